This is an optimization exercise on Yosys and OpenROAD, whose aim is small area, a short achievable clock period and few clock cycles, not a production implementation. The RTL was checked by simulation tests, not by an equivalence proof against the original design. Order is by start time. A run may have started before the one above it ended, and the first run may already hold edits. The series may have gaps, and a smaller design here may also do less where the tests do not look. Power and IR drop assume default switching activity.

**flow/config.mk**
```make
export PLATFORM = sky130hd
export DESIGN_NAME = ecm_fce
export DESIGN_NICKNAME = ecm_fce
export VERILOG_FILES = /design/flow/design.v
export SDC_FILE = /design/flow/constraint.sdc
export NUM_CORES = 4
export LEC_CHECK = 0
export CAP_MARGIN = 30
export CORE_MARGIN = 2
export CORE_UTILIZATION = 35
export SLEW_MARGIN = 40
```
**flow/constraint.sdc**
```tcl
create_clock -name core_clock -period 8.0 [get_ports {clk}]
set_input_delay 1.6000 -clock core_clock [delete_from_list [all_inputs] [get_ports {clk}]]
set_output_delay 1.6000 -clock core_clock [all_outputs]
set_load 0.01 [all_outputs]
```
**flow/design.v**
```verilog
module ecm_fce (
    input  logic        clk,
    input  logic        rst,       
    input  logic        req,
    input  logic        we,
    input  logic [7:0]  addr,
    input  logic [31:0] wdata,
    output logic        ack,
    output logic        err,
    output logic [31:0] rdata
);
    localparam int LINE_CAP = 64;
    logic [2:0]  st_err;
    logic [3:0]  st_cause;
    logic [15:0] st_index;
    logic [31:0] can_id, bus_id, len, dgram_len, line_len;
    logic [17:0] wide;
    logic [15:0][31:0] data;
    logic [15:0][7:0]  dgram;
    logic [LINE_CAP-1:0][7:0] line;
    typedef enum logic [2:0] {
        S_IDLE, S_PARSE, S_PCOMMIT, S_ENCODE, S_DECODE, S_SRST, S_DONE
    } state_t;
    state_t state;
    logic        cmd_v;        
    logic        cmd_pe;       
    logic [6:0]  p_pos;
    logic        p_intok;
    logic [5:0]  p_ntok;       
    logic        p_bad;
    logic [5:0]  p_badidx;
    logic [31:0] p_acc;
    logic        p_accw;
    logic [31:0] sh_id;
    logic        sh_idw;
    logic [15:0][31:0] sh_data;
    logic [15:0] sh_dw;
    wire addr_bad = (addr[1:0] != 2'b00) || (addr >= 8'hC0);
    wire is_cmd   = (addr == 8'h00);
    wire idle     = (state == S_IDLE);
    wire acc_ok   = req && idle && !addr_bad;
    wire host_wr  = acc_ok && we && !is_cmd;
    wire [3:0] data_idx = {addr[6], addr[4:2]};    
    wire cmd_wr   = acc_ok && we && is_cmd;
    assign ack = req && ((idle && !(we && is_cmd && !addr_bad)) || state == S_DONE);
    assign err = req && idle && addr_bad;
    logic [LINE_CAP/4-1:0][31:0] line_word;
    logic [3:0][31:0]            dgram_word;
    assign line_word  = line;
    assign dgram_word = dgram;
    always_comb begin
        rdata = 32'h0;
        if (addr >= 8'h80)
            rdata = line_word[addr[5:2]];
        else if (addr >= 8'h60 && addr < 8'h70)
            rdata = dgram_word[addr[3:2]];
        else if (addr >= 8'h20 && addr < 8'h60)
            rdata = data[data_idx];
        else begin
            case (addr)
                8'h04: rdata = {st_index, 8'h00, st_cause, 1'b0, st_err};
                8'h08: rdata = can_id;
                8'h0C: rdata = bus_id;
                8'h10: rdata = len;
                8'h14: rdata = {14'h0, wide};
                8'h18: rdata = dgram_len;
                8'h1C: rdata = line_len;
                8'h70: rdata = LINE_CAP;
                default: rdata = 32'h0;
            endcase
        end
    end
    wire [7:0] p_byte = (p_pos < line_len[6:0]) ? line[p_pos[5:0]] : 8'h20;
    wire p_ws = (p_byte == 8'h20) || (p_byte >= 8'h09 && p_byte <= 8'h0D);
    logic       p_hex;
    logic [3:0] p_hv;
    always_comb begin
        p_hex = 1'b1;
        p_hv  = 4'h0;
        if (p_byte >= 8'h30 && p_byte <= 8'h39)
            p_hv = p_byte[3:0];
        else if ((p_byte >= 8'h41 && p_byte <= 8'h46) ||
                 (p_byte >= 8'h61 && p_byte <= 8'h66))
            p_hv = p_byte[3:0] + 4'd9;
        else
            p_hex = 1'b0;
    end
    wire [5:0]  p_ntok_m1 = p_ntok - 6'd1;
    wire [3:0]  p_slot  = p_ntok_m1[3:0];    
    wire [31:0] p_base  = p_intok ? p_acc  : 32'h0;
    wire        p_basew = p_intok ? p_accw : 1'b0;
    logic        enc_fail;
    logic [3:0]  enc_cause;
    logic [15:0] enc_index;
    always_comb begin
        enc_fail  = 1'b1;
        enc_cause = 4'd0;
        enc_index = 16'd0;
        if (wide[0] || can_id > 32'd2047)
            enc_cause = 4'd1;
        else if (wide[1] || bus_id > 32'h0FFFFFFF)
            enc_cause = 4'd2;
        else if (len > 32'd15)
            enc_cause = 4'd3;
        else begin
            enc_fail = 1'b0;
            for (int i = 14; i >= 0; i--) begin
                if (i < len && (wide[2+i] || data[i] > 32'd255)) begin
                    enc_fail  = 1'b1;
                    enc_cause = 4'd4;
                    enc_index = 16'(i);
                end
            end
        end
    end
    always_ff @(posedge clk) begin
        if (rst) begin
            state <= S_IDLE;
        end else begin
            case (state)
                S_IDLE:
                    if (cmd_wr) begin
                        cmd_v  <= wdata[4];
                        cmd_pe <= (wdata[3:0] == 4'h4);
                        case (wdata)
                            32'h11, 32'h01: state <= S_ENCODE;
                            32'h02:         state <= S_DECODE;
                            32'h03, 32'h14, 32'h04:
                                state <= (line_len > LINE_CAP) ? S_DONE : S_PARSE;
                            32'h0F:         state <= S_SRST;
                            default:        state <= S_DONE;
                        endcase
                    end
                S_PARSE:
                    if (p_pos == line_len[6:0])
                        state <= S_PCOMMIT;
                S_PCOMMIT:
                    if (p_ntok == 0 || p_bad) state <= S_DONE;
                    else if (cmd_pe)          state <= S_ENCODE;
                    else                      state <= S_DONE;
                S_ENCODE, S_DECODE, S_SRST:
                    state <= S_DONE;
                S_DONE:
                    if (req) state <= S_IDLE;
                default:
                    state <= S_IDLE;
            endcase
        end
    end
    always_ff @(posedge clk) begin
        if (state == S_IDLE) begin
            p_pos    <= 7'd0;
            p_intok  <= 1'b0;
            p_ntok   <= 6'd0;
            p_bad    <= 1'b0;
            p_badidx <= 6'd0;
        end else if (state == S_PARSE) begin
            p_pos <= p_pos + 7'd1;
            if (p_ws) begin
                if (p_intok) begin
                    if (p_ntok == 0) begin
                        sh_id  <= p_acc;
                        sh_idw <= p_accw;
                    end else if (p_ntok <= 16) begin
                        sh_data[p_slot] <= p_acc;
                        sh_dw[p_slot]   <= p_accw;
                    end
                    p_ntok  <= p_ntok + 6'd1;
                    p_intok <= 1'b0;
                end
            end else begin
                p_intok <= 1'b1;
                if (p_hex) begin
                    p_acc  <= {p_base[27:0], p_hv};
                    p_accw <= p_basew || (p_base[31:28] != 4'h0);
                end else if (!p_bad) begin
                    p_bad    <= 1'b1;
                    p_badidx <= p_ntok;
                end
            end
        end
    end
    always_ff @(posedge clk) begin
        if (rst || state == S_SRST) begin
            st_err    <= 3'd0;
            st_cause  <= 4'd0;
            st_index  <= 16'd0;
            can_id    <= 32'd0;
            bus_id    <= 32'd0;
            len       <= 32'd0;
            wide      <= 18'd0;
            dgram_len <= 32'd0;
            line_len  <= 32'd0;
            data      <= '0;
            dgram     <= '0;
            line      <= '0;
        end else begin
            if (host_wr) begin
                if (addr >= 8'h80) begin
                    line[{addr[5:2], 2'd0}] <= wdata[7:0];
                    line[{addr[5:2], 2'd1}] <= wdata[15:8];
                    line[{addr[5:2], 2'd2}] <= wdata[23:16];
                    line[{addr[5:2], 2'd3}] <= wdata[31:24];
                end else if (addr >= 8'h60 && addr < 8'h70) begin
                    dgram[{addr[3:2], 2'd0}] <= wdata[7:0];
                    dgram[{addr[3:2], 2'd1}] <= wdata[15:8];
                    dgram[{addr[3:2], 2'd2}] <= wdata[23:16];
                    dgram[{addr[3:2], 2'd3}] <= wdata[31:24];
                end else if (addr >= 8'h20 && addr < 8'h60) begin
                    data[data_idx] <= wdata;
                end else begin
                    case (addr)
                        8'h08: can_id    <= wdata;
                        8'h0C: bus_id    <= wdata;
                        8'h10: len       <= wdata;
                        8'h14: wide      <= wdata[17:0];
                        8'h18: dgram_len <= wdata;
                        8'h1C: line_len  <= wdata;
                        default: ;
                    endcase
                end
            end
            case (state)
                S_IDLE:
                    if (cmd_wr) begin
                        case (wdata)
                            32'h11, 32'h01, 32'h02, 32'h0F: ;
                            32'h03, 32'h14, 32'h04:
                                if (line_len > LINE_CAP) begin
                                    st_err   <= 3'd2;
                                    st_cause <= 4'd3;
                                    st_index <= 16'd0;
                                end
                            default: begin
                                st_err   <= 3'd4;
                                st_cause <= 4'd0;
                                st_index <= 16'd0;
                            end
                        endcase
                    end
                S_PCOMMIT:
                    if (p_ntok == 0) begin
                        st_err   <= 3'd2;
                        st_cause <= 4'd1;
                        st_index <= 16'd0;
                    end else if (p_bad) begin
                        st_err   <= 3'd2;
                        st_cause <= 4'd2;
                        st_index <= {10'd0, p_badidx};
                    end else begin
                        can_id  <= sh_id;
                        wide[0] <= sh_idw;
                        len     <= {26'd0, p_ntok} - 32'd1;
                        for (int i = 0; i < 16; i++) begin
                            if (i + 1 < 32'(p_ntok)) begin
                                data[i]     <= sh_data[i];
                                wide[2 + i] <= sh_dw[i];
                            end else begin
                                data[i]     <= 32'd0;
                                wide[2 + i] <= 1'b0;
                            end
                        end
                        st_err   <= 3'd0;
                        st_cause <= 4'd0;
                        st_index <= 16'd0;
                    end
                S_ENCODE:
                    if (cmd_v && enc_fail) begin
                        st_err   <= 3'd1;
                        st_cause <= enc_cause;
                        st_index <= enc_index;
                    end else begin
                        dgram[0]  <= 8'h00;
                        dgram[1]  <= 8'h00;
                        dgram[2]  <= {can_id[2:0], 5'd0};
                        dgram[3]  <= can_id[10:3];
                        dgram[4]  <= {bus_id[3:0], len[3:0]};
                        dgram[5]  <= bus_id[11:4];
                        dgram[6]  <= bus_id[19:12];
                        dgram[7]  <= bus_id[27:20];
                        for (int k = 0; k < 8; k++)
                            dgram[8 + k] <= (k < len) ? data[k][7:0] : 8'h00;
                        dgram_len <= 32'd16;
                        st_err    <= 3'd0;
                        st_cause  <= 4'd0;
                        st_index  <= 16'd0;
                    end
                S_DECODE:
                    if (dgram_len != 32'd16) begin
                        st_err   <= 3'd3;
                        st_cause <= 4'd1;
                        st_index <= 16'd0;
                    end else if (dgram[4][3:0] > 4'd8) begin
                        st_err   <= 3'd3;
                        st_cause <= 4'd2;
                        st_index <= {12'd0, dgram[4][3:0]};
                    end else begin
                        can_id <= {21'd0, dgram[3], dgram[2][7:5]};
                        bus_id <= {4'd0, dgram[7], dgram[6], dgram[5], dgram[4][7:4]};
                        len    <= {28'd0, dgram[4][3:0]};
                        for (int i = 0; i < 8; i++)
                            data[i] <= (i < dgram[4][3:0]) ? {24'd0, dgram[8 + i]} : 32'd0;
                        for (int i = 8; i < 16; i++)
                            data[i] <= 32'd0;
                        wide     <= 18'd0;
                        st_err   <= 3'd0;
                        st_cause <= 4'd0;
                        st_index <= 16'd0;
                    end
                default: ;
            endcase
        end
    end
endmodule
```
**flow/run.sh**
```bash
#!/bin/bash
# synth_recipe.tcl (not shown) runs the flow's synth.tcl, then flattens the netlist and writes it again
# the make line also repeats each setting of config.mk as NAME=value (left out here)
make -C /OpenROAD-flow-scripts/flow DESIGN_CONFIG=/design/flow/config.mk WORK_HOME=/design/flow/orfs CLKGATE_MAP_FILE= SYNTH_SCRIPT=/design/flow/synth_recipe.tcl finish
```
==> impl_metrics.sql, run 1 <==
INSERT INTO impl_metrics (metric_group, metric, value, unit) VALUES
('yosys', 'synth.net_count', '9203', ''),
('sta', 'min_cycle_time_layout', '7.44', 'ns'),
('clocking', 'tritoncts', 'built', ''),
('placed_design', 'portBuffers', '77', ''),
('worst_setup_path', 'crit_type', 'primary input to output pin', ''),
('sta', 'final_max_slew_viol_count', '0', ''),
('worst_setup_path', 'path_cells', 'buf_8, buf_16, buf_4, mux4_2, mux4_2, a211oi_1, buf_4, a21oi_1, clkdlybuf4s50_1', ''),
('yosys', 'synth_seq_cells', '1962', ''),
('floorplanning', 'dieArea', '0.276', 'mm^2'),
('sta', 'rsz0062_at_grt', 'no', ''),
('floorplanning', 'core_region_area', '0.271', 'mm^2'),
('route', 'detail_route.iter0.violations', '17921', ''),
('yosys', 'yosys_most_used_dff', 'sky130_fd_sc_hd__dfxtp_1', ''),
('worst_setup_path', 'timing.critical_path.slowest_stage_cell', 'sky130_fd_sc_hd__mux4_2', ''),
('route', 'antenna_violating_nets_post_route', '0', ''),
('floorplanning', 'initial_utilization', '35.2', '%'),
('worst_setup_path', 'data_arrival_time_at_the_worst_slack_endpoint', '5.84', 'ns'),
('yosys', 'synth_largest_type_area_fraction', '28.7', '%'),
('route', 'wire_per_inst', '43.2', 'um'),
('power_and_ir_drop', 'worst_ir_drop_vdd', '0.000213', 'V'),
('sta', 'hold_ws', '0.453', 'ns'),
('yosys', 'ys_warns', '1', ''),
('yosys', 'synth_edf_count', '596', ''),
('yosys', 'synth-async-reset-ratio', '0', '%'),
('route', 'post_drt_via_cell_ratio', '7.15', ''),
('floorplanning', 'overall_die_width', '525', 'um'),
('outcome', 'status', 'timing/DRC/antenna clean', ''),
('placed_design', 'total_half_perimeter_wirelength_after_legalization_and_detailed_placement', '374000', 'um'),
('layout', 'share_of_cells_above_drive_strength_1', '17.1', '%'),
('worst_setup_path', 'crit_fanout', '51', ''),
('clocking', 'clkLatencyLatePin', '0.94', 'ns'),
('clocking', 'post_cts_buffers', '0', ''),
('yosys', 'cell_type_with_the_highest_aggregate_area_in_the_netlist', 'sky130_fd_sc_hd__dfxtp_1', ''),
('clocking', 'root_buffer', 'sky130_fd_sc_hd__clkbuf_16', ''),
('hold_path', 'hold_class', 'flop to flop', ''),
('yosys', 'yosysMostFrequentCell', 'sky130_fd_sc_hd__dfxtp_1', ''),
('grt', 'antenna_found_initial', '56', ''),
('clocking', 'cts-htree-levels', '4', ''),
('floorplanning', 'die-height', '525', 'um'),
('yosys', 'synth_area_per_cell', '10.4', 'um^2'),
('sta', 'max_slew.worst_pin.slew', '0.963', 'ns'),
('sta', 'finalClockSkew', '0.0806', 'ns'),
('grt', 'grt_overflow', '0', ''),
('clocking', 'cts.repair.resized', '0', ''),
('yosys', 'synth.cell_area', '0.0952', 'mm^2'),
('route', 'finalWirelength', '544000', 'um'),
('clocking', 'post_cts_hold_buffer_count', '0', ''),
('sta', 'final_min_period_over_clock_period', '93.0', '%'),
('worst_setup_path', 'critical_path.n_buffers_inverters', '5', ''),
('placed_design', 'dpl_cell_area', '0.101', 'mm^2'),
('clocking', 'clk_pin_slew_worst_paths', '0.06', 'ns'),
('route', 'drc', '0', ''),
('yosys', 'synth_cell_type_count', '82', ''),
('clocking', 'numCtsBuffers', '224', ''),
('grt', 'grt_max_degree', '181', ''),
('grt', 'wire_length_of_the_first_global_routing_pass', '727000', 'um'),
('sta', 'max-slew-margin-rel', '35.8', '%'),
('route', 'vias', '90104', ''),
('power_and_ir_drop', 'powerDensity', '203', 'mW/mm^2'),
('sta', 'setup-violations-final', '0', ''),
('flow_run', 'maxCapViolations', '0', ''),
('sta', 'max_freq', '134', 'MHz'),
('floorplanning', 'boundaryPins', '78', ''),
('power_and_ir_drop', 'cellLeakagePower', '0.0357', 'uW'),
('yosys', 'yosys-top-cells-count', 'sky130_fd_sc_hd__dfxtp_1, sky130_fd_sc_hd__a22oi_1, sky130_fd_sc_hd__nor2_1', ''),
('worst_setup_path', 'timing.critical_path.from_type', 'primary input', ''),
('clocking', 'clkSinkCount', '1962', ''),
('yosys', 'synth_seq_area_share', '47.5', '%'),
('worst_setup_path', 'cp_top_family', 'buffers and inverters', ''),
('grt', 'grt_pass1_vias', '81375', ''),
('clocking', 'cts.path.max_buffers', '4', '');
[logic make-up (layout without fill, tap and decap cells)]
logic type	Yosys count	count (layout)	share of synthesized area, %
other	0	39	0
adder cells (fa/ha/maj)	30	30	0.394
multiplexers	871	871	15.4
flip-flops	1962	1962	47.5
buffers and inverters	1082	945	4.47
XOR/XNOR	9	9	0.0828
AND/OR/NAND/NOR	2411	2411	11.2
AO/OA/AOI/OAI	2764	2764	20.9
[worst paths after layout]
kind,from,end,slack (ns),cells after the start
worst max-delay path,addr[3],rdata[25],0.56,9
worst min-delay path,sh_id[12]$_DFFE_PP_,can_id[12]$_SDFF_PP0_,0.45,2
worst max register to register,p_pos[0]$_SDFFE_PP0P_,sh_data[275]$_DFFE_PP_,0.94,20
worst min register to register,sh_id[12]$_DFFE_PP_,can_id[12]$_SDFF_PP0_,0.45,2
[state kept, by name, summed over array words and instances (netlist names), 128 cells and up]
signal   flops
sh_data    512
dgram      128
line       512
data       512
[through the flow]
step / utilization [%] / worst slack [ns] / cells / TNS, ns / total power (uW)
2_1_floorplan: - / -7.85 / 9129 / -4146.00 / 10900
3_3_place_gp: 36.9 / 0.593 / 12118 / 0 / 11500
3_5_place_dp: 37.2 / 0.786 / 12143 / 0 / 11500
4_1_cts: 39.9 / 0.786 / 12557 / 0 / 21900
5_1_grt: 40.0 / 0.642 / 12569 / 0 / 22300
6_report: 40.0 / 0.562 / 12601 / 0 / 22000
[power breakdown]
group          switching (uW)  total (uW)  internal [uW]
clock network            4540       10700           6130
logic                     891        1120            229
registers                15.1       10200          10200
total                    5450       22000          16600
[tightest hold or removal path, stage by stage (launching register included)]
cell and delay, ns:
sky130_fd_sc_hd__edfxtp_1 0.32, sky130_fd_sc_hd__nand2_1 0.04, sky130_fd_sc_hd__o21ai_0 0.05
[metal layers]
layer	vias to the layer above	wire [um]	part of all wire [%]	track usage, %
met5	-	182	0.033	0
met4	22	44800	8.2	25.6
met3	1738	76100	14	12.2
met2	7860	224000	41	53.7
met1	45857	199000	37	48.5
li1	34627	-	-	-
[cell type report]
class	instances	area (um^2)
fill	26166	162000
multi-input combinational	6085	46500
sequential	1962	45300
clock buffer	332	6640
tap	3570	4470
timing repair buffer	463	4270
clock inverter	82	777
inverter	68	255
antenna	39	97.6
[cell usage in the layout, fill, tap and decap left out, types with 36 or more instances in the layout]
| master | instances |
|---|---|
| sky130_fd_sc_hd__dfxtp_1 | 1359 |
| sky130_fd_sc_hd__a22oi_1 | 974 |
| sky130_fd_sc_hd__nor2_1 | 854 |
| sky130_fd_sc_hd__nand2_1 | 760 |
| sky130_fd_sc_hd__edfxtp_1 | 596 |
| sky130_fd_sc_hd__a21oi_1 | 506 |
| sky130_fd_sc_hd__mux4_2 | 457 |
| sky130_fd_sc_hd__a32o_1 | 391 |
| sky130_fd_sc_hd__o21ai_0 | 373 |
| sky130_fd_sc_hd__buf_4 | 324 |
| sky130_fd_sc_hd__clkbuf_16 | 235 |
| sky130_fd_sc_hd__mux2i_1 | 222 |
| sky130_fd_sc_hd__mux2_2 | 161 |
| sky130_fd_sc_hd__nor3_1 | 132 |
| sky130_fd_sc_hd__nand3_1 | 124 |
| sky130_fd_sc_hd__a22o_1 | 107 |
| sky130_fd_sc_hd__nor4_1 | 103 |
| sky130_fd_sc_hd__and2_1 | 82 |
| sky130_fd_sc_hd__o22ai_1 | 76 |
| sky130_fd_sc_hd__a221oi_1 | 70 |
| sky130_fd_sc_hd__a222oi_1 | 64 |
| sky130_fd_sc_hd__clkdlybuf4s50_1 | 64 |
| sky130_fd_sc_hd__inv_1 | 62 |
| sky130_fd_sc_hd__and3_1 | 62 |
| sky130_fd_sc_hd__clkbuf_1 | 58 |
| sky130_fd_sc_hd__nand4_1 | 48 |
| sky130_fd_sc_hd__a211oi_1 | 46 |
| sky130_fd_sc_hd__diode_2 | 39 |
| sky130_fd_sc_hd__clkbuf_8 | 39 |
| sky130_fd_sc_hd__nor2b_1 | 36 |
Testbench counts, summed over its fixed seeds: cycles 14,770.
==> run 2, diff against run 1 <==
==> flow/design.v (replaced) <==
module ecm_fce (
    input  logic        clk,
    input  logic        rst,       
    input  logic        req,
    input  logic        we,
    input  logic [7:0]  addr,
    input  logic [31:0] wdata,
    output logic        ack,
    output logic        err,
    output logic [31:0] rdata
);
    localparam int LINE_CAP = 64;
    logic [2:0]  st_err;
    logic [2:0]  st_cause;       
    logic [4:0]  st_index;       
    logic [31:0] can_id, bus_id, len, dgram_len, line_len;
    logic [17:0] wide;
    logic [15:0][31:0] data;
    logic [15:0][7:0]  dgram;
    logic [15:0][31:0] line_w;   
    localparam logic [1:0] S_IDLE = 2'd0, S_PARSE = 2'd1, S_ENC = 2'd2, S_SRST = 2'd3;
    logic [1:0]  state;
    logic        cmd_v;        
    logic        cmd_pe;       
    logic [4:0]  p_win;        
    logic        p_intok;      
    logic [5:0]  p_ntok;       
    logic [31:0] p_acc;        
    logic        p_accw;       
    wire idle = (state == S_IDLE);
    wire clr  = rst || (state == S_SRST);
    wire addr_bad = (addr[1:0] != 2'b00) || (addr[7:6] == 2'b11);
    wire [5:0] aw = addr[7:2];
    wire acc_wr   = req && we && idle && !addr_bad && !rst;
    wire cmd_wr   = acc_wr && (aw == 6'd0);
    wire host_wr  = acc_wr && (aw != 6'd0);
    wire wd_hi0   = (wdata[31:5] == 27'd0);
    wire c_enc_v  = wd_hi0 && (wdata[4:0] == 5'h11);
    wire c_enc_u  = wd_hi0 && (wdata[4:0] == 5'h01);
    wire c_dec    = wd_hi0 && (wdata[4:0] == 5'h02);
    wire c_parse  = wd_hi0 && (wdata[4:0] == 5'h03);
    wire c_pe_v   = wd_hi0 && (wdata[4:0] == 5'h14);
    wire c_pe_u   = wd_hi0 && (wdata[4:0] == 5'h04);
    wire c_srst   = wd_hi0 && (wdata[4:0] == 5'h0F);
    wire c_anyp   = c_parse || c_pe_v || c_pe_u;
    wire c_ill    = !(c_enc_v || c_enc_u || c_dec || c_anyp || c_srst);
    wire        len_big = (line_len > 32'd64);
    wire [6:0]  L = line_len[6:0];
    logic [63:0] v_nws, v_bad, v_start, v_cnt;
    logic        v_any, v_anybad;
    logic [4:0]  v_badidx;
    always_comb begin
        logic [7:0] b;
        logic       seen_bad;
        logic [5:0] cnt;
        for (int i = 0; i < 64; i++) begin
            b = line_w[i / 4][8 * (i % 4) +: 8];
            v_nws[i] = (7'(i) < L) && !((b == 8'h20) || (b >= 8'h09 && b <= 8'h0D));
            v_bad[i] = v_nws[i] && !((b >= 8'h30 && b <= 8'h39) ||
                                     (b >= 8'h41 && b <= 8'h46) ||
                                     (b >= 8'h61 && b <= 8'h66));
        end
        for (int i = 0; i < 64; i++)
            v_start[i] = v_nws[i] && (i == 0 || !v_nws[(i == 0) ? 0 : i - 1]);
        seen_bad = 1'b0;
        for (int i = 0; i < 64; i++) begin
            v_cnt[i] = v_start[i] && !seen_bad;
            seen_bad = seen_bad || v_bad[i];
        end
        v_any    = |v_nws;
        v_anybad = |v_bad;
        cnt = 6'd0;
        for (int i = 0; i < 64; i++)
            cnt = cnt + 6'(v_cnt[i]);
        v_badidx = 5'(cnt - 6'd1);
    end
    wire parse_ok = !len_big && v_any && !v_anybad;
    wire [31:0] win = line_w[p_win[3:0]];
    logic [3:0]  w_nws, w_end;
    logic [3:0][31:0] w_rin;    
    logic [3:0]  w_win;         
    logic [31:0] w_r3;          
    logic        w_w3;
    always_comb begin
        logic [7:0]  b;
        logic [3:0]  hv;
        logic        pn;
        logic [31:0] rin, r;
        logic        win_w, ww;
        pn    = p_intok;
        rin   = p_intok ? p_acc : 32'd0;
        win_w = p_intok ? p_accw : 1'b0;
        r  = 32'd0;
        ww = 1'b0;
        for (int j = 0; j < 4; j++) begin
            b = win[8 * j +: 8];
            w_nws[j] = ({p_win, 2'(j)} < L) &&
                       !((b == 8'h20) || (b >= 8'h09 && b <= 8'h0D));
            hv = (b[6]) ? (b[3:0] + 4'd9) : b[3:0];
            w_end[j] = !w_nws[j] && pn;
            w_rin[j] = rin;
            w_win[j] = win_w;
            r  = {rin[27:0], hv};
            ww = win_w || (rin[31:28] != 4'h0);
            rin   = w_nws[j] ? r  : 32'd0;
            win_w = w_nws[j] ? ww : 1'b0;
            pn = w_nws[j];
        end
        w_r3 = r;
        w_w3 = ww;
    end
    wire        e_one = |w_end;
    wire        e_two = (w_end[0] && (w_end[2] || w_end[3])) || (w_end[1] && w_end[3]);
    wire [31:0] e_v0  = w_end[0] ? w_rin[0] : w_end[1] ? w_rin[1] : w_end[2] ? w_rin[2] : w_rin[3];
    wire        e_w0  = w_end[0] ? w_win[0] : w_end[1] ? w_win[1] : w_end[2] ? w_win[2] : w_win[3];
    wire [31:0] e_v1  = (w_end[0] && w_end[2]) ? w_rin[2] : w_rin[3];
    wire        e_w1  = (w_end[0] && w_end[2]) ? w_win[2] : w_win[3];
    wire [31:0] b_ev  = p_ntok[0] ? e_v1 : e_v0;
    wire        b_evw = p_ntok[0] ? e_w1 : e_w0;
    wire [31:0] b_od  = p_ntok[0] ? e_v0 : e_v1;
    wire        b_odw = p_ntok[0] ? e_w0 : e_w1;
    wire [5:0]  ntok_nx = p_ntok + {4'd0, e_two, e_one && !e_two};
    wire        p_last  = (p_win == L[6:2]);
    wire parsing = (state == S_PARSE) && !rst;
    logic [16:0] tok_we;
    always_comb begin
        for (int t = 0; t < 17; t++)
            tok_we[t] = parsing && ((p_ntok == 6'(t) && e_one) ||
                                    (t > 0 && p_ntok == 6'(t - 1) && e_two));
    end
    logic        enc_fail;
    logic [2:0]  enc_cause;
    logic [4:0]  enc_index;
    always_comb begin
        enc_fail  = 1'b1;
        enc_cause = 3'd0;
        enc_index = 5'd0;
        if (wide[0] || can_id[31:11] != 21'd0)
            enc_cause = 3'd1;
        else if (wide[1] || bus_id[31:28] != 4'd0)
            enc_cause = 3'd2;
        else if (len[31:4] != 28'd0)
            enc_cause = 3'd3;
        else begin
            enc_fail = 1'b0;
            for (int i = 14; i >= 0; i--) begin
                if (4'(i) < len[3:0] && (wide[2+i] || data[i][31:8] != 24'd0)) begin
                    enc_fail  = 1'b1;
                    enc_cause = 3'd4;
                    enc_index = 5'(i);
                end
            end
        end
    end
    wire        enc_go  = (cmd_wr && (c_enc_v || c_enc_u)) || (state == S_ENC && !rst);
    wire        enc_chk = (cmd_wr && c_enc_v) || (state == S_ENC && cmd_v);
    wire        enc_ok  = enc_go && !(enc_chk && enc_fail);
    wire        enc_bad = enc_go && enc_chk && enc_fail;
    wire [3:0]  dec_l   = dgram[4][3:0];
    wire        dec_go  = cmd_wr && c_dec;
    wire        dec_ok  = dec_go && (dgram_len == 32'd16) && (dec_l <= 4'd8);
    wire        p_go    = cmd_wr && c_anyp;
    wire        p_start = p_go && parse_ok;
    wire        p_end   = parsing && p_last;
    always_comb begin
        case (state)
            S_IDLE:  ack = req && !(we && !addr_bad && aw == 6'd0 && ((c_anyp && parse_ok) || c_srst));
            S_PARSE: ack = req && p_last && !cmd_pe;
            default: ack = req;
        endcase
    end
    assign err = req && idle && addr_bad;
    always_comb begin
        rdata = 32'h0;
        if (addr[7])
            rdata = line_w[addr[5:2]];
        else if (addr[6:4] == 3'b110)
            rdata = {dgram[{addr[3:2], 2'd3}], dgram[{addr[3:2], 2'd2}],
                     dgram[{addr[3:2], 2'd1}], dgram[{addr[3:2], 2'd0}]};
        else if (addr[6:5] == 2'b01 || addr[6:5] == 2'b10)
            rdata = data[{addr[6], addr[4:2]}];
        else begin
            case (addr[6:2])
                5'h01: rdata = {11'h0, st_index, 8'h00, 1'b0, st_cause, 1'b0, st_err};
                5'h02: rdata = can_id;
                5'h03: rdata = bus_id;
                5'h04: rdata = len;
                5'h05: rdata = {14'h0, wide};
                5'h06: rdata = dgram_len;
                5'h07: rdata = line_len;
                5'h1C: rdata = LINE_CAP;
                default: rdata = 32'h0;
            endcase
        end
    end
    always_ff @(posedge clk) begin
        if (rst) begin
            state <= S_IDLE;
        end else begin
            case (state)
                S_IDLE:
                    if (cmd_wr) begin
                        if (c_srst)       state <= S_SRST;
                        else if (p_start) state <= S_PARSE;
                    end
                S_PARSE:
                    if (p_last) state <= cmd_pe ? S_ENC : S_IDLE;
                default:
                    state <= S_IDLE;
            endcase
        end
    end
    always_ff @(posedge clk) begin
        if (p_start) begin
            cmd_v  <= c_pe_v;
            cmd_pe <= c_pe_v || c_pe_u;
        end
        if (p_start) begin
            p_win   <= 5'd0;
            p_intok <= 1'b0;
            p_ntok  <= 6'd0;
        end else if (state == S_PARSE) begin
            p_win   <= p_win + 5'd1;
            p_intok <= w_nws[3];
            p_ntok  <= ntok_nx;
            p_acc   <= w_r3;
            p_accw  <= w_w3;
        end
    end
    wire hw_can  = host_wr && aw == 6'h02;
    wire hw_bus  = host_wr && aw == 6'h03;
    wire hw_len  = host_wr && aw == 6'h04;
    wire hw_wide = host_wr && aw == 6'h05;
    wire hw_dgl  = host_wr && aw == 6'h06;
    wire hw_ll   = host_wr && aw == 6'h07;
    wire hw_data = host_wr && !aw[5] && (aw[4:3] == 2'b01 || aw[4:3] == 2'b10);
    wire hw_dg   = host_wr && aw[5:2] == 4'b0110;
    wire hw_line = host_wr && aw[5];
    wire [31:0] x_ev = parsing ? b_ev : wdata;
    wire [31:0] x_od = parsing ? b_od : wdata;
    always_ff @(posedge clk) begin
        for (int j = 0; j < 16; j++)
            if (clr || (hw_line && aw[3:0] == 4'(j)))
                line_w[j] <= clr ? 32'd0 : wdata;
    end
    always_ff @(posedge clk) begin
        if (clr || hw_ll)
            line_len <= clr ? 32'd0 : wdata;
        if (clr || hw_dgl || enc_ok)
            dgram_len <= clr ? 32'd0 : (hw_dgl ? wdata : 32'd16);
        if (clr || hw_bus || dec_ok)
            bus_id <= clr ? 32'd0 :
                      (hw_bus ? wdata : {4'd0, dgram[7], dgram[6], dgram[5], dgram[4][7:4]});
    end
    always_ff @(posedge clk) begin
        if (clr || hw_can || dec_ok || tok_we[0])
            can_id <= clr ? 32'd0 :
                      (dec_ok ? {21'd0, dgram[3], dgram[2][7:5]} : x_ev);
        if (clr || hw_len || dec_ok || p_end)
            len <= clr ? 32'd0 :
                   (hw_len ? wdata : (dec_ok ? {28'd0, dec_l} : {26'd0, ntok_nx - 6'd1}));
    end
    always_ff @(posedge clk) begin
        if (clr || hw_wide || dec_ok || p_start || tok_we[0])
            wide[0] <= clr ? 1'b0 : (hw_wide ? wdata[0] : (tok_we[0] ? b_evw : 1'b0));
        if (clr || hw_wide || dec_ok)
            wide[1] <= clr ? 1'b0 : (hw_wide ? wdata[1] : 1'b0);
        for (int i = 0; i < 16; i++) begin
            if (clr || (hw_data && {aw[4], aw[2:0]} == 4'(i)) || tok_we[i + 1])
                data[i] <= clr ? 32'd0 : (((i + 1) % 2 == 0) ? x_ev : x_od);
            else if (dec_ok || p_start)
                data[i] <= (dec_ok && i < 8 && 4'(i) < dec_l) ? {24'd0, dgram[8 + i]} : 32'd0;
            if (clr || hw_wide || dec_ok || p_start || tok_we[i + 1])
                wide[2 + i] <= clr ? 1'b0 :
                               (hw_wide ? wdata[2 + i] :
                                (tok_we[i + 1] ? (((i + 1) % 2 == 0) ? b_evw : b_odw) : 1'b0));
        end
    end
    always_ff @(posedge clk) begin
        for (int j = 0; j < 4; j++) begin
            if (clr || (hw_dg && aw[1:0] == 2'(j))) begin
                for (int n = 0; n < 4; n++)
                    dgram[4 * j + n] <= clr ? 8'd0 : wdata[8 * n +: 8];
            end else if (enc_ok) begin
                for (int n = 0; n < 4; n++) begin
                    case (4 * j + n)
                        0, 1: dgram[4 * j + n] <= 8'h00;
                        2:    dgram[4 * j + n] <= {can_id[2:0], 5'd0};
                        3:    dgram[4 * j + n] <= can_id[10:3];
                        4:    dgram[4 * j + n] <= {bus_id[3:0], len[3:0]};
                        5:    dgram[4 * j + n] <= bus_id[11:4];
                        6:    dgram[4 * j + n] <= bus_id[19:12];
                        7:    dgram[4 * j + n] <= bus_id[27:20];
                        default:
                            dgram[4 * j + n] <= (len > 32'(4 * j + n - 8)) ?
                                                data[4 * j + n - 8][7:0] : 8'h00;
                    endcase
                end
            end
        end
    end
    always_ff @(posedge clk) begin
        if (clr) begin
            st_err   <= 3'd0;
            st_cause <= 3'd0;
            st_index <= 5'd0;
        end else if (cmd_wr && c_ill) begin
            st_err   <= 3'd4;
            st_cause <= 3'd0;
            st_index <= 5'd0;
        end else if (p_go && len_big) begin
            st_err   <= 3'd2;
            st_cause <= 3'd3;
            st_index <= 5'd0;
        end else if (p_go && !v_any) begin
            st_err   <= 3'd2;
            st_cause <= 3'd1;
            st_index <= 5'd0;
        end else if (p_go && v_anybad) begin
            st_err   <= 3'd2;
            st_cause <= 3'd2;
            st_index <= v_badidx;
        end else if (dec_go && dgram_len != 32'd16) begin
            st_err   <= 3'd3;
            st_cause <= 3'd1;
            st_index <= 5'd0;
        end else if (dec_go && !dec_ok) begin
            st_err   <= 3'd3;
            st_cause <= 3'd2;
            st_index <= {1'b0, dec_l};
        end else if (enc_bad) begin
            st_err   <= 3'd1;
            st_cause <= enc_cause;
            st_index <= enc_index;
        end else if (dec_ok || enc_ok || p_end) begin
            st_err   <= 3'd0;
            st_cause <= 3'd0;
            st_index <= 5'd0;
        end
    end
endmodule
==> run 2 against run 1 <==
  * Sequential share of layout area is 1.8 points higher
  * Synthesized cell count decreased by 30%
  * Highest routed layer unchanged
  * Cell count down 17%
  * Die area is 19% lower
  * Routed wire length fell by 33%
  * The layout now fails its checks (setup timing)
  * Flip-flop and latch count decreased by 572
  * Hold slack better by 0.081 ns
  * Area after synthesis shrank 19%
  * Clock power fell by about 30%
  * Largest power group is now registers
==> impl_metrics.sql, run 2 <==
INSERT INTO impl_metrics (metric_group, metric, value, unit) VALUES
('hold_path', 'min_delay_path_depth', '2', ''),
('yosys', 'synth.cell_area', '0.0770', 'mm^2'),
('route', 'finalWirelength', '365000', 'um'),
('layout', 'synthToLayoutAreaGrowth', '23.7', '%'),
('route', 'drt_pass1_iterations', '8', ''),
('hold_path', 'worst_hold_path.endpoint', 'st_index[3]$_SDFFE_PP0P_', ''),
('layout', 'mostFrequentLayoutCell', 'sky130_fd_sc_hd__edfxtp_1', ''),
('layout', 'n_fill_cell', '20190', ''),
('power_and_ir_drop', 'cellLeakagePower', '0.0347', 'uW'),
('layout', 'multi_input_gate_area', '0.0341', 'mm^2'),
('worst_setup_path', 'crit_type', 'flop to flop', ''),
('placed_design', 'cell_count_post_placement', '10135', ''),
('worst_setup_path', 'timing.reg2reg.setup_slack', '-0.72', 'ns'),
('worst_setup_path', 'worst_setup_path_end_kind', 'flop', ''),
('floorplanning', 'dieArea', '0.224', 'mm^2'),
('sta', 'max_freq', '115', 'MHz'),
('outcome', 'status', 'failed layout checks', ''),
('flow_run', 'maxCapViolations', '0', ''),
('route', 'antenna_violating_nets_post_route', '0', ''),
('placed_design', 'total_half_perimeter_wirelength_after_legalization_and_detailed_placement', '276000', 'um'),
('route', 'drc', '0', ''),
('floorplanning', 'fp-row-count', '172', ''),
('grt', 'grt_pass1_vias', '62053', ''),
('worst_setup_path', 'data_arrival_time_at_the_worst_slack_endpoint', '9.47', 'ns'),
('layout', 'share_of_cells_above_drive_strength_1', '28.6', '%'),
('clocking', 'cts-htree-levels', '4', ''),
('sta', 'setup_ws', '-0.722', 'ns'),
('worst_setup_path', 'crit_fanout', '8', ''),
('sta', 'rsz0062_at_grt', 'yes', ''),
('hold_path', 'hold_class', 'flop to flop', ''),
('clocking', 'tritoncts', 'built', ''),
('outcome', 'failed_layout_checks', 'setup timing', ''),
('layout', 'postLayoutCoreUtil', '43.5', '%'),
('sta', 'max_slew.worst_pin.slew', '0.984', 'ns'),
('worst_setup_path', 'timing.critical_path.slowest_stage_cell', 'sky130_fd_sc_hd__fa_1', ''),
('yosys', 'synth_area_per_cell', '12.1', 'um^2'),
('placed_design', 'portBuffers', '77', ''),
('worst_setup_path', 'cp_top_family', 'adder cells', ''),
('yosys', 'synth_edf_count', '1365', ''),
('layout', 'fin_cells', '10453', ''),
('floorplanning', 'overall_die_width', '473', 'um'),
('worst_setup_path', 'rr_endpoint', 'st_index[3]$_SDFFE_PP0P_', ''),
('grt', 'grt_max_degree', '82', ''),
('floorplanning', 'core_region_area', '0.219', 'mm^2'),
('layout', 'sequential_cell_area', '0.0415', 'mm^2'),
('worst_setup_path', 'worstPathRequired', '8.75', 'ns'),
('clocking', 'clkSinkCount', '1390', ''),
('sta', 'final_min_period_over_clock_period', '109', '%'),
('yosys', 'synth_seq_cells', '1390', ''),
('sta', 'setup-violations-final', '5', ''),
('route', 'wire_per_inst', '34.9', 'um'),
('worst_setup_path', 'critical-path-top-cell-by-count', 'sky130_fd_sc_hd__fa_1', ''),
('grt', 'grt_overflow', '0', ''),
('yosys', 'synth_largest_type_area_fraction', '53.3', '%'),
('sta', 'final_max_slew_viol_count', '0', ''),
('floorplanning', 'boundaryPins', '78', ''),
('yosys', 'synthCells', '6379', ''),
('layout', 'reg.largest.list', 'data (512), line_w (512), dgram (128)', ''),
('yosys', 'synth_cell_type_count', '99', ''),
('layout', 'layout_common_cells', 'sky130_fd_sc_hd__edfxtp_1, sky130_fd_sc_hd__buf_4, sky130_fd_sc_hd__nor2_1, sky130_fd_sc_hd__nand2_1, sky130_fd_sc_hd__mux4_2', ''),
('yosys', 'yosys-top-cells-count', 'sky130_fd_sc_hd__edfxtp_1, sky130_fd_sc_hd__nor2_1, sky130_fd_sc_hd__nand2_1', ''),
('grt', 'wire_length_of_the_first_global_routing_pass', '497000', 'um'),
('sta', 'number_of_hold_violations_in_the_final_report', '0', ''),
('worst_setup_path', 'critical_path.n_buffers_inverters', '13', ''),
('floorplanning', 'initial_utilization', '35.1', '%'),
('placed_design', 'final_estimated_routing_congestion_in_global_placement', '1.05', ''),
('clocking', 'numCtsBuffers', '157', ''),
('clocking', 'clkLatencyLatePin', '0.90', 'ns'),
('clocking', 'clk_pin_slew_worst_paths', '0.06', 'ns'),
('hold_path', 'timing.hold.worst.start', 'st_index[3]$_SDFFE_PP0P_', ''),
('power_and_ir_drop', 'worst_ir_drop_vdd', '0.000201', 'V'),
('sta', 'min_cycle_time_layout', '8.72', 'ns'),
('route', 'detail_route.iter0.violations', '11279', ''),
('sta', 'finalClockSkew', '0.0884', 'ns'),
('yosys', 'post_synth_main_area_contributors', 'sky130_fd_sc_hd__edfxtp_1, sky130_fd_sc_hd__mux4_2, sky130_fd_sc_hd__nor2_1', ''),
('yosys', 'ys_warns', '9', ''),
('worst_setup_path', 'timing.critical_path.slowest_cell_delay', '0.57', 'ns'),
('layout', 'fin_nets', '7579', ''),
('floorplanning', 'die-height', '473', 'um'),
('sta', 'max-slew-margin-rel', '34.2', '%'),
('clocking', 'cts.path.max_buffers', '3', ''),
('yosys', 'synth-async-reset-ratio', '0', '%'),
('route', 'vias', '66355', ''),
('route', 'post_drt_via_cell_ratio', '6.35', ''),
('yosys', 'synth_seq_area_share', '53.9', '%'),
('worst_setup_path', 'worst_r2r_path_depth', '35', ''),
('worst_setup_path', 'launch_point_of_the_worst_reg_to_reg_path', 'line_len[1]$_DFFE_PP_', ''),
('grt', 'groute.usage.overall', '31.9', '%'),
('grt', 'antenna_found_initial', '23', ''),
('clocking', 'root_buffer', 'sky130_fd_sc_hd__clkbuf_16', ''),
('power_and_ir_drop', 'powerDensity', '209', 'mW/mm^2'),
('placed_design', 'dp_worst_setup_slack', '-0.834', 'ns'),
('yosys', 'yosysMostFrequentCell', 'sky130_fd_sc_hd__edfxtp_1', ''),
('yosys', 'yosys_most_used_dff', 'sky130_fd_sc_hd__edfxtp_1', ''),
('worst_setup_path', 'timing.critical_path.from_type', 'flop', ''),
('yosys', 'cell_type_with_the_highest_aggregate_area_in_the_netlist', 'sky130_fd_sc_hd__edfxtp_1', ''),
('yosys', 'synth.net_count', '6511', '');
==> run 2: cell type report <==
cell class | instances | area share, %
multi-input cells | 4469 | 35.9
repair buffers | 1261 | 10.5
clock inverters | 100 | 1.31
diodes | 5 | 0.0131
clock buffers | 189 | 4.25
flip-flops and latches | 1390 | 43.6
inverters | 168 | 0.665
well taps | 2871 | 3.77
==> run 2: worst register-to-register path, delay by kind of cell (launching register included) <==
| family | cells | cell delay, ns |
|---|---|---|
| compound gates | 6 | 0.89 |
| buf+inv | 13 | 1.19 |
| simple gates | 6 | 1.42 |
| fa+ha+maj | 9 | 4.48 |
| xor+xnor | 1 | 0.13 |
| flops | 1 | 0.56 |
==> run 2: worst max path at each step <==
| stage | end | from | cells after the start |
|---|---|---|---|
| floorplan | st_index[4]$_SDFFE_PP0P_ | line_w[1]$_DFFE_PP_ | 31 |
| global placement | st_index[4]$_SDFFE_PP0P_ | line_w[352]$_DFFE_PP_ | 33 |
| detailed placement | st_index[4]$_SDFFE_PP0P_ | line_w[64]$_DFFE_PP_ | 32 |
| CTS | st_index[4]$_SDFFE_PP0P_ | line_w[1]$_DFFE_PP_ | 32 |
| global route | st_index[4]$_SDFFE_PP0P_ | line_w[3]$_DFFE_PP_ | 33 |
| finish | st_index[3]$_SDFFE_PP0P_ | line_len[1]$_DFFE_PP_ | 35 |
==> run 2: timing repair <==
| item | CTS | global route |
|---|---|---|
| pin swaps | 25 | 13 |
| gates resized for setup | 57 | 24 |
| endpoints found under the hold margin | 0 | 0 |
| hold buffers | 0 | 0 |
| setup buffers | 14 | 10 |
| setup endpoints to repair | 5 | 5 |
==> run 2: kinds of logic after synthesis <==
kind of cell    Yosys count  synth area share, %
mux                     552                 14.4
buf+inv                 520                 2.92
compound gates         1198                 10.0
flops                  1390                 53.9
xor+xnor                 34                0.387
simple gates           2596                 16.4
fa+ha+maj                89                 1.98
==> run 2: report_power, final <==
part | internal (uW) | switching (uW) | total [uW]
Sequential | 8520 | 348 | 8870
Combinational | 1380 | 2190 | 3570
Clock | 4150 | 3300 | 7450
Total | 14000 | 5840 | 19900
==> run 2: routing by layer <==
metal / track usage [%] / wire, um
met4: 18.2 / 25500
met5: 0 / 34
met1: 42.3 / 136000
met2: 46.7 / 155000
met3: 8.94 / 48200
==> run 2: per-stage QoR <==
stage	area [um^2]	TNS [ns]	total power (uW)	hold WS (ns)
final	95200	-2.80	19900	0.534
after global routing	95200	-3.84	20300	0.550
after CTS	95000	-2.44	19800	0.526
after detailed placement	89400	-3.38	12400	0.516
after global placement	89100	-3.90	12300	0.509
after floorplan	77100	-0.333	10400	0.461
Testbench counts for the RTL of run 2, summed over its fixed seeds: cycles 9,046.
==> run 3, diff against run 2 <==
--- a/flow/design.v
+++ b/flow/design.v
@@ -18,8 +18,9 @@
     logic [15:0][31:0] data;
     logic [15:0][7:0]  dgram;
     logic [15:0][31:0] line_w;   
-    localparam logic [1:0] S_IDLE = 2'd0, S_PARSE = 2'd1, S_ENC = 2'd2, S_SRST = 2'd3;
-    logic [1:0]  state;
+    localparam logic [2:0] S_IDLE = 3'd0, S_PARSE = 3'd1, S_ENC = 3'd2, S_SRST = 3'd3,
+                           S_BAD = 3'd4, S_FIN = 3'd5, S_ENCA = 3'd6;
+    logic [2:0]  state;
     logic        cmd_v;        
     logic        cmd_pe;       
     logic [4:0]  p_win;        
@@ -46,13 +47,10 @@
     wire c_ill    = !(c_enc_v || c_enc_u || c_dec || c_anyp || c_srst);
     wire        len_big = (line_len > 32'd64);
     wire [6:0]  L = line_len[6:0];
-    logic [63:0] v_nws, v_bad, v_start, v_cnt;
+    logic [63:0] v_nws, v_bad;
     logic        v_any, v_anybad;
-    logic [4:0]  v_badidx;
     always_comb begin
         logic [7:0] b;
-        logic       seen_bad;
-        logic [5:0] cnt;
         for (int i = 0; i < 64; i++) begin
             b = line_w[i / 4][8 * (i % 4) +: 8];
             v_nws[i] = (7'(i) < L) && !((b == 8'h20) || (b >= 8'h09 && b <= 8'h0D));
@@ -60,23 +58,15 @@
                                      (b >= 8'h41 && b <= 8'h46) ||
                                      (b >= 8'h61 && b <= 8'h66));
         end
-        for (int i = 0; i < 64; i++)
-            v_start[i] = v_nws[i] && (i == 0 || !v_nws[(i == 0) ? 0 : i - 1]);
-        seen_bad = 1'b0;
-        for (int i = 0; i < 64; i++) begin
-            v_cnt[i] = v_start[i] && !seen_bad;
-            seen_bad = seen_bad || v_bad[i];
-        end
         v_any    = |v_nws;
         v_anybad = |v_bad;
-        cnt = 6'd0;
-        for (int i = 0; i < 64; i++)
-            cnt = cnt + 6'(v_cnt[i]);
-        v_badidx = 5'(cnt - 6'd1);
     end
     wire parse_ok = !len_big && v_any && !v_anybad;
-    wire [31:0] win = line_w[p_win[3:0]];
-    logic [3:0]  w_nws, w_end;
+    wire p_go     = cmd_wr && c_anyp;
+    wire p_start  = p_go && parse_ok;
+    logic [31:0] win_q;
+    wire [31:0] win = win_q;
+    logic [3:0]  w_nws, w_end, w_bad;
     logic [3:0][31:0] w_rin;    
     logic [3:0]  w_win;         
     logic [31:0] w_r3;          
@@ -96,6 +86,9 @@
             b = win[8 * j +: 8];
             w_nws[j] = ({p_win, 2'(j)} < L) &&
                        !((b == 8'h20) || (b >= 8'h09 && b <= 8'h0D));
+            w_bad[j] = w_nws[j] && !((b >= 8'h30 && b <= 8'h39) ||
+                                     (b >= 8'h41 && b <= 8'h46) ||
+                                     (b >= 8'h61 && b <= 8'h66));
             hv = (b[6]) ? (b[3:0] + 4'd9) : b[3:0];
             w_end[j] = !w_nws[j] && pn;
             w_rin[j] = rin;
@@ -121,7 +114,17 @@
     wire        b_odw = p_ntok[0] ? e_w0 : e_w1;
     wire [5:0]  ntok_nx = p_ntok + {4'd0, e_two, e_one && !e_two};
     wire        p_last  = (p_win == L[6:2]);
-    wire parsing = (state == S_PARSE) && !rst;
+    logic [4:0] w_badidx;
+    always_comb begin
+        w_badidx = p_ntok[4:0];
+        if (!w_bad[0]) begin
+            if (w_bad[1])      w_badidx = p_ntok[4:0] + 5'(w_end[0]);
+            else if (w_bad[2]) w_badidx = p_ntok[4:0] + 5'(w_end[0]) + 5'(w_end[1]);
+            else               w_badidx = p_ntok[4:0] + 5'(w_end[0]) + 5'(w_end[1]) + 5'(w_end[2]);
+        end
+    end
+    wire w_anybad = |w_bad;
+    wire parsing = ((state == S_PARSE) || p_start) && !rst;
     logic [16:0] tok_we;
     always_comb begin
         for (int t = 0; t < 17; t++)
@@ -152,47 +155,57 @@
             end
         end
     end
-    wire        enc_go  = (cmd_wr && (c_enc_v || c_enc_u)) || (state == S_ENC && !rst);
-    wire        enc_chk = (cmd_wr && c_enc_v) || (state == S_ENC && cmd_v);
+    wire        enc_late = (state == S_ENC || state == S_ENCA) && !rst;
+    wire        enc_go  = (cmd_wr && (c_enc_v || c_enc_u)) || enc_late;
+    wire        enc_chk = (cmd_wr && c_enc_v) || (enc_late && cmd_v);
     wire        enc_ok  = enc_go && !(enc_chk && enc_fail);
     wire        enc_bad = enc_go && enc_chk && enc_fail;
     wire [3:0]  dec_l   = dgram[4][3:0];
     wire        dec_go  = cmd_wr && c_dec;
     wire        dec_ok  = dec_go && (dgram_len == 32'd16) && (dec_l <= 4'd8);
-    wire        p_go    = cmd_wr && c_anyp;
-    wire        p_start = p_go && parse_ok;
     wire        p_end   = parsing && p_last;
     always_comb begin
         case (state)
-            S_IDLE:  ack = req && !(we && !addr_bad && aw == 6'd0 && ((c_anyp && parse_ok) || c_srst));
-            S_PARSE: ack = req && p_last && !cmd_pe;
+            S_IDLE:  ack = req && !(!we && !addr_bad && rd_slow && !rd_pend) &&
+                           !(we && !addr_bad && aw == 6'd0 && (c_anyp || c_srst));
+            S_BAD:   ack = 1'b0;
+            S_PARSE: ack = req && p_last;
+            S_ENCA:  ack = req && !we && addr == 8'h04;
             default: ack = req;
         endcase
     end
     assign err = req && idle && addr_bad;
+    logic        rd_pend;
+    logic [31:0] rd_q;
+    wire         rd_slow = aw[5] || (aw[4:3] == 2'b10);
+    logic [31:0] rd_fast;
     always_comb begin
-        rdata = 32'h0;
-        if (addr[7])
-            rdata = line_w[addr[5:2]];
-        else if (addr[6:4] == 3'b110)
-            rdata = {dgram[{addr[3:2], 2'd3}], dgram[{addr[3:2], 2'd2}],
-                     dgram[{addr[3:2], 2'd1}], dgram[{addr[3:2], 2'd0}]};
-        else if (addr[6:5] == 2'b01 || addr[6:5] == 2'b10)
-            rdata = data[{addr[6], addr[4:2]}];
-        else begin
-            case (addr[6:2])
-                5'h01: rdata = {11'h0, st_index, 8'h00, 1'b0, st_cause, 1'b0, st_err};
-                5'h02: rdata = can_id;
-                5'h03: rdata = bus_id;
-                5'h04: rdata = len;
-                5'h05: rdata = {14'h0, wide};
-                5'h06: rdata = dgram_len;
-                5'h07: rdata = line_len;
-                5'h1C: rdata = LINE_CAP;
-                default: rdata = 32'h0;
-            endcase
-        end
+        case (aw[4:0])
+            5'h01: rd_fast = (state == S_ENCA && cmd_v && enc_fail) ?
+                             {11'h0, enc_index, 8'h00, 1'b0, enc_cause, 1'b0, 3'd1} :
+                             (state == S_ENCA) ? 32'h0 :
+                             {11'h0, st_index, 8'h00, 1'b0, st_cause, 1'b0, st_err};
+            5'h02: rd_fast = can_id;
+            5'h03: rd_fast = bus_id;
+            5'h04: rd_fast = len;
+            5'h05: rd_fast = {14'h0, wide};
+            5'h06: rd_fast = dgram_len;
+            5'h07: rd_fast = line_len;
+            5'h08, 5'h09, 5'h0A, 5'h0B, 5'h0C, 5'h0D, 5'h0E, 5'h0F:
+                   rd_fast = data[{1'b0, aw[2:0]}];
+            5'h18, 5'h19, 5'h1A, 5'h1B:
+                   rd_fast = {dgram[{aw[1:0], 2'd3}], dgram[{aw[1:0], 2'd2}],
+                              dgram[{aw[1:0], 2'd1}], dgram[{aw[1:0], 2'd0}]};
+            5'h1C: rd_fast = LINE_CAP;
+            default: rd_fast = 32'h0;
+        endcase
     end
+    wire [31:0] rd_slowv = aw[5] ? line_w[aw[3:0]] : data[{1'b1, aw[2:0]}];
+    always_ff @(posedge clk) begin
+        rd_q    <= rd_slowv;
+        rd_pend <= !rst && req && !we && idle && !addr_bad && rd_slow && !rd_pend;
+    end
+    assign rdata = rd_pend ? rd_q : rd_fast;
     always_ff @(posedge clk) begin
         if (rst) begin
             state <= S_IDLE;
@@ -201,10 +214,16 @@
                 S_IDLE:
                     if (cmd_wr) begin
                         if (c_srst)       state <= S_SRST;
-                        else if (p_start) state <= S_PARSE;
+                        else if (p_go && !len_big && v_any && v_anybad)
+                                          state <= S_BAD;
+                        else if (p_start)
+                            state <= !p_last ? S_PARSE : ((c_pe_v || c_pe_u) ? S_ENC : S_FIN);
+                        else if (p_go)    state <= S_FIN;
                     end
                 S_PARSE:
-                    if (p_last) state <= cmd_pe ? S_ENC : S_IDLE;
+                    if (p_last) state <= cmd_pe ? S_ENCA : S_IDLE;
+                S_BAD:
+                    if (w_anybad) state <= S_FIN;
                 default:
                     state <= S_IDLE;
             endcase
@@ -215,16 +234,16 @@
             cmd_v  <= c_pe_v;
             cmd_pe <= c_pe_v || c_pe_u;
         end
-        if (p_start) begin
-            p_win   <= 5'd0;
-            p_intok <= 1'b0;
-            p_ntok  <= 6'd0;
-        end else if (state == S_PARSE) begin
+        if ((parsing && !p_last) || (state == S_BAD && !rst && !w_anybad)) begin
             p_win   <= p_win + 5'd1;
             p_intok <= w_nws[3];
             p_ntok  <= ntok_nx;
             p_acc   <= w_r3;
             p_accw  <= w_w3;
+        end else begin
+            p_win   <= 5'd0;
+            p_intok <= 1'b0;
+            p_ntok  <= 6'd0;
         end
     end
     wire hw_can  = host_wr && aw == 6'h02;
@@ -236,8 +255,14 @@
     wire hw_data = host_wr && !aw[5] && (aw[4:3] == 2'b01 || aw[4:3] == 2'b10);
     wire hw_dg   = host_wr && aw[5:2] == 4'b0110;
     wire hw_line = host_wr && aw[5];
-    wire [31:0] x_ev = parsing ? b_ev : wdata;
-    wire [31:0] x_od = parsing ? b_od : wdata;
+    wire        x_host = idle && (aw != 6'd0);
+    wire [31:0] x_ev = x_host ? wdata : b_ev;
+    wire [31:0] x_od = x_host ? wdata : b_od;
+    wire       scan    = parsing || (state == S_BAD && !rst);
+    wire [3:0] nxt_win = (scan && !p_last) ? p_win[3:0] + 4'd1 : 4'd0;
+    always_ff @(posedge clk) begin
+        win_q <= clr ? 32'd0 : ((hw_line && aw[3:0] == 4'd0) ? wdata : line_w[nxt_win]);
+    end
     always_ff @(posedge clk) begin
         for (int j = 0; j < 16; j++)
             if (clr || (hw_line && aw[3:0] == 4'(j)))
@@ -316,10 +341,10 @@
             st_err   <= 3'd2;
             st_cause <= 3'd1;
             st_index <= 5'd0;
-        end else if (p_go && v_anybad) begin
+        end else if (state == S_BAD && w_anybad) begin
             st_err   <= 3'd2;
             st_cause <= 3'd2;
-            st_index <= v_badidx;
+            st_index <= w_badidx;
         end else if (dec_go && dgram_len != 32'd16) begin
             st_err   <= 3'd3;
             st_cause <= 3'd1;
--- a/flow/config.mk
+++ b/flow/config.mk
@@ -7,5 +7,6 @@
 export LEC_CHECK = 0
 export CAP_MARGIN = 30
 export CORE_MARGIN = 2
-export CORE_UTILIZATION = 35
+export CORE_UTILIZATION = 45
+export SETUP_SLACK_MARGIN = 3.0
 export SLEW_MARGIN = 40
==> run 3 against run 2 <==
  * Now clean on timing, DRC and antenna
  * Final area up 1.3%
  * Sequential power up 16%
  * Largest power group unchanged
  * Critical endpoint is now rdata[17]
  * Flip-flop and latch count up 66
  * Total power up 28%
  * Area after synthesis up 4.2%
  * Critical path type is now flop to output pin
  * Routed wire length up 25%
  * Maximum frequency up 50%
==> impl_metrics.sql, run 3 <==
INSERT INTO impl_metrics (metric_group, metric, value, unit) VALUES
('worst_setup_path', 'timing.reg2reg.setup_slack', '2.90', 'ns'),
('power_and_ir_drop', 'internal-power', '15900', 'uW'),
('yosys', 'synth_edf_count', '1365', ''),
('layout', 'n_fill_cell', '14992', ''),
('sta', 'max-slew-margin-rel', '30.6', '%'),
('worst_setup_path', 'data_arrival_time_at_the_worst_slack_endpoint', '4.22', 'ns'),
('worst_setup_path', 'critical-path-top-cell-by-count', 'sky130_fd_sc_hd__a21oi_2', ''),
('clocking', 'cts.path.max_buffers', '3', ''),
('yosys', 'yosysMostFrequentCell', 'sky130_fd_sc_hd__edfxtp_1', ''),
('yosys', 'post_synth_main_area_contributors', 'sky130_fd_sc_hd__edfxtp_1, sky130_fd_sc_hd__mux4_2, sky130_fd_sc_hd__nor2_1', ''),
('yosys', 'synth_compound_area_share', '14.4', '%'),
('floorplanning', 'overall_die_width', '426', 'um'),
('layout', 'sequential_cell_area', '0.0428', 'mm^2'),
('route', 'vias', '75214', ''),
('yosys', 'cell_type_with_the_highest_aggregate_area_in_the_netlist', 'sky130_fd_sc_hd__edfxtp_1', ''),
('outcome', 'status', 'timing/DRC/antenna clean', ''),
('clocking', 'root_buffer', 'sky130_fd_sc_hd__clkbuf_16', ''),
('clocking', 'clk_pin_slew_worst_paths', '0.06', 'ns'),
('hold_path', 'hold_class', 'flop to flop', ''),
('power_and_ir_drop', 'netSwitchingPower', '9490', 'uW'),
('route', 'drc', '0', ''),
('worst_setup_path', 'path_cells', 'nor4_2, nand4_1, nor2_2, o2111ai_1, a21oi_2, o21bai_1, a211oi_2, buf_4, a22o_4, a21oi_2, o21ai_0, buf_2', ''),
('yosys', 'synth_seq_cells', '1456', ''),
('floorplanning', 'initial_utilization', '45.4', '%'),
('worst_setup_path', 'critical_path.n_buffers_inverters', '2', ''),
('grt', 'grt_max_degree', '122', ''),
('sta', 'setup_ws', '2.18', 'ns'),
('placed_design', 'dp_worst_setup_slack', '1.35', 'ns'),
('floorplanning', 'dieArea', '0.182', 'mm^2'),
('power_and_ir_drop', 'powerDensity', '263', 'mW/mm^2'),
('yosys', 'synth.cell_area', '0.0802', 'mm^2'),
('worst_setup_path', 'timing.critical_path.from_type', 'flop', ''),
('grt', 'groute.usage.overall', '49.3', '%'),
('hold_path', 'timing.hold.worst.start', 'st_index[0]$_SDFFE_PP0P_', ''),
('sta', 'number_of_hold_violations_in_the_final_report', '0', ''),
('hold_path', 'worst_hold_path.endpoint', 'st_index[0]$_SDFFE_PP0P_', ''),
('route', 'finalWirelength', '456000', 'um'),
('layout', 'mostFrequentLayoutCell', 'sky130_fd_sc_hd__edfxtp_1', ''),
('placed_design', 'total_half_perimeter_wirelength_after_legalization_and_detailed_placement', '328000', 'um'),
('yosys', 'synth_simple_gate_area_share', '15.8', '%'),
('sta', 'max_freq', '172', 'MHz'),
('layout', 'postLayoutCoreUtil', '54.7', '%'),
('worst_setup_path', 'worst_r2r_path_depth', '13', ''),
('floorplanning', 'boundaryPins', '78', ''),
('layout', 'stdcell_area', '0.0965', 'mm^2'),
('layout', 'fin_nets', '7431', ''),
('sta', 'finalClockSkew', '0.0655', 'ns'),
('worst_setup_path', 'worstPathRequired', '6.40', 'ns'),
('sta', 'min_cycle_time_layout', '5.82', 'ns'),
('clocking', 'numCtsBuffers', '165', ''),
('clocking', 'clkLatencyLatePin', '0.88', 'ns'),
('worst_setup_path', 'crit_type', 'flop to output pin', ''),
('hold_path', 'min_delay_path_depth', '2', ''),
('route', 'antenna_violating_nets_post_route', '0', ''),
('yosys', 'synth_largest_type_area_fraction', '51.1', '%'),
('yosys', 'synth_cell_type_count', '91', ''),
('power_and_ir_drop', 'total_power', '25400', 'uW'),
('yosys', 'yosys_most_used_dff', 'sky130_fd_sc_hd__edfxtp_1', ''),
('grt', 'wire_length_of_the_first_global_routing_pass', '600000', 'um'),
('clocking', 'cts-htree-levels', '4', ''),
('yosys', 'ys_warns', '9', ''),
('sta', 'setup_tns', '0', 'ns'),
('yosys', 'main_combinational_cell_family_by_area_after_synthesis', 'simple AND/OR/NAND/NOR gates', ''),
('layout', 'multi_input_gate_area', '0.0380', 'mm^2'),
('yosys', 'synth-async-reset-ratio', '0', '%'),
('power_and_ir_drop', 'clock_power_share', '31.8', '%'),
('clocking', 'clkSinkCount', '1456', ''),
('grt', 'grt_overflow', '0', ''),
('yosys', 'synth_area_per_cell', '11.4', 'um^2'),
('layout', 'synthToLayoutAreaGrowth', '20.3', '%'),
('yosys', 'synth.net_count', '7117', ''),
('worst_setup_path', 'rr_endpoint', 'data[3]$_DFFE_PP_', ''),
('power_and_ir_drop', 'worst_ir_drop_vdd', '0.000218', 'V'),
('placed_design', 'final_estimated_routing_congestion_in_global_placement', '1.13', ''),
('clocking', 'post_cts_hold_buffer_count', '0', ''),
('flow_run', 'maxCapViolations', '0', ''),
('grt', 'antenna_found_initial', '70', ''),
('route', 'wire_per_inst', '46.1', 'um'),
('worst_setup_path', 'launch_point_of_the_worst_reg_to_reg_path', 'line_len[3]$_DFFE_PP_', ''),
('power_and_ir_drop', 'power_frac_seq', '40.4', '%'),
('power_and_ir_drop', 'switching_share', '37.4', '%'),
('layout', 'reg.largest.list', 'data (512), line_w (512), dgram (128)', ''),
('power_and_ir_drop', 'share_comb_of_total_power', '27.8', '%'),
('clocking', 'tritoncts', 'built', ''),
('sta', 'final_max_slew_viol_count', '0', ''),
('yosys', 'synth-xor-area-share', '0.382', '%'),
('route', 'drt_pass1_iterations', '11', ''),
('floorplanning', 'fp-row-count', '154', ''),
('sta', 'setup-violations-final', '0', ''),
('worst_setup_path', 'crit_fanout', '3', ''),
('floorplanning', 'core_region_area', '0.176', 'mm^2'),
('layout', 'share_of_cells_above_drive_strength_1', '23.4', '%'),
('yosys', 'synth_mux_area_share', '12.5', '%'),
('yosys', 'yosys-top-cells-count', 'sky130_fd_sc_hd__edfxtp_1, sky130_fd_sc_hd__nor2_1, sky130_fd_sc_hd__nand2_1', ''),
('worst_setup_path', 'worst_setup_path_end_kind', 'output pin', ''),
('route', 'post_drt_via_cell_ratio', '7.61', ''),
('route', 'detail_route.iter0.violations', '15152', ''),
('sta', 'rsz0062_at_grt', 'yes', ''),
('floorplanning', 'die-height', '426', 'um'),
('placed_design', 'portBuffers', '77', ''),
('yosys', 'synth_adder_area_share', '0.540', '%'),
('worst_setup_path', 'timing.critical_path.slowest_stage_cell', 'sky130_fd_sc_hd__a21oi_2', ''),
('layout', 'layout_common_cells', 'sky130_fd_sc_hd__edfxtp_1, sky130_fd_sc_hd__nor2_1, sky130_fd_sc_hd__nand2_1, sky130_fd_sc_hd__a21oi_1, sky130_fd_sc_hd__o21ai_0', ''),
('yosys', 'synthCells', '7039', ''),
('power_and_ir_drop', 'cellLeakagePower', '0.0329', 'uW'),
('sta', 'max_slew.worst_pin.slew', '1.01', 'ns'),
('worst_setup_path', 'timing.critical_path.slowest_cell_delay', '0.45', 'ns'),
('yosys', 'synth_seq_area_share', '53.4', '%'),
('worst_setup_path', 'cp_top_family', 'compound AO/OA/AOI/OAI gates', ''),
('placed_design', 'dpl_cell_area', '0.0860', 'mm^2'),
('grt', 'grt_pass1_vias', '67035', ''),
('sta', 'final_min_period_over_clock_period', '72.8', '%');
run 3: logic make-up after synthesis:
family	count (synthesis)
flops	1456
buf+inv	604
fa+ha+maj	34
simple gates	2566
xor+xnor	35
mux	560
compound gates	1784
run 3: through the flow:
step                hold slack [ns]  instances
detailed placement            0.498       9314
CTS                           0.513       9789
finish                        0.516       9884
global placement              0.495       9287
global route                  0.523       9838
floorplan                     0.457       7039
run 3: worst max path at each step:
stage,from,endpoint,slack [ns],cells after the start
finish,data[412]$_SDFFCE_PN0P_,rdata[17],2.18,12
global route,data[245]$_SDFFCE_PN0P_,rdata[4],2.15,14
CTS,wide[15]$_SDFFCE_PN0P_,rdata[16],2.23,13
detailed placement,addr[6],rdata[0],1.35,9
global placement,wdata[19],ack,0.94,9
floorplan,addr[4],line_w[256]$_DFFE_PP_,2.53,6
run 3: power by group through the flow:
stage          Combinational [uW]  Clock [uW]  Sequential (uW)
3_3_place_gp                 6010           0            10300
6_report                     7050        8070            10300
5_1_grt                      7000        8340            10300
2_1_floorplan                2970           0             9820
4_1_cts                      6460        8050            10200
3_5_place_dp                 6140           0            10300
run 3: routing by layer:
layer	global-route usage, %	wire length [um]	vias up
met4	31.4	37000	38
met2	65.0	177000	7208
li1	-	-	28604
met3	24.0	78300	1459
met1	64.0	163000	37905
met5	0.185	574	-
run 3: cell type report:
cell class              instances  area share, %
multi-input cells            4980           39.4
flip-flops and latches       1456           44.4
inverters                     130          0.543
diodes                         49          0.127
clock buffers                 209           4.63
repair buffers                620           6.62
well taps                    2340           3.04
clock inverters               100           1.27
run 3: timing repair:
item                       in CTS  in global routing
setup buffers                 147                 41
gates cloned                   19                  1
resized for setup             660                143
pin swaps                     109                 55
setup endpoints to repair    1350               1059
run 3: worst reg2reg max path, delay by kind of cell (launching register included):
family,cells,cell delay [ns]
and+or+nand+nor,5,1.91
AOI/OAI and AO/OA,5,1.64
buffers and inverters,3,0.86
DFF,1,0.43
Testbench counts for the RTL of run 3, summed over its fixed seeds: cycles 8,491.
==> run 4, diff against run 3 <==
--- a/flow/design.v
+++ b/flow/design.v
@@ -169,14 +169,13 @@
             S_IDLE:  ack = req && !(!we && !addr_bad && rd_slow && !rd_pend) &&
                            !(we && !addr_bad && aw == 6'd0 && (c_anyp || c_srst));
             S_BAD:   ack = 1'b0;
-            S_PARSE: ack = req && p_last;
+            S_PARSE: ack = req && p_last && cmd_pe;
             S_ENCA:  ack = req && !we && addr == 8'h04;
             default: ack = req;
         endcase
     end
     assign err = req && idle && addr_bad;
     logic        rd_pend;
-    logic [31:0] rd_q;
     wire         rd_slow = aw[5] || (aw[4:3] == 2'b10);
     logic [31:0] rd_fast;
     always_comb begin
@@ -200,12 +199,10 @@
             default: rd_fast = 32'h0;
         endcase
     end
-    wire [31:0] rd_slowv = aw[5] ? line_w[aw[3:0]] : data[{1'b1, aw[2:0]}];
-    always_ff @(posedge clk) begin
-        rd_q    <= rd_slowv;
-        rd_pend <= !rst && req && !we && idle && !addr_bad && rd_slow && !rd_pend;
-    end
-    assign rdata = rd_pend ? rd_q : rd_fast;
+    wire rd_first = req && !we && idle && !addr_bad && rd_slow && !rd_pend;
+    always_ff @(posedge clk)
+        rd_pend <= !rst && rd_first;
+    assign rdata = rd_pend ? win_q : rd_fast;
     always_ff @(posedge clk) begin
         if (rst) begin
             state <= S_IDLE;
@@ -221,7 +218,7 @@
                         else if (p_go)    state <= S_FIN;
                     end
                 S_PARSE:
-                    if (p_last) state <= cmd_pe ? S_ENCA : S_IDLE;
+                    if (p_last) state <= cmd_pe ? S_ENCA : S_FIN;
                 S_BAD:
                     if (w_anybad) state <= S_FIN;
                 default:
@@ -256,12 +253,26 @@
     wire hw_dg   = host_wr && aw[5:2] == 4'b0110;
     wire hw_line = host_wr && aw[5];
     wire        x_host = idle && (aw != 6'd0);
-    wire [31:0] x_ev = x_host ? wdata : b_ev;
-    wire [31:0] x_od = x_host ? wdata : b_od;
+    wire [31:0] x_ev = clr ? 32'd0 : (x_host ? wdata : (parsing ? b_ev : 32'd0));
+    wire [31:0] x_od = clr ? 32'd0 : (x_host ? wdata : (parsing ? b_od : 32'd0));
+    logic p_clrpend;
+    always_ff @(posedge clk)
+        p_clrpend <= p_end;
+    logic [15:0] p_clr;
+    always_comb
+        for (int i = 0; i < 16; i++)
+            p_clr[i] = p_clrpend && (len[4:0] <= 5'(i));
     wire       scan    = parsing || (state == S_BAD && !rst);
     wire [3:0] nxt_win = (scan && !p_last) ? p_win[3:0] + 4'd1 : 4'd0;
     always_ff @(posedge clk) begin
-        win_q <= clr ? 32'd0 : ((hw_line && aw[3:0] == 4'd0) ? wdata : line_w[nxt_win]);
+        if (clr)
+            win_q <= 32'd0;
+        else if (rd_first && !aw[5])
+            win_q <= data[{1'b1, aw[2:0]}];
+        else if (hw_line && aw[3:0] == 4'd0)
+            win_q <= wdata;
+        else
+            win_q <= line_w[rd_first ? aw[3:0] : nxt_win];
     end
     always_ff @(posedge clk) begin
         for (int j = 0; j < 16; j++)
@@ -286,16 +297,17 @@
                    (hw_len ? wdata : (dec_ok ? {28'd0, dec_l} : {26'd0, ntok_nx - 6'd1}));
     end
     always_ff @(posedge clk) begin
-        if (clr || hw_wide || dec_ok || p_start || tok_we[0])
+        if (clr || hw_wide || dec_ok || tok_we[0])
             wide[0] <= clr ? 1'b0 : (hw_wide ? wdata[0] : (tok_we[0] ? b_evw : 1'b0));
         if (clr || hw_wide || dec_ok)
             wide[1] <= clr ? 1'b0 : (hw_wide ? wdata[1] : 1'b0);
         for (int i = 0; i < 16; i++) begin
-            if (clr || (hw_data && {aw[4], aw[2:0]} == 4'(i)) || tok_we[i + 1])
-                data[i] <= clr ? 32'd0 : (((i + 1) % 2 == 0) ? x_ev : x_od);
-            else if (dec_ok || p_start)
-                data[i] <= (dec_ok && i < 8 && 4'(i) < dec_l) ? {24'd0, dgram[8 + i]} : 32'd0;
-            if (clr || hw_wide || dec_ok || p_start || tok_we[i + 1])
+            if (clr || (hw_data && {aw[4], aw[2:0]} == 4'(i)) || tok_we[i + 1] || dec_ok || p_clr[i]) begin
+                data[i] <= ((i + 1) % 2 == 0) ? x_ev : x_od;
+                if (i < 8 && dec_ok)
+                    data[i][7:0] <= (4'(i) < dec_l) ? dgram[8 + i] : 8'h00;
+            end
+            if (clr || hw_wide || dec_ok || tok_we[i + 1] || p_clr[i])
                 wide[2 + i] <= clr ? 1'b0 :
                                (hw_wide ? wdata[2 + i] :
                                 (tok_we[i + 1] ? (((i + 1) % 2 == 0) ? b_evw : b_odw) : 1'b0));
==> run 4 against run 3 <==
  * Synthesized cell count decreased by 11%
  * Count of clock-buffer cells in the layout is 14 lower
  * Maximum frequency is 0.56% lower
  * Critical path type is now primary input to output pin
  * Largest power group unchanged
==> impl_metrics.sql, run 4 <==
INSERT INTO impl_metrics (metric_group, metric, value, unit) VALUES
('outcome', 'status', 'timing/DRC/antenna clean', ''),
('power_and_ir_drop', 'clock_power_share', '38.3', '%'),
('flow_run', 'maxCapViolations', '0', ''),
('yosys', 'synth_edf_count', '1365', ''),
('power_and_ir_drop', 'internal-power', '13600', 'uW'),
('sta', 'max_freq', '171', 'MHz'),
('power_and_ir_drop', 'powerDensity', '215', 'mW/mm^2'),
('sta', 'finalClockSkew', '0.0508', 'ns'),
('route', 'finalWirelength', '373000', 'um'),
('worst_setup_path', 'rr_endpoint', 'win_q[28]$_SDFF_PP0_', ''),
('worst_setup_path', 'data_arrival_time_at_the_worst_slack_endpoint', '4.25', 'ns'),
('placed_design', 'total_half_perimeter_wirelength_after_legalization_and_detailed_placement', '260000', 'um'),
('power_and_ir_drop', 'switching_share', '28.7', '%'),
('grt', 'antenna_found_initial', '40', ''),
('yosys', 'synth_largest_type_area_fraction', '56.7', '%'),
('clocking', 'clkSinkCount', '1425', ''),
('floorplanning', 'fp-row-count', '147', ''),
('floorplanning', 'die-height', '405', 'um'),
('route', 'antenna_violating_nets_post_route', '0', ''),
('sta', 'final_max_slew_viol_count', '0', ''),
('clocking', 'root_buffer', 'sky130_fd_sc_hd__clkbuf_16', ''),
('sta', 'min_cycle_time_layout', '5.85', 'ns'),
('yosys', 'synthCells', '6256', ''),
('power_and_ir_drop', 'netSwitchingPower', '5480', 'uW'),
('power_and_ir_drop', 'total_power', '19100', 'uW'),
('power_and_ir_drop', 'power_frac_seq', '47.9', '%'),
('sta', 'number_of_hold_violations_in_the_final_report', '0', ''),
('floorplanning', 'overall_die_width', '405', 'um'),
('layout', 'reg.largest.list', 'data (512), line_w (512), dgram (128)', ''),
('layout', 'share_of_cells_above_drive_strength_1', '22.4', '%'),
('clocking', 'post_cts_hold_buffer_count', '0', ''),
('clocking', 'clk_pin_slew_worst_paths', '0.06', 'ns'),
('worst_setup_path', 'worst_setup_path_end_kind', 'output pin', ''),
('layout', 'synthToLayoutAreaGrowth', '22.9', '%'),
('sta', 'setup_tns', '0', 'ns'),
('clocking', 'tritoncts', 'built', ''),
('layout', 'layout_common_cells', 'sky130_fd_sc_hd__edfxtp_1, sky130_fd_sc_hd__nand2_1, sky130_fd_sc_hd__buf_4, sky130_fd_sc_hd__nor2_1, sky130_fd_sc_hd__o21ai_0', ''),
('clocking', 'numCtsBuffers', '158', ''),
('route', 'post_drt_via_cell_ratio', '7.25', ''),
('sta', 'rsz0062_at_grt', 'yes', ''),
('layout', 'n_fill_cell', '13411', ''),
('floorplanning', 'dieArea', '0.164', 'mm^2'),
('yosys', 'synth_seq_area_share', '58.3', '%'),
('worst_setup_path', 'timing.reg2reg.setup_slack', '2.79', 'ns'),
('worst_setup_path', 'crit_fanout', '6', ''),
('power_and_ir_drop', 'worst_ir_drop_vdd', '0.000247', 'V'),
('layout', 'fin_nets', '6878', ''),
('grt', 'grt_max_degree', '71', ''),
('sta', 'final_min_period_over_clock_period', '73.2', '%'),
('hold_path', 'worst_hold_path.endpoint', 'st_cause[0]$_SDFFE_PP0P_', ''),
('yosys', 'ys_warns', '9', ''),
('sta', 'max-slew-margin-rel', '25.0', '%'),
('power_and_ir_drop', 'share_comb_of_total_power', '13.7', '%'),
('clocking', 'clkLatencyLatePin', '0.88', 'ns'),
('hold_path', 'timing.hold.worst.start', 'st_cause[0]$_SDFFE_PP0P_', ''),
('yosys', 'synth_seq_cells', '1425', ''),
('worst_setup_path', 'worst_r2r_path_depth', '16', ''),
('yosys', 'yosys-top-cells-count', 'sky130_fd_sc_hd__edfxtp_1, sky130_fd_sc_hd__nand2_1, sky130_fd_sc_hd__o21ai_0', ''),
('route', 'drc', '0', ''),
('placed_design', 'final_estimated_routing_congestion_in_global_placement', '1.14', ''),
('yosys', 'post_synth_main_area_contributors', 'sky130_fd_sc_hd__edfxtp_1, sky130_fd_sc_hd__mux4_2, sky130_fd_sc_hd__nand2_1', ''),
('route', 'detail_route.iter0.violations', '12465', ''),
('floorplanning', 'boundaryPins', '78', ''),
('layout', 'mostFrequentLayoutCell', 'sky130_fd_sc_hd__edfxtp_1', ''),
('grt', 'wire_length_of_the_first_global_routing_pass', '487000', 'um'),
('worst_setup_path', 'launch_point_of_the_worst_reg_to_reg_path', 'line_len[1]$_DFFE_PP_', ''),
('yosys', 'synth_area_per_cell', '11.6', 'um^2'),
('yosys', 'cell_type_with_the_highest_aggregate_area_in_the_netlist', 'sky130_fd_sc_hd__edfxtp_1', ''),
('yosys', 'synth-async-reset-ratio', '0', '%'),
('yosys', 'synth.cell_area', '0.0723', 'mm^2'),
('floorplanning', 'core_region_area', '0.160', 'mm^2'),
('yosys', 'synth.net_count', '6334', ''),
('worst_setup_path', 'timing.critical_path.from_type', 'primary input', ''),
('sta', 'setup-violations-final', '0', ''),
('placed_design', 'portBuffers', '77', ''),
('worst_setup_path', 'worstPathRequired', '6.40', 'ns'),
('yosys', 'yosys_most_used_dff', 'sky130_fd_sc_hd__edfxtp_1', ''),
('route', 'drt_pass1_iterations', '13', ''),
('worst_setup_path', 'crit_type', 'primary input to output pin', ''),
('clocking', 'cts-htree-levels', '4', ''),
('hold_path', 'hold_class', 'flop to flop', ''),
('floorplanning', 'initial_utilization', '45.2', '%'),
('clocking', 'cts.path.max_buffers', '3', ''),
('power_and_ir_drop', 'cellLeakagePower', '0.0314', 'uW'),
('grt', 'grt_pass1_vias', '57806', ''),
('yosys', 'synth_cell_type_count', '88', ''),
('grt', 'grt_overflow', '0', ''),
('yosys', 'yosysMostFrequentCell', 'sky130_fd_sc_hd__edfxtp_1', ''),
('route', 'wire_per_inst', '41.3', 'um'),
('hold_path', 'min_delay_path_depth', '2', ''),
('sta', 'max_slew.worst_pin.slew', '1.12', 'ns'),
('grt', 'groute.usage.overall', '43.7', '%'),
('route', 'vias', '65466', '');
-- run 4: cell types whose count changed after synthesis, sizes merged, moves of 37 or more --
cell | previous run | this run
nor2 | 737 | 347
o32ai | 59 | 4
o21ai | 458 | 361
nand2 | 704 | 878
clkbuf | 378 | 278
a31oi | 33 | 91
mux2i | 169 | 75
a21oi | 472 | 334
nand3 | 203 | 297
mux4 | 352 | 160
o22ai | 81 | 44
o211ai | 166 | 105
a21o | 27 | 91
a22oi | 30 | 85
-- run 4: cell type report --
class | count | area (um^2) | area share, %
well taps | 2086 | 2610 | 2.94
multi-input cells | 4390 | 31000 | 34.9
repair inverters | 1 | 7.51 | 0.00844
clock buffers | 195 | 4140 | 4.66
inverters | 99 | 397 | 0.446
repair buffers | 725 | 7540 | 8.48
flip-flops and latches | 1425 | 42200 | 47.5
diodes | 13 | 32.5 | 0.0366
clock inverters | 92 | 936 | 1.05
-- run 4: worst max path at each step --
stage	startpoint	to	slack (ns)	depth (start not counted)
CTS	can_id[14]$_SDFFCE_PP0P_	rdata[18]	2.34	16
global placement	addr[6]	rdata[16]	1.14	12
detailed placement	addr[6]	rdata[16]	1.09	12
floorplan	addr[7]	line_w[256]$_DFFE_PP_	2.16	7
global route	can_id[13]$_SDFFCE_PP0P_	rdata[18]	2.19	15
finish	addr[2]	rdata[29]	2.15	9
-- run 4: metrics by stage --
stage / cells / util (%) / hold WS [ns] / setup slack [ns] / area [um^2]
after global routing: 9016 / 55.5 / 0.534 / 2.19 / 88900
final: 9026 / 55.6 / 0.519 / 2.15 / 88900
after detailed placement: 8387 / 48.7 / 0.492 / 1.09 / 77900
after floorplan: 6256 / - / 0.452 / 2.16 / 72700
after CTS: 8892 / 54.2 / 0.514 / 2.34 / 86700
after global placement: 8375 / 48.4 / 0.500 / 1.14 / 77500
-- run 4: logic make-up (layout without fill, tap and decap cells) --
logic type                 Yosys count  after routing  synth area share, %
buffers and inverters              456           1112                 2.48
AOI/OAI and AO/OA                 1570           1572                 14.4
other                                0             13                    0
muxes                              276            276                 6.66
and+or+nand+nor                   2459           2472                 17.1
DFF                               1425           1425                 58.3
xor gates and xnor gates            36             36                0.436
adders and majority gates           34             34                0.598
-- run 4: power by group through the flow --
stage | clock [uW] | combinational [uW] | sequential (uW)
after floorplan | 0 | 1070 | 9070
after detailed placement | 0 | 2130 | 9300
after global routing | 7610 | 2630 | 9190
after CTS | 7340 | 2380 | 9130
after global placement | 0 | 2110 | 9290
final | 7330 | 2630 | 9170
-- run 4: timing repair --
action,4_1_cts,5_1_grt
setup buffers,191,106
setup endpoints to repair,1467,960
pin swaps,142,107
cloned,27,15
gates resized for setup,570,197
-- run 4: critical path, cell delays in order --
cell and delay, ns:
sky130_fd_sc_hd__buf_16 0.17, sky130_fd_sc_hd__buf_16 0.16, sky130_fd_sc_hd__buf_12 0.10, sky130_fd_sc_hd__buf_12 0.09
sky130_fd_sc_hd__mux4_2 0.51, sky130_fd_sc_hd__a222oi_1 0.52, sky130_fd_sc_hd__o211ai_1 0.47, sky130_fd_sc_hd__a22o_1 0.41
sky130_fd_sc_hd__buf_2 0.18
-- run 4: layer usage --
layer  vias to the layer above  share of wire [%]  global-route usage (%)
li1                      25947                  -                       -
met1                     32666                 36                    57.6
met2                      5682                 39                    58.8
met3                      1125                 18                    21.1
met4                        46                6.6                    22.8
met5                         -               0.29                    1.81
Testbench counts for the RTL of run 4, summed over its fixed seeds: cycles 8,491.
==> run 5, diff against run 4 <==
--- a/flow/design.v
+++ b/flow/design.v
@@ -131,6 +131,8 @@
             tok_we[t] = parsing && ((p_ntok == 6'(t) && e_one) ||
                                     (t > 0 && p_ntok == 6'(t - 1) && e_two));
     end
+    logic        can_hz, bus_hz, len_gt15;
+    logic [15:0] data_hz;
     logic        enc_fail;
     logic [2:0]  enc_cause;
     logic [4:0]  enc_index;
@@ -138,16 +140,16 @@
         enc_fail  = 1'b1;
         enc_cause = 3'd0;
         enc_index = 5'd0;
-        if (wide[0] || can_id[31:11] != 21'd0)
+        if (wide[0] || !can_hz)
             enc_cause = 3'd1;
-        else if (wide[1] || bus_id[31:28] != 4'd0)
+        else if (wide[1] || !bus_hz)
             enc_cause = 3'd2;
-        else if (len[31:4] != 28'd0)
+        else if (len_gt15)
             enc_cause = 3'd3;
         else begin
             enc_fail = 1'b0;
             for (int i = 14; i >= 0; i--) begin
-                if (4'(i) < len[3:0] && (wide[2+i] || data[i][31:8] != 24'd0)) begin
+                if (4'(i) < len[3:0] && (wide[2+i] || !data_hz[i])) begin
                     enc_fail  = 1'b1;
                     enc_cause = 3'd4;
                     enc_index = 5'(i);
@@ -155,11 +157,51 @@
             end
         end
     end
+    logic       p_nf;
+    logic [3:0] p_nfidx;
+    wire        p_nf0 = e_one && p_ntok != 6'd0 && p_ntok <= 6'd15 &&
+                        (e_w0 || e_v0[31:8] != 24'd0);
+    wire        p_nf1 = e_two && p_ntok <= 6'd14 &&
+                        (e_w1 || e_v1[31:8] != 24'd0);
+    wire        p_nfb = (state == S_PARSE) && p_nf;
+    always_ff @(posedge clk) begin
+        if (parsing) begin
+            if (!p_nfb && p_nf0) begin
+                p_nf    <= 1'b1;
+                p_nfidx <= 4'(p_ntok - 6'd1);
+            end else if (!p_nfb && p_nf1) begin
+                p_nf    <= 1'b1;
+                p_nfidx <= p_ntok[3:0];
+            end else
+                p_nf    <= p_nfb;
+        end else if (state == S_IDLE)
+            p_nf <= 1'b0;
+    end
+    logic        lenc_fail;
+    logic [2:0]  lenc_cause;
+    logic [4:0]  lenc_index;
+    always_comb begin
+        lenc_fail  = 1'b1;
+        lenc_index = 5'd0;
+        if (wide[0] || !can_hz)      lenc_cause = 3'd1;
+        else if (wide[1] || !bus_hz) lenc_cause = 3'd2;
+        else if (len_gt15)           lenc_cause = 3'd3;
+        else if (p_nf) begin
+            lenc_cause = 3'd4;
+            lenc_index = {1'b0, p_nfidx};
+        end else begin
+            lenc_fail  = 1'b0;
+            lenc_cause = 3'd0;
+        end
+    end
     wire        enc_late = (state == S_ENC || state == S_ENCA) && !rst;
+    wire        encx_fail = enc_late ? lenc_fail : enc_fail;
+    wire [2:0]  encx_cause = enc_late ? lenc_cause : enc_cause;
+    wire [4:0]  encx_index = enc_late ? lenc_index : enc_index;
     wire        enc_go  = (cmd_wr && (c_enc_v || c_enc_u)) || enc_late;
     wire        enc_chk = (cmd_wr && c_enc_v) || (enc_late && cmd_v);
-    wire        enc_ok  = enc_go && !(enc_chk && enc_fail);
-    wire        enc_bad = enc_go && enc_chk && enc_fail;
+    wire        enc_ok  = enc_go && !(enc_chk && encx_fail);
+    wire        enc_bad = enc_go && enc_chk && encx_fail;
     wire [3:0]  dec_l   = dgram[4][3:0];
     wire        dec_go  = cmd_wr && c_dec;
     wire        dec_ok  = dec_go && (dgram_len == 32'd16) && (dec_l <= 4'd8);
@@ -167,7 +209,7 @@
     always_comb begin
         case (state)
             S_IDLE:  ack = req && !(!we && !addr_bad && rd_slow && !rd_pend) &&
-                           !(we && !addr_bad && aw == 6'd0 && (c_anyp || c_srst));
+                           !(we && addr == 8'h00 && wdata[0] == wdata[1]);
             S_BAD:   ack = 1'b0;
             S_PARSE: ack = req && p_last && cmd_pe;
             S_ENCA:  ack = req && !we && addr == 8'h04;
@@ -176,27 +218,37 @@
     end
     assign err = req && idle && addr_bad;
     logic        rd_pend;
-    wire         rd_slow = aw[5] || (aw[4:3] == 2'b10);
-    logic [31:0] rd_fast;
+    wire         rd_slow = aw[5] || (aw[4:3] == 2'b10) || (aw[4:2] == 3'b111) ||
+                           (aw[4:2] == 3'b001 && aw[1:0] != 2'b00);
+    wire [31:0]  st_word = (state == S_ENCA && cmd_v && lenc_fail) ?
+                           {11'h0, lenc_index, 8'h00, 1'b0, lenc_cause, 1'b0, 3'd1} :
+                           (state == S_ENCA) ? 32'h0 :
+                           {11'h0, st_index, 8'h00, 1'b0, st_cause, 1'b0, st_err};
+    logic [31:0] rd_g0, rd_g6, rd_fast;
+    always_comb begin
+        case (aw[1:0])
+            2'd0: rd_g0 = 32'h0;
+            2'd1: rd_g0 = st_word;
+            2'd2: rd_g0 = can_id;
+            default: rd_g0 = bus_id;
+        endcase
+        rd_g6 = {dgram[{aw[1:0], 2'd3}], dgram[{aw[1:0], 2'd2}],
+                 dgram[{aw[1:0], 2'd1}], dgram[{aw[1:0], 2'd0}]};
+        if (aw[3])
+            rd_fast = aw[4] ? rd_g6 : data[{1'b0, aw[2:0]}];
+        else
+            rd_fast = aw[2] ? len : rd_g0;
+    end
+    logic [31:0] rd_misc;
     always_comb begin
         case (aw[4:0])
-            5'h01: rd_fast = (state == S_ENCA && cmd_v && enc_fail) ?
-                             {11'h0, enc_index, 8'h00, 1'b0, enc_cause, 1'b0, 3'd1} :
-                             (state == S_ENCA) ? 32'h0 :
-                             {11'h0, st_index, 8'h00, 1'b0, st_cause, 1'b0, st_err};
-            5'h02: rd_fast = can_id;
-            5'h03: rd_fast = bus_id;
-            5'h04: rd_fast = len;
-            5'h05: rd_fast = {14'h0, wide};
-            5'h06: rd_fast = dgram_len;
-            5'h07: rd_fast = line_len;
-            5'h08, 5'h09, 5'h0A, 5'h0B, 5'h0C, 5'h0D, 5'h0E, 5'h0F:
-                   rd_fast = data[{1'b0, aw[2:0]}];
-            5'h18, 5'h19, 5'h1A, 5'h1B:
-                   rd_fast = {dgram[{aw[1:0], 2'd3}], dgram[{aw[1:0], 2'd2}],
-                              dgram[{aw[1:0], 2'd1}], dgram[{aw[1:0], 2'd0}]};
-            5'h1C: rd_fast = LINE_CAP;
-            default: rd_fast = 32'h0;
+            5'h05: rd_misc = {14'h0, wide};
+            5'h06: rd_misc = dgram_len;
+            5'h07: rd_misc = line_len;
+            5'h10, 5'h11, 5'h12, 5'h13, 5'h14, 5'h15, 5'h16, 5'h17:
+                   rd_misc = data[{1'b1, aw[2:0]}];
+            5'h1C: rd_misc = LINE_CAP;
+            default: rd_misc = 32'h0;
         endcase
     end
     wire rd_first = req && !we && idle && !addr_bad && rd_slow && !rd_pend;
@@ -215,7 +267,8 @@
                                           state <= S_BAD;
                         else if (p_start)
                             state <= !p_last ? S_PARSE : ((c_pe_v || c_pe_u) ? S_ENC : S_FIN);
-                        else if (p_go)    state <= S_FIN;
+                        else if (wdata[0] == wdata[1])
+                                          state <= S_FIN;
                     end
                 S_PARSE:
                     if (p_last) state <= cmd_pe ? S_ENCA : S_FIN;
@@ -255,6 +308,8 @@
     wire        x_host = idle && (aw != 6'd0);
     wire [31:0] x_ev = clr ? 32'd0 : (x_host ? wdata : (parsing ? b_ev : 32'd0));
     wire [31:0] x_od = clr ? 32'd0 : (x_host ? wdata : (parsing ? b_od : 32'd0));
+    wire        x_ev_hz = (x_ev[31:8] == 24'd0);
+    wire        x_od_hz = (x_od[31:8] == 24'd0);
     logic p_clrpend;
     always_ff @(posedge clk)
         p_clrpend <= p_end;
@@ -268,7 +323,7 @@
         if (clr)
             win_q <= 32'd0;
         else if (rd_first && !aw[5])
-            win_q <= data[{1'b1, aw[2:0]}];
+            win_q <= rd_misc;
         else if (hw_line && aw[3:0] == 4'd0)
             win_q <= wdata;
         else
@@ -285,11 +340,17 @@
         if (clr || hw_dgl || enc_ok)
             dgram_len <= clr ? 32'd0 : (hw_dgl ? wdata : 32'd16);
         if (clr || hw_bus || dec_ok)
+            bus_hz <= clr || !hw_bus || (wdata[31:28] == 4'd0);
+        if (clr || hw_bus || dec_ok)
             bus_id <= clr ? 32'd0 :
                       (hw_bus ? wdata : {4'd0, dgram[7], dgram[6], dgram[5], dgram[4][7:4]});
     end
     always_ff @(posedge clk) begin
         if (clr || hw_can || dec_ok || tok_we[0])
+            can_hz <= clr || dec_ok || (x_ev[31:11] == 21'd0);
+        if (clr || hw_len || dec_ok || p_end)
+            len_gt15 <= !clr && (hw_len ? (wdata[31:4] != 28'd0) : (!dec_ok && ntok_nx > 6'd16));
+        if (clr || hw_can || dec_ok || tok_we[0])
             can_id <= clr ? 32'd0 :
                       (dec_ok ? {21'd0, dgram[3], dgram[2][7:5]} : x_ev);
         if (clr || hw_len || dec_ok || p_end)
@@ -304,6 +365,7 @@
         for (int i = 0; i < 16; i++) begin
             if (clr || (hw_data && {aw[4], aw[2:0]} == 4'(i)) || tok_we[i + 1] || dec_ok || p_clr[i]) begin
                 data[i] <= ((i + 1) % 2 == 0) ? x_ev : x_od;
+                data_hz[i] <= ((i + 1) % 2 == 0) ? x_ev_hz : x_od_hz;
                 if (i < 8 && dec_ok)
                     data[i][7:0] <= (4'(i) < dec_l) ? dgram[8 + i] : 8'h00;
             end
@@ -367,8 +429,8 @@
             st_index <= {1'b0, dec_l};
         end else if (enc_bad) begin
             st_err   <= 3'd1;
-            st_cause <= enc_cause;
-            st_index <= enc_index;
+            st_cause <= encx_cause;
+            st_index <= encx_index;
         end else if (dec_ok || enc_ok || p_end) begin
             st_err   <= 3'd0;
             st_cause <= 3'd0;
--- a/flow/config.mk
+++ b/flow/config.mk
@@ -5,8 +5,9 @@
 export SDC_FILE = /design/flow/constraint.sdc
 export NUM_CORES = 4
 export LEC_CHECK = 0
-export CAP_MARGIN = 30
+export CAP_MARGIN = 20
 export CORE_MARGIN = 2
 export CORE_UTILIZATION = 45
+export CTS_BUF_LIST = sky130_fd_sc_hd__clkbuf_8
 export SETUP_SLACK_MARGIN = 3.0
-export SLEW_MARGIN = 40
+export SLEW_MARGIN = 20
==> run 5 against run 4 <==
  * Critical path type unchanged
  * Sequential power grew 2.5%
  * Sequential share of layout area shrank 1.7 points
  * Non-clock buffer count grew 162
  * Die area grew 1.4%
  * Final area grew 5.4%
  * Clock power shrank 9.0%
  * Core utilization grew 2.1 points
==> impl_metrics.sql, run 5 <==
INSERT INTO impl_metrics (metric_group, metric, value, unit) VALUES
('floorplanning', 'die-height', '408', 'um'),
('outcome', 'status', 'timing/DRC/antenna clean', ''),
('route', 'drc', '0', ''),
('worst_setup_path', 'cp-startpoint', 'addr[2]', ''),
('placed_design', 'total_half_perimeter_wirelength_after_legalization_and_detailed_placement', '256000', 'um'),
('floorplanning', 'core_region_area', '0.162', 'mm^2'),
('grt', 'grt_pass1_vias', '58710', ''),
('yosys', 'yosys-top-cells-count', 'sky130_fd_sc_hd__edfxtp_1, sky130_fd_sc_hd__nand2_1, sky130_fd_sc_hd__o21ai_0', ''),
('sta', 'max_slew.worst_pin.slew', '1.33', 'ns'),
('hold_path', 'hold_class', 'flop to flop', ''),
('sta', 'final_max_slew_viol_count', '0', ''),
('sta', 'max_freq', '181', 'MHz'),
('yosys', 'synth_area_per_cell', '12.1', 'um^2'),
('clocking', 'cts-htree-levels', '4', ''),
('yosys', 'synthCells', '6056', ''),
('yosys', 'synth_compound_area_share', '13.0', '%'),
('layout', 'synthToLayoutAreaGrowth', '27.6', '%'),
('power_and_ir_drop', 'worst_ir_drop_vdd', '0.000171', 'V'),
('floorplanning', 'dieArea', '0.166', 'mm^2'),
('sta', 'final_min_period_over_clock_period', '69.0', '%'),
('worst_setup_path', 'launch_point_of_the_worst_reg_to_reg_path', 'line_len[4]$_DFFE_PP_', ''),
('worst_setup_path', 'crit_fanout', '8', ''),
('layout', 'reg.largest.list', 'data (512), line_w (512), dgram (128)', ''),
('placed_design', 'portBuffers', '77', ''),
('grt', 'grt_util_met1', '59.6', '%'),
('yosys', 'synth_edf_count', '1388', ''),
('grt', 'groute.usage.overall', '44.3', '%'),
('yosys', 'synth-async-reset-ratio', '0', '%'),
('floorplanning', 'initial_utilization', '45.2', '%'),
('yosys', 'synth_simple_gate_area_share', '14.4', '%'),
('yosys', 'synth_seq_cells', '1448', ''),
('sta', 'finalClockSkew', '0.104', 'ns'),
('clocking', 'clkLatencyLatePin', '1.12', 'ns'),
('yosys', 'synth.net_count', '6144', ''),
('grt', 'antenna_found_initial', '38', ''),
('grt', 'grt_busiest_layer', 'met1', ''),
('clocking', 'clkSinkCount', '1448', ''),
('floorplanning', 'boundaryPins', '78', ''),
('sta', 'max-slew-margin-rel', '10.5', '%'),
('route', 'wire_per_inst', '41.7', 'um'),
('route', 'drt_pass1_iterations', '10', ''),
('clocking', 'cts.path.max_buffers', '3', ''),
('clocking', 'tritoncts', 'built', ''),
('yosys', 'post_synth_main_area_contributors', 'sky130_fd_sc_hd__edfxtp_1, sky130_fd_sc_hd__mux2i_1, sky130_fd_sc_hd__mux4_2', ''),
('yosys', 'synth_mux_area_share', '10.4', '%'),
('worst_setup_path', 'rr_endpoint', 'data[413]$_DFFE_PP_', ''),
('yosys', 'synth_adder_area_share', '0.760', '%'),
('layout', 'mostFrequentLayoutCell', 'sky130_fd_sc_hd__edfxtp_1', ''),
('layout', 'share_of_cells_above_drive_strength_1', '27.2', '%'),
('route', 'antenna_violating_nets_post_route', '0', ''),
('placed_design', 'cell_count_post_placement', '8341', ''),
('yosys', 'cell_type_with_the_highest_aggregate_area_in_the_netlist', 'sky130_fd_sc_hd__edfxtp_1', ''),
('worst_setup_path', 'worst_setup_path_end_kind', 'output pin', ''),
('yosys', 'synth-xor-area-share', '0.430', '%'),
('route', 'finalWirelength', '386000', 'um'),
('yosys', 'synth_largest_type_area_fraction', '56.8', '%'),
('layout', 'fin_cells', '9255', ''),
('worst_setup_path', 'timing.critical_path.from_type', 'primary input', ''),
('power_and_ir_drop', 'powerDensity', '204', 'mW/mm^2'),
('route', 'vias', '66548', ''),
('grt', 'wire_length_of_the_first_global_routing_pass', '505000', 'um'),
('yosys', 'synth_cell_type_count', '96', ''),
('sta', 'setup-violations-final', '0', ''),
('route', 'detail_route.iter0.violations', '12813', ''),
('layout', 'layout_common_cells', 'sky130_fd_sc_hd__edfxtp_1, sky130_fd_sc_hd__nand2_1, sky130_fd_sc_hd__buf_4, sky130_fd_sc_hd__nor2_1, sky130_fd_sc_hd__o21ai_0', ''),
('floorplanning', 'fp-row-count', '148', ''),
('layout', 'n_fill_cell', '13174', ''),
('yosys', 'main_combinational_cell_family_by_area_after_synthesis', 'simple AND/OR/NAND/NOR gates', ''),
('layout', 'fin_nets', '6954', ''),
('flow_run', 'maxCapViolations', '0', ''),
('clocking', 'root_buffer', 'sky130_fd_sc_hd__clkbuf_8', ''),
('clocking', 'clk_pin_slew_worst_paths', '0.06', 'ns'),
('floorplanning', 'overall_die_width', '408', 'um'),
('yosys', 'ys_warns', '9', ''),
('worst_setup_path', 'endpoint', 'rdata[20]', ''),
('sta', 'number_of_hold_violations_in_the_final_report', '0', ''),
('placed_design', 'final_estimated_routing_congestion_in_global_placement', '1.10', ''),
('grt', 'grt_max_degree', '82', ''),
('layout', 'multi_input_gate_area', '0.0322', 'mm^2'),
('yosys', 'yosysMostFrequentCell', 'sky130_fd_sc_hd__edfxtp_1', ''),
('sta', 'min_cycle_time_layout', '5.52', 'ns'),
('worst_setup_path', 'worstPathRequired', '6.40', 'ns'),
('route', 'post_drt_via_cell_ratio', '7.19', ''),
('worst_setup_path', 'timing.reg2reg.setup_slack', '2.52', 'ns'),
('worst_setup_path', 'data_arrival_time_at_the_worst_slack_endpoint', '3.92', 'ns'),
('sta', 'setup_tns', '0', 'ns'),
('power_and_ir_drop', 'cellLeakagePower', '0.0350', 'uW'),
('yosys', 'yosys_most_used_dff', 'sky130_fd_sc_hd__edfxtp_1', ''),
('yosys', 'synth.cell_area', '0.0734', 'mm^2'),
('clocking', 'numCtsBuffers', '239', ''),
('grt', 'groute.layer.met2.usage', '58.3', '%'),
('layout', 'sequential_cell_area', '0.0429', 'mm^2'),
('worst_setup_path', 'crit_type', 'primary input to output pin', ''),
('yosys', 'synth_seq_area_share', '58.4', '%'),
('sta', 'rsz0062_at_grt', 'yes', ''),
('grt', 'grt.met3_usage', '22.0', '%'),
('worst_setup_path', 'worst_r2r_path_depth', '24', ''),
('grt', 'grt_overflow', '0', '');
run 5: cell count changes after synthesis, sizes merged, moves of 42 or more:
cell    change
nor4       -66
inv        +45
mux2i     +296
a21oi      -49
nand2     -225
clkbuf     -63
nand3     -114
a22o       -90
nand4      -42
run 5: cells by family after synthesis:
| family | count (synthesis) |
|---|---|
| AOI/OAI and AO/OA | 1442 |
| xor gates and xnor gates | 36 |
| adders and majority gates | 44 |
| buffers and inverters | 467 |
| DFF | 1448 |
| muxes | 562 |
| and+or+nand+nor | 2057 |
run 5: worst min path at each step:
stage | endpoint | slack (ns) | depth (start not counted) | start
2_1_floorplan | st_err[2]$_SDFFE_PP0P_ | 0.44 | 2 | st_err[2]$_SDFFE_PP0P_
3_3_place_gp | st_index[1]$_SDFFE_PP0P_ | 0.46 | 2 | st_index[1]$_SDFFE_PP0P_
3_5_place_dp | st_index[1]$_SDFFE_PP0P_ | 0.46 | 2 | st_index[1]$_SDFFE_PP0P_
4_1_cts | st_index[1]$_SDFFE_PP0P_ | 0.47 | 2 | st_index[1]$_SDFFE_PP0P_
5_1_grt | st_index[1]$_SDFFE_PP0P_ | 0.50 | 2 | st_index[1]$_SDFFE_PP0P_
6_report | st_index[1]$_SDFFE_PP0P_ | 0.48 | 2 | st_index[1]$_SDFFE_PP0P_
run 5: worst max-delay path, cell delays in order:
cell,delay (ns)
sky130_fd_sc_hd__buf_16,0.18
sky130_fd_sc_hd__buf_12,0.15
sky130_fd_sc_hd__buf_6,0.10
sky130_fd_sc_hd__mux4_2,0.57
sky130_fd_sc_hd__mux2i_4,0.28
sky130_fd_sc_hd__o211ai_1,0.40
sky130_fd_sc_hd__a21oi_2,0.34
sky130_fd_sc_hd__a21oi_2,0.07
sky130_fd_sc_hd__buf_2,0.16
run 5: repair_timing:
action,in CTS,in global routing
pin swaps,131,156
hold buffers,0,0
setup buffers,226,125
cloned,80,27
hold endpoints to repair,0,0
gates resized for setup,792,410
setup endpoints to repair,1329,1341
run 5: per-stage QoR:
step                      setup WS (ns)  total power (uW)  util [%]  instance area [um^2]  hold WS, ns
after global routing               2.57             19400      57.7                 93600        0.497
after detailed placement           1.24             11800      48.7                 79100        0.458
after CTS                          2.60             18700      55.7                 90500        0.465
final                              2.48             19100      57.7                 93700        0.479
after floorplan                    2.44             10400         -                 73600        0.436
after global placement             1.23             11800      48.7                 79100        0.460
run 5: layer usage:
metal	wire length [um]	part of all wire, %	vias to the layer above
met5	436	0.11	-
met4	25000	6.5	28
met3	71600	19	1386
met2	150000	39	6419
met1	140000	36	33039
li1	-	-	25676
run 5: area by class of cell:
type | count | area share, %
clock inverters | 177 | 1.29
diodes | 27 | 0.0721
flip-flops and latches | 1448 | 45.8
well taps | 2175 | 2.91
clock buffers | 251 | 3.69
inverters | 146 | 0.632
multi-input cells | 4144 | 34.4
repair buffers | 887 | 11.2
run 5: power by group:
part | internal [uW] | switching (uW) | leakage (uW)
sequential | 8870 | 530 | 0.0143
clock | 3290 | 3380 | 0.00264
combinational | 1070 | 1960 | 0.0180
total | 13200 | 5870 | 0.0350
Testbench counts for the RTL of run 5, summed over its fixed seeds: cycles 8,491.
==> run 6, diff against run 5 <==
--- a/flow/design.v
+++ b/flow/design.v
@@ -84,7 +84,7 @@
         ww = 1'b0;
         for (int j = 0; j < 4; j++) begin
             b = win[8 * j +: 8];
-            w_nws[j] = ({p_win, 2'(j)} < L) &&
+            w_nws[j] = (!p_last || 2'(j) < L[1:0]) &&
                        !((b == 8'h20) || (b >= 8'h09 && b <= 8'h0D));
             w_bad[j] = w_nws[j] && !((b >= 8'h30 && b <= 8'h39) ||
                                      (b >= 8'h41 && b <= 8'h46) ||
@@ -113,7 +113,7 @@
     wire [31:0] b_od  = p_ntok[0] ? e_v0 : e_v1;
     wire        b_odw = p_ntok[0] ? e_w0 : e_w1;
     wire [5:0]  ntok_nx = p_ntok + {4'd0, e_two, e_one && !e_two};
-    wire        p_last  = (p_win == L[6:2]);
+    logic       p_last;
     logic [4:0] w_badidx;
     always_comb begin
         w_badidx = p_ntok[4:0];
@@ -279,12 +279,16 @@
             endcase
         end
     end
+    wire p_adv = (parsing && !p_last) || (state == S_BAD && !rst && !w_anybad);
     always_ff @(posedge clk) begin
         if (p_start) begin
             cmd_v  <= c_pe_v;
             cmd_pe <= c_pe_v || c_pe_u;
         end
-        if ((parsing && !p_last) || (state == S_BAD && !rst && !w_anybad)) begin
+        p_last <= p_adv ? (p_win + 5'd1 == L[6:2]) :
+                  clr   ? 1'b1 :
+                  ((hw_ll ? wdata[6:2] : L[6:2]) == 5'd0);
+        if (p_adv) begin
             p_win   <= p_win + 5'd1;
             p_intok <= w_nws[3];
             p_ntok  <= ntok_nx;
==> flow/config.mk (replaced) <==
export PLATFORM = sky130hd
export DESIGN_NAME = ecm_fce
export DESIGN_NICKNAME = ecm_fce
export VERILOG_FILES = /design/flow/design.v
export SDC_FILE = /design/flow/constraint.sdc
export NUM_CORES = 4
export LEC_CHECK = 0
export CAP_MARGIN = 30
export CORE_MARGIN = 2
export CORE_UTILIZATION = 55
export CTS_BUF_LIST = sky130_fd_sc_hd__clkbuf_8
export SETUP_SLACK_MARGIN = 3.0
export SLEW_MARGIN = 40
export TNS_END_PERCENT = 0
==> run 6 against run 5 <==
  * Still clean
  * Register-to-register slack worse by 0.03 ns
  * Clock power is 2% lower
  * Routed wire length is 12% lower
  * Count of clock-buffer cells in the layout is 7 lower
  * Hold slack worse by 0.0023 ns
  * Maximum frequency is 0.18% higher
  * Worst setup slack better by 0.0098 ns
  * Non-clock buffer count is 416 lower
  * Via count is 3.1% lower
  * Total power is 4.8% lower
  * Critical path type is now flop to flop
  * Largest cell class unchanged
==> impl_metrics.sql, run 6 <==
INSERT INTO impl_metrics (metric_group, metric, value, unit) VALUES
('sta', 'max_freq', '181', 'MHz'),
('power_and_ir_drop', 'powerDensity', '213', 'mW/mm^2'),
('worst_setup_path', 'crit_fanout', '32', ''),
('grt', 'wire_length_of_the_first_global_routing_pass', '468000', 'um'),
('power_and_ir_drop', 'worst_ir_drop_vdd', '0.000211', 'V'),
('sta', 'final_max_slew_viol_count', '0', ''),
('yosys', 'synth_seq_cells', '1449', ''),
('route', 'finalWirelength', '342000', 'um'),
('floorplanning', 'boundaryPins', '78', ''),
('floorplanning', 'fp-row-count', '133', ''),
('sta', 'setup_ws', '2.49', 'ns'),
('sta', 'rsz0062_at_grt', 'yes', ''),
('route', 'post_drt_via_cell_ratio', '7.44', ''),
('route', 'antenna_violating_nets_post_route', '0', ''),
('layout', 'mostFrequentLayoutCell', 'sky130_fd_sc_hd__edfxtp_1', ''),
('floorplanning', 'core_region_area', '0.132', 'mm^2'),
('placed_design', 'dp_worst_setup_slack', '0.651', 'ns'),
('placed_design', 'dpl_cell_area', '0.0778', 'mm^2'),
('grt', 'antenna_found_initial', '29', ''),
('hold_path', 'hold_class', 'flop to flop', ''),
('clocking', 'numCtsBuffers', '235', ''),
('clocking', 'root_buffer', 'sky130_fd_sc_hd__clkbuf_8', ''),
('layout', 'layout_common_cells', 'sky130_fd_sc_hd__edfxtp_1, sky130_fd_sc_hd__nand2_1, sky130_fd_sc_hd__nor2_1, sky130_fd_sc_hd__o21ai_0, sky130_fd_sc_hd__a21oi_1', ''),
('layout', 'fin_nets', '6775', ''),
('grt', 'groute.usage.overall', '49.7', '%'),
('yosys', 'synth_cell_type_count', '96', ''),
('sta', 'max-slew-margin-rel', '33.0', '%'),
('layout', 'synthToLayoutAreaGrowth', '16.7', '%'),
('outcome', 'status', 'timing/DRC/antenna clean', ''),
('floorplanning', 'overall_die_width', '369', 'um'),
('yosys', 'synth_seq_area_share', '58.7', '%'),
('clocking', 'clk_pin_slew_worst_paths', '0.06', 'ns'),
('worst_setup_path', 'timing.critical_path.from_type', 'flop', ''),
('placed_design', 'total_half_perimeter_wirelength_after_legalization_and_detailed_placement', '239000', 'um'),
('yosys', 'synth.net_count', '6436', ''),
('yosys', 'synth.cell_area', '0.0731', 'mm^2'),
('yosys', 'synth_edf_count', '1388', ''),
('sta', 'number_of_hold_violations_in_the_final_report', '0', ''),
('route', 'vias', '64511', ''),
('clocking', 'cts-htree-levels', '4', ''),
('clocking', 'post_cts_hold_buffer_count', '0', ''),
('layout', 'reg.largest.list', 'data (512), line_w (512), dgram (128)', ''),
('sta', 'setup-violations-final', '0', ''),
('yosys', 'synth_area_per_cell', '11.5', 'um^2'),
('yosys', 'synth_largest_type_area_fraction', '57.0', '%'),
('grt', 'grt_max_degree', '80', ''),
('route', 'detail_route.iter0.violations', '12446', ''),
('sta', 'max_slew.worst_pin.slew', '0.999', 'ns'),
('placed_design', 'portBuffers', '77', ''),
('grt', 'grt_overflow', '0', ''),
('power_and_ir_drop', 'cellLeakagePower', '0.0302', 'uW'),
('yosys', 'yosysMostFrequentCell', 'sky130_fd_sc_hd__edfxtp_1', ''),
('route', 'wire_per_inst', '39.4', 'um'),
('layout', 'stdcell_area', '0.0853', 'mm^2'),
('yosys', 'cell_type_with_the_highest_aggregate_area_in_the_netlist', 'sky130_fd_sc_hd__edfxtp_1', ''),
('yosys', 'synth-async-reset-ratio', '0', '%'),
('yosys', 'ys_warns', '9', ''),
('clocking', 'cts.path.max_buffers', '3', ''),
('route', 'drc', '0', ''),
('clocking', 'clkSinkCount', '1449', ''),
('route', 'drt_pass1_iterations', '13', ''),
('yosys', 'synthCells', '6354', ''),
('grt', 'grt_pass1_vias', '59122', ''),
('yosys', 'yosys-top-cells-count', 'sky130_fd_sc_hd__edfxtp_1, sky130_fd_sc_hd__nand2_1, sky130_fd_sc_hd__nor2_1', ''),
('worst_setup_path', 'data_arrival_time_at_the_worst_slack_endpoint', '6.31', 'ns'),
('worst_setup_path', 'crit_type', 'flop to flop', ''),
('sta', 'min_cycle_time_layout', '5.51', 'ns'),
('flow_run', 'maxCapViolations', '0', ''),
('sta', 'final_min_period_over_clock_period', '68.9', '%'),
('yosys', 'yosys_most_used_dff', 'sky130_fd_sc_hd__edfxtp_1', ''),
('worst_setup_path', 'worst_setup_path_end_kind', 'flop', ''),
('floorplanning', 'dieArea', '0.136', 'mm^2'),
('floorplanning', 'die-height', '369', 'um'),
('yosys', 'post_synth_main_area_contributors', 'sky130_fd_sc_hd__edfxtp_1, sky130_fd_sc_hd__mux4_2, sky130_fd_sc_hd__nand2_1', ''),
('layout', 'share_of_cells_above_drive_strength_1', '18.5', '%'),
('clocking', 'tritoncts', 'built', ''),
('worst_setup_path', 'worstPathRequired', '8.80', 'ns'),
('clocking', 'clkLatencyLatePin', '1.03', 'ns'),
('placed_design', 'final_estimated_routing_congestion_in_global_placement', '1.15', ''),
('floorplanning', 'initial_utilization', '55.5', '%'),
('sta', 'finalClockSkew', '0.0799', 'ns');
[run 6: changes by cell type in the layout (fill, tap and decap cells not counted), moves of 41 or more]
cell	change
sky130_fd_sc_hd__mux2i_1	-232
sky130_fd_sc_hd__nor2_1	+58
sky130_fd_sc_hd__a21oi_1	+113
sky130_fd_sc_hd__buf_12	-60
sky130_fd_sc_hd__o21ai_0	+59
sky130_fd_sc_hd__buf_16	-47
sky130_fd_sc_hd__o211ai_1	-41
sky130_fd_sc_hd__a211oi_1	+58
sky130_fd_sc_hd__buf_4	-180
sky130_fd_sc_hd__mux2i_2	-41
sky130_fd_sc_hd__buf_6	-103
sky130_fd_sc_hd__nand2_1	+278
sky130_fd_sc_hd__a21o_1	-55
[run 6: path summary, 6_finish.rpt]
path / start / to / cells after the start / slack [ns]
worst min register to register: st_err[2]$_SDFFE_PP0P_ / st_err[2]$_SDFFE_PP0P_ / 2 / 0.48
worst max-delay path: line_len[3]$_DFFE_PP_ / data_hz[12]$_DFFE_PP_ / 15 / 2.49
worst min-delay path: st_err[2]$_SDFFE_PP0P_ / st_err[2]$_SDFFE_PP0P_ / 2 / 0.48
worst max register to register: line_len[3]$_DFFE_PP_ / data_hz[12]$_DFFE_PP_ / 15 / 2.49
[run 6: power by group]
group	internal [uW]	leakage [uW]	total, uW	switching (uW)
combinational	780	0.0130	2410	1630
sequential	8820	0.0146	9260	438
clock	3240	0.00263	6520	3290
[run 6: repair_timing]
| action | 4_1_cts | 5_1_grt |
|---|---|---|
| setup buffers | 65 | 13 |
| endpoints found under the hold margin | 0 | 0 |
| cloned | 20 | 0 |
| pin swaps | 39 | 9 |
| gates resized for setup | 360 | 56 |
| endpoints found under the setup margin | 1503 | 1142 |
[run 6: per-layer routing]
layer | track usage [%] | vias to the layer above | wire [um]
met1 | 59.9 | 31075 | 111000
met3 | 19.3 | 1694 | 52000
met5 | 0.142 | - | 240
met2 | 70.5 | 6232 | 142000
li1 | - | 25482 | -
met4 | 40.7 | 28 | 36600
[run 6: cells by family after synthesis]
group           share of synthesized area, %
fa+ha+maj                              0.661
simple gates                            15.8
compound gates                          14.7
flops                                   58.7
mux                                     6.70
buf+inv                                 2.94
xor+xnor                               0.515
[run 6: critical path, cell delays in order (launching register included)]
cell,delay [ns]
sky130_fd_sc_hd__edfxtp_1,0.36
sky130_fd_sc_hd__buf_4,0.42
sky130_fd_sc_hd__and3_1,0.41
sky130_fd_sc_hd__a21oi_1,0.22
sky130_fd_sc_hd__a211oi_1,0.82
sky130_fd_sc_hd__o2bb2ai_1,0.32
sky130_fd_sc_hd__nor4_1,0.12
sky130_fd_sc_hd__nand3_1,0.22
sky130_fd_sc_hd__nor4_4,0.10
sky130_fd_sc_hd__buf_6,0.16
sky130_fd_sc_hd__a21oi_4,0.29
sky130_fd_sc_hd__or2_1,0.23
sky130_fd_sc_hd__buf_4,0.36
sky130_fd_sc_hd__a31oi_4,0.11
sky130_fd_sc_hd__a311oi_4,0.63
sky130_fd_sc_hd__and4_4,0.49
[run 6: through the flow]
stage          power (uW)  cells  hold slack (ns)  util, %  TNS [ns]
5_1_grt             18500   8650            0.497     64.8         0
2_1_floorplan       10300   6354            0.437        -         0
6_report            18200   8666            0.477     64.8         0
3_3_place_gp        11400   8103            0.475     58.9    -0.235
4_1_cts             17900   8633            0.475     64.4         0
3_5_place_dp        11500   8111            0.464     59.1         0
[run 6: area by class of cell]
cell class / instances / area (um^2)
multi-input combinational: 4345 / 29800
antenna: 18 / 45.0
tap: 1755 / 2200
clock buffer: 244 / 3360
sequential: 1449 / 42900
clock inverter: 193 / 1280
inverter: 191 / 724
fill: 10110 / 46300
timing repair buffer: 471 / 5020
Testbench counts for the RTL of run 6, summed over its fixed seeds: cycles 8,491.
==> run 7, diff against run 6 <==
--- a/flow/design.v
+++ b/flow/design.v
@@ -19,7 +19,7 @@
     logic [15:0][7:0]  dgram;
     logic [15:0][31:0] line_w;   
     localparam logic [2:0] S_IDLE = 3'd0, S_PARSE = 3'd1, S_ENC = 3'd2, S_SRST = 3'd3,
-                           S_BAD = 3'd4, S_FIN = 3'd5, S_ENCA = 3'd6;
+                           S_BAD = 3'd4, S_FIN = 3'd5, S_ENCA = 3'd6, S_BADW = 3'd7;
     logic [2:0]  state;
     logic        cmd_v;        
     logic        cmd_pe;       
@@ -128,7 +128,8 @@
     logic [16:0] tok_we;
     always_comb begin
         for (int t = 0; t < 17; t++)
-            tok_we[t] = parsing && ((p_ntok == 6'(t) && e_one) ||
+            tok_we[t] = (t < 2 ? parsing : (state == S_PARSE && !rst)) &&
+                        ((p_ntok == 6'(t) && e_one) ||
                                     (t > 0 && p_ntok == 6'(t - 1) && e_two));
     end
     logic        can_hz, bus_hz, len_gt15;
@@ -211,6 +212,7 @@
             S_IDLE:  ack = req && !(!we && !addr_bad && rd_slow && !rd_pend) &&
                            !(we && addr == 8'h00 && wdata[0] == wdata[1]);
             S_BAD:   ack = 1'b0;
+            S_BADW:  ack = 1'b0;
             S_PARSE: ack = req && p_last && cmd_pe;
             S_ENCA:  ack = req && !we && addr == 8'h04;
             default: ack = req;
@@ -224,20 +226,29 @@
                            {11'h0, lenc_index, 8'h00, 1'b0, lenc_cause, 1'b0, 3'd1} :
                            (state == S_ENCA) ? 32'h0 :
                            {11'h0, st_index, 8'h00, 1'b0, st_cause, 1'b0, st_err};
-    logic [31:0] rd_g0, rd_g6, rd_fast;
+    wire rd_a = !rd_pend;
+    logic [16:0] rsel;
+    logic [16:0][31:0] rsrc;
     always_comb begin
-        case (aw[1:0])
-            2'd0: rd_g0 = 32'h0;
-            2'd1: rd_g0 = st_word;
-            2'd2: rd_g0 = can_id;
-            default: rd_g0 = bus_id;
-        endcase
-        rd_g6 = {dgram[{aw[1:0], 2'd3}], dgram[{aw[1:0], 2'd2}],
-                 dgram[{aw[1:0], 2'd1}], dgram[{aw[1:0], 2'd0}]};
-        if (aw[3])
-            rd_fast = aw[4] ? rd_g6 : data[{1'b0, aw[2:0]}];
-        else
-            rd_fast = aw[2] ? len : rd_g0;
+        rsel[0]  = rd_a && aw[4:0] == 5'h01;  rsrc[0]  = st_word;
+        rsel[1]  = rd_a && aw[4:0] == 5'h02;  rsrc[1]  = can_id;
+        rsel[2]  = rd_a && aw[4:0] == 5'h03;  rsrc[2]  = bus_id;
+        rsel[3]  = rd_a && aw[4:2] == 3'b001; rsrc[3]  = len;
+        for (int k = 0; k < 8; k++) begin
+            rsel[4 + k] = rd_a && aw[4:3] == 2'b01 && aw[2:0] == 3'(k);
+            rsrc[4 + k] = data[k];
+        end
+        for (int k = 0; k < 4; k++) begin
+            rsel[12 + k] = rd_a && aw[4:3] == 2'b11 && aw[1:0] == 2'(k);
+            rsrc[12 + k] = {dgram[4 * k + 3], dgram[4 * k + 2], dgram[4 * k + 1], dgram[4 * k]};
+        end
+        rsel[16] = rd_pend;                   rsrc[16] = win_q;
+    end
+    logic [31:0] rd_or;
+    always_comb begin
+        rd_or = 32'h0;
+        for (int k = 0; k < 17; k++)
+            rd_or = rd_or | ({32{rsel[k]}} & rsrc[k]);
     end
     logic [31:0] rd_misc;
     always_comb begin
@@ -254,7 +265,7 @@
     wire rd_first = req && !we && idle && !addr_bad && rd_slow && !rd_pend;
     always_ff @(posedge clk)
         rd_pend <= !rst && rd_first;
-    assign rdata = rd_pend ? win_q : rd_fast;
+    assign rdata = rd_or;
     always_ff @(posedge clk) begin
         if (rst) begin
             state <= S_IDLE;
@@ -264,7 +275,7 @@
                     if (cmd_wr) begin
                         if (c_srst)       state <= S_SRST;
                         else if (p_go && !len_big && v_any && v_anybad)
-                                          state <= S_BAD;
+                                          state <= S_BADW;
                         else if (p_start)
                             state <= !p_last ? S_PARSE : ((c_pe_v || c_pe_u) ? S_ENC : S_FIN);
                         else if (wdata[0] == wdata[1])
@@ -272,6 +283,8 @@
                     end
                 S_PARSE:
                     if (p_last) state <= cmd_pe ? S_ENCA : S_FIN;
+                S_BADW:
+                    state <= S_BAD;
                 S_BAD:
                     if (w_anybad) state <= S_FIN;
                 default:
@@ -310,8 +323,9 @@
     wire hw_dg   = host_wr && aw[5:2] == 4'b0110;
     wire hw_line = host_wr && aw[5];
     wire        x_host = idle && (aw != 6'd0);
-    wire [31:0] x_ev = clr ? 32'd0 : (x_host ? wdata : (parsing ? b_ev : 32'd0));
-    wire [31:0] x_od = clr ? 32'd0 : (x_host ? wdata : (parsing ? b_od : 32'd0));
+    wire        x_tok = (state == S_PARSE) || p_go;
+    wire [31:0] x_ev = clr ? 32'd0 : (x_host ? wdata : (x_tok ? b_ev : 32'd0));
+    wire [31:0] x_od = clr ? 32'd0 : (x_host ? wdata : (x_tok ? b_od : 32'd0));
     wire        x_ev_hz = (x_ev[31:8] == 24'd0);
     wire        x_od_hz = (x_od[31:8] == 24'd0);
     logic p_clrpend;
@@ -321,8 +335,8 @@
     always_comb
         for (int i = 0; i < 16; i++)
             p_clr[i] = p_clrpend && (len[4:0] <= 5'(i));
-    wire       scan    = parsing || (state == S_BAD && !rst);
-    wire [3:0] nxt_win = (scan && !p_last) ? p_win[3:0] + 4'd1 : 4'd0;
+    wire       scan_f  = (state == S_PARSE) || (state == S_BAD) || p_go;
+    wire [3:0] nxt_win = (scan_f && !p_last && !rst) ? p_win[3:0] + 4'd1 : 4'd0;
     always_ff @(posedge clk) begin
         if (clr)
             win_q <= 32'd0;
==> run 7 against run 6 <==
  * Largest cell class unchanged
  * Highest routed layer unchanged
  * Critical path type unchanged
  * Critical path depth decreased by 3
  * Still clean
  * Global-route usage increased by 0.93 points
  * Final area decreased by 3.1%
  * Worst setup slack got worse by 0.14 ns
==> impl_metrics.sql, run 7 <==
INSERT INTO impl_metrics (metric_group, metric, value, unit) VALUES
('floorplanning', 'die-height', '365', 'um'),
('floorplanning', 'core_region_area', '0.129', 'mm^2'),
('sta', 'max-slew-margin-rel', '31.6', '%'),
('grt', 'grt_pass1_vias', '57418', ''),
('route', 'vias', '62691', ''),
('layout', 'stdcell_area', '0.0826', 'mm^2'),
('floorplanning', 'boundaryPins', '78', ''),
('route', 'detail_route.iter0.violations', '11524', ''),
('sta', 'hold_ws', '0.478', 'ns'),
('outcome', 'status', 'timing/DRC/antenna clean', ''),
('worst_setup_path', 'crit_fanout', '33', ''),
('layout', 'synthToLayoutAreaGrowth', '15.2', '%'),
('grt', 'groute.usage.overall', '50.6', '%'),
('layout', 'postLayoutCoreUtil', '63.8', '%'),
('clocking', 'root_buffer', 'sky130_fd_sc_hd__clkbuf_8', ''),
('hold_path', 'timing.hold.worst.start', 'st_index[0]$_SDFFE_PP0P_', ''),
('yosys', 'cell_type_with_the_highest_aggregate_area_in_the_netlist', 'sky130_fd_sc_hd__edfxtp_1', ''),
('sta', 'finalClockSkew', '0.113', 'ns'),
('floorplanning', 'fp-row-count', '132', ''),
('worst_setup_path', 'worstPathRequired', '8.61', 'ns'),
('placed_design', 'final_estimated_routing_congestion_in_global_placement', '1.14', ''),
('route', 'post_drt_via_cell_ratio', '7.55', ''),
('layout', 'fin_cells', '8302', ''),
('yosys', 'yosysMostFrequentCell', 'sky130_fd_sc_hd__edfxtp_1', ''),
('placed_design', 'dpl_cell_area', '0.0762', 'mm^2'),
('worst_setup_path', 'data_arrival_time_at_the_worst_slack_endpoint', '6.26', 'ns'),
('clocking', 'numCtsBuffers', '232', ''),
('sta', 'setup_tns', '0', 'ns'),
('clocking', 'tritoncts', 'built', ''),
('floorplanning', 'initial_utilization', '55.4', '%'),
('placed_design', 'portBuffers', '77', ''),
('yosys', 'synth_edf_count', '1388', ''),
('sta', 'final_min_period_over_clock_period', '70.6', '%'),
('route', 'drt_pass1_iterations', '10', ''),
('clocking', 'clkSinkCount', '1449', ''),
('clocking', 'clk_pin_slew_worst_paths', '0.06', 'ns'),
('layout', 'fin_nets', '6414', ''),
('placed_design', 'cell_count_post_placement', '7770', ''),
('worst_setup_path', 'worst_setup_path_end_kind', 'flop', ''),
('power_and_ir_drop', 'cellLeakagePower', '0.0308', 'uW'),
('flow_run', 'maxCapViolations', '0', ''),
('yosys', 'yosys_most_used_dff', 'sky130_fd_sc_hd__edfxtp_1', ''),
('yosys', 'synth_largest_type_area_fraction', '58.1', '%'),
('layout', 'mostFrequentLayoutCell', 'sky130_fd_sc_hd__edfxtp_1', ''),
('sta', 'final_max_slew_viol_count', '0', ''),
('sta', 'max_freq', '177', 'MHz'),
('grt', 'wire_length_of_the_first_global_routing_pass', '462000', 'um'),
('power_and_ir_drop', 'powerDensity', '217', 'mW/mm^2'),
('sta', 'number_of_hold_violations_in_the_final_report', '0', ''),
('sta', 'rsz0062_at_grt', 'yes', ''),
('clocking', 'clkLatencyLatePin', '1.03', 'ns'),
('route', 'drc', '0', ''),
('yosys', 'yosys-top-cells-count', 'sky130_fd_sc_hd__edfxtp_1, sky130_fd_sc_hd__nand2_1, sky130_fd_sc_hd__nor2_1', ''),
('yosys', 'ys_warns', '9', ''),
('yosys', 'post_synth_main_area_contributors', 'sky130_fd_sc_hd__edfxtp_1, sky130_fd_sc_hd__mux2i_1, sky130_fd_sc_hd__nand2_1', ''),
('yosys', 'synth_area_per_cell', '12.0', 'um^2'),
('yosys', 'synth.net_count', '6080', ''),
('grt', 'grt_max_degree', '82', ''),
('route', 'antenna_violating_nets_post_route', '0', ''),
('placed_design', 'total_half_perimeter_wirelength_after_legalization_and_detailed_placement', '242000', 'um'),
('clocking', 'cts-htree-levels', '4', ''),
('clocking', 'post_cts_hold_buffer_count', '0', ''),
('layout', 'share_of_cells_above_drive_strength_1', '15.9', '%'),
('worst_setup_path', 'crit_type', 'flop to flop', ''),
('grt', 'antenna_found_initial', '38', ''),
('grt', 'grt_overflow', '0', ''),
('sta', 'max_slew.worst_pin.slew', '1.02', 'ns'),
('floorplanning', 'overall_die_width', '365', 'um'),
('sta', 'setup-violations-final', '0', ''),
('sta', 'min_cycle_time_layout', '5.65', 'ns'),
('yosys', 'synth.cell_area', '0.0717', 'mm^2'),
('worst_setup_path', 'cp-startpoint', 'line_len[3]$_DFFE_PP_', ''),
('clocking', 'cts.path.max_buffers', '3', ''),
('layout', 'reg.largest.list', 'data (512), line_w (512), dgram (128)', ''),
('route', 'wire_per_inst', '41.1', 'um'),
('route', 'finalWirelength', '341000', 'um'),
('layout', 'layout_common_cells', 'sky130_fd_sc_hd__edfxtp_1, sky130_fd_sc_hd__nand2_1, sky130_fd_sc_hd__nor2_1, sky130_fd_sc_hd__o21ai_0, sky130_fd_sc_hd__buf_4', ''),
('power_and_ir_drop', 'worst_ir_drop_vdd', '0.000198', 'V'),
('hold_path', 'hold_class', 'flop to flop', ''),
('worst_setup_path', 'launch_point_of_the_worst_reg_to_reg_path', 'line_len[3]$_DFFE_PP_', ''),
('floorplanning', 'dieArea', '0.133', 'mm^2'),
('yosys', 'synthCells', '5997', ''),
('yosys', 'synth_cell_type_count', '101', ''),
('yosys', 'synth_seq_cells', '1449', ''),
('worst_setup_path', 'timing.critical_path.from_type', 'flop', ''),
('yosys', 'synth-async-reset-ratio', '0', '%'),
('yosys', 'synth_seq_area_share', '59.8', '%');
## run 7: repair_timing
item,CTS,global route
cloned,6,0
gates resized for setup,259,27
endpoints found under the setup margin,627,787
setup buffers,58,5
pin swaps,63,10
## run 7: area by class of cell
| type | instances | area, um^2 |
|---|---|---|
| repair buffers | 430 | 3850 |
| fillers | 9990 | 46800 |
| clock inverters | 192 | 1470 |
| flip-flops and latches | 1449 | 42900 |
| inverters | 122 | 467 |
| diodes | 32 | 80.1 |
| clock buffers | 239 | 3290 |
| multi-input cells | 4096 | 28400 |
| well taps | 1742 | 2180 |
## run 7: per-stage QoR
stage | setup WS [ns] | power [uW]
after floorplan | 2.25 | 10100
after global placement | 0.595 | 11200
after detailed placement | 0.936 | 11200
after CTS | 2.62 | 17700
after global routing | 2.48 | 18300
final | 2.35 | 17900
## run 7: routing by layer
metal | part of all wire [%] | wire length, um | up-vias | track usage [%]
li1 | - | - | 24633 | -
met1 | 32 | 110000 | 30390 | 59.6
met2 | 41 | 140000 | 5983 | 71.4
met3 | 15 | 52700 | 1673 | 20.4
met4 | 11 | 38700 | 12 | 44.5
met5 | 0.074 | 253 | - | 0.690
## run 7: cell families after synthesis
| family | after synthesis | synth area share, % |
|---|---|---|
| buf+inv | 452 | 2.50 |
| compound gates | 1649 | 15.5 |
| xor+xnor | 37 | 0.452 |
| fa+ha+maj | 39 | 0.691 |
| mux | 367 | 6.50 |
| flops | 1449 | 59.8 |
| simple gates | 2004 | 14.6 |
## run 7: worst paths after layout
path,slack [ns],cells past startpoint,to
setup / recovery,2.35,12,can_id[3]$_SDFFCE_PP0P_
hold / removal,0.48,2,st_index[0]$_SDFFE_PP0P_
setup reg to reg,2.35,12,can_id[3]$_SDFFCE_PP0P_
hold reg to reg,0.48,2,st_index[0]$_SDFFE_PP0P_
## run 7: worst max-delay path: stages (launching register included)
cell	delay [ns]
sky130_fd_sc_hd__edfxtp_1	0.85
sky130_fd_sc_hd__nand2_1	0.42
sky130_fd_sc_hd__o21ai_1	0.73
sky130_fd_sc_hd__nand3_1	0.68
sky130_fd_sc_hd__o2111ai_1	0.45
sky130_fd_sc_hd__or4_1	0.19
sky130_fd_sc_hd__nor4_2	0.04
sky130_fd_sc_hd__buf_4	0.20
sky130_fd_sc_hd__a21boi_1	0.40
sky130_fd_sc_hd__a31oi_4	0.22
sky130_fd_sc_hd__nor3_2	0.29
sky130_fd_sc_hd__a21o_1	0.17
sky130_fd_sc_hd__buf_4	0.52
## run 7: power by group
| group | switching, uW | internal [uW] |
|---|---|---|
| Sequential | 438 | 8800 |
| Clock | 3310 | 3330 |
| Combinational | 1440 | 596 |
| Total | 5190 | 12700 |
Testbench counts for the RTL of run 7, summed over its fixed seeds: cycles 8,491.

-- re-timing with driven ports --
The flow's constraints put no driver on any port. The routed layouts listed below were extracted and timed again, unchanged, in two steps. Step 1, drivers: a clkbuf_16 drives clk and a buf_2 each remaining input, both assumed. Step 2 adds t to the input delays and takes it off the output delays; t is the mean of the earliest and latest rising clock arrival at the registers after step 1. Input paths then give back, and output paths get back, about the clock's delay inside the block. Slacks: no drivers / after step 1 / after step 2; pairs: no drivers / after step 1.
| run | t (ns) | slack for setup (ns) | clock arrival spread, ns |
|---|---|---|---|
| run 1 | 0.988 | 0.562 / 0.505 / 0.505 | 0.081 / 0.081 |
| run 2 | 0.942 | -0.722 / -0.722 / -0.722 | 0.090 / 0.090 |
| run 3 | 0.938 | 2.180 / 2.059 / 2.059 | 0.066 / 0.065 |
| run 4 | 0.944 | 2.147 / 1.671 / 1.671 | 0.053 / 0.052 |
| run 5 | 1.157 | 2.480 / 1.882 / 1.437 | 0.104 / 0.105 |
| run 6 | 1.075 | 2.490 / 2.094 / 1.597 | 0.081 / 0.081 |
| run 7 | 1.069 | 2.352 / 2.109 / 1.484 | 0.113 / 0.113 |
For run 5, which loses most, drivers alone change the setup slack by -0.598 ns; drivers and shift together by -1.043 ns.
